Background: an optimization exercise with open tools, aiming at small area, a short achievable clock period and few clock cycles per item. Do not read the settings as production practice. At most, simulation tests tie the RTL to the original design; equivalence was not proved. Runs are listed by start time; runs that overlapped did not see each other's results, and the first one shown may already differ from the original design. Not every run is shown, and edits may drop behaviour that the tests do not exercise. The RTL of runs 1 to 4 was laid out without a check of its function. Power figures rest on the tool's default switching activity, not on a simulated workload.

==> design.v <==
module srt4_qsel (
    input  wire signed [6:0] p8,
    input  wire        [3:0] d4,
    input  wire              mode,     
    output reg  signed [2:0] digit,
    output reg               def,      
    output reg               range_err  
);
    wire signed [9:0] p   = {{3{p8[6]}}, p8};
    wire signed [9:0] d16 = {5'd0, 1'b1, d4};
    wire signed [9:0] t   = 6 * p + 10'sd12;
    wire in_range = (6 * p < 8 * (d16 + 10'sd1)) && (t > -8 * (d16 + 10'sd1));
    reg signed [2:0] ideal;
    always @(*) begin
        if      (t <= -4 * (d16 + 10'sd1)) ideal = -3'sd2;
        else if (t <= -(d16 + 10'sd1))     ideal = -3'sd1;
        else if (t <= 2 * d16)             ideal =  3'sd0;
        else if (t <= 5 * d16)             ideal =  3'sd1;
        else                               ideal =  3'sd2;
    end
    wire missing = (d16 == 10'sd17 && p == 10'sd23) ||
                   (d16 == 10'sd20 && p == 10'sd27) ||
                   (d16 == 10'sd23 && p == 10'sd31) ||
                   (d16 == 10'sd26 && p == 10'sd35) ||
                   (d16 == 10'sd29 && p == 10'sd39);
    always @(*) begin
        range_err = 1'b0;
        def       = 1'b0;
        digit     = ideal;
        if (!mode) begin
            if (!in_range) begin
                range_err = 1'b1;
                digit     = 3'sd0;
            end
        end else if (missing || !in_range) begin
            def   = 1'b1;
            digit = 3'sd0;
        end
    end
endmodule
module srt4_divider (
    input  wire         clk,
    input  wire         rst,         
    input  wire         start,
    input  wire [95:0]  x,           
    input  wire [95:0]  y,           
    input  wire [6:0]   cmd,         
    output wire [7:0]   status,      
    output wire         done,
    output wire         err,
    output reg  [95:0]  xn,
    output reg  [6:0]   ex,
    output reg  [95:0]  yn,
    output reg  [6:0]   ey,
    output reg  [95:0]  dapx,
    output reg  [95:0]  q,
    output reg  [95:0]  qs,
    output reg  [98:0]  digits,      
    output reg  [32:0]  defs         
);
    localparam integer E    = 32;
    localparam integer S    = 64;
    localparam integer W    = E + S;
    localparam integer NMAX = S / 2 + 1;
    localparam [1:0] PH_IDLE = 2'd0, PH_RUN = 2'd1, PH_DONE = 2'd2, PH_ERR = 2'd3;
    localparam [1:0] SQ_INIT = 2'd0, SQ_ITER = 2'd1, SQ_ASM = 2'd2;
    localparam [2:0] EC_NONE = 3'd0, EC_TABLE = 3'd2, EC_DOMAIN = 3'd3, EC_PREC = 3'd4;
    reg [1:0]   phase;
    reg [1:0]   seq;
    reg         defect_seen;
    reg [2:0]   errcode;
    reg [5:0]   iter;
    reg [W-1:0] xr, yr;          
    reg [5:0]   nr;              
    reg         moder;           
    reg [W-1:0] rem, car;        
    assign status = {(phase == PH_RUN) ? seq : 2'b00, errcode, defect_seen, phase};
    assign done   = (phase == PH_DONE);
    assign err    = (phase == PH_ERR);
    function [W-1:0] tre4(input [W-1:0] a);
        tre4 = {{(E-4){a[S+3]}}, a[S+3:0]};
    endfunction
    function [W-1:0] rds(input [W-1:0] a, input integer k);
        integer b;
        begin
            rds = a;
            for (b = 0; b < S - k; b = b + 1) rds[b] = 1'b0;
        end
    endfunction
    function [6:0] norm_count(input [W-1:0] a);
        integer b;
        begin
            norm_count = 7'd0;
            for (b = 0; b < E - 1; b = b + 1)
                if (a[S + b]) norm_count = b[6:0];
        end
    endfunction
    wire x_ok   = (xr == {W{1'b0}}) || (!xr[W-1] && (xr[W-2:S] != {(E-1){1'b0}}));
    wire y_ok   = !yr[W-1] && (yr[W-2:S] != {(E-1){1'b0}});
    wire n_ok   = (nr <= NMAX[5:0]);
    wire [6:0]   ex_init   = norm_count(xr);
    wire [6:0]   ey_init   = norm_count(yr);
    wire [W-1:0] xn_init   = xr >> ex_init;
    wire [W-1:0] yn_init   = yr >> ey_init;
    wire [W-1:0] dapx_init = rds(yn_init, 4);
    wire [W-1:0] papx = tre4(rds(car, 3) + rds(rem, 3));
    wire signed [6:0] p8 = papx[S+3:S-3];
    wire [3:0]   d4 = dapx[S-1:S-4];
    wire signed [2:0] sel_digit;
    wire              sel_def;
    wire              sel_range_err;
    srt4_qsel u_qsel (
        .p8        (p8),
        .d4        (d4),
        .mode      (moder),
        .digit     (sel_digit),
        .def       (sel_def),
        .range_err (sel_range_err)
    );
    wire dig_pos = (sel_digit > 3'sd0);
    wire [1:0] dig_mag = (sel_digit == 3'sd2 || sel_digit == -3'sd2) ? 2'd2 :
                         (sel_digit == 3'sd0) ? 2'd0 : 2'd1;
    reg [W-1:0] qd;
    always @(*) begin
        case (dig_mag)
            2'd1:    qd = yn;
            2'd2:    qd = yn << 1;
            default: qd = {W{1'b0}};
        endcase
        if (dig_pos) qd = ~qd;
    end
    wire [W-1:0] remc     = rem ^ car ^ qd;
    wire [W-1:0] carc_raw = ((rem & car) | (rem & qd) | (car & qd)) << 1;
    wire [W-1:0] carc     = {carc_raw[W-1:1], carc_raw[0] | dig_pos};
    wire [W-1:0] rem_next = tre4(remc << 2);
    wire [W-1:0] car_next = tre4(carc << 2);
    reg [W-1:0] pos_acc, neg_acc;
    integer i;
    always @(*) begin
        pos_acc = {W{1'b0}};
        neg_acc = {W{1'b0}};
        for (i = 0; i < NMAX; i = i + 1) begin
            if (i < nr) begin
                case (digits[3*i +: 3])
                    3'b001: pos_acc[S-2*i +: 2] = 2'b01;
                    3'b010: pos_acc[S-2*i +: 2] = 2'b10;
                    3'b111: neg_acc[S-2*i +: 2] = 2'b01;
                    3'b110: neg_acc[S-2*i +: 2] = 2'b10;
                    default: ;
                endcase
            end
        end
    end
    wire [W-1:0]      q_asm  = pos_acc + (~neg_acc + {{(W-1){1'b0}}, 1'b1});
    wire signed [7:0] shamt  = $signed({1'b0, ex}) - $signed({1'b0, ey});
    wire [6:0]        shneg  = -shamt[6:0];
    wire [W-1:0]      q_shl  = q_asm << shamt[6:0];
    wire signed [W-1:0] q_sar = $signed(q_asm) >>> shneg;
    wire [W-1:0]      qs_asm = (shamt >= 0) ? q_shl : q_sar;
    always @(posedge clk) begin
        if (rst) begin
            phase       <= PH_IDLE;
            seq         <= SQ_INIT;
            defect_seen <= 1'b0;
            errcode     <= EC_NONE;
        end else begin
            case (phase)
                PH_RUN: begin
                    case (seq)
                        SQ_INIT: begin
                            if (!n_ok) begin
                                phase   <= PH_ERR;
                                errcode <= EC_PREC;
                            end else if (!x_ok || !y_ok) begin
                                phase   <= PH_ERR;
                                errcode <= EC_DOMAIN;
                            end else begin
                                xn   <= xn_init;
                                ex   <= ex_init;
                                yn   <= yn_init;
                                ey   <= ey_init;
                                dapx <= dapx_init;
                                rem  <= xn_init;
                                car  <= {W{1'b0}};
                                iter <= 6'd0;
                                seq  <= (nr == 6'd0) ? SQ_ASM : SQ_ITER;
                            end
                        end
                        SQ_ITER: begin
                            if (sel_range_err) begin
                                phase   <= PH_ERR;
                                errcode <= EC_TABLE;
                            end else begin
                                rem <= rem_next;
                                car <= car_next;
                                digits[3*iter +: 3] <= sel_digit;
                                defs[iter]          <= sel_def;
                                if (sel_def) defect_seen <= 1'b1;
                                if (iter + 6'd1 < nr)
                                    iter <= iter + 6'd1;
                                else
                                    seq <= SQ_ASM;
                            end
                        end
                        default: begin  
                            q     <= q_asm;
                            qs    <= qs_asm;
                            phase <= PH_DONE;
                        end
                    endcase
                end
                default: begin  
                    if (start) begin
                        xr          <= x;
                        yr          <= y;
                        nr          <= cmd[5:0];
                        moder       <= cmd[6];
                        defect_seen <= 1'b0;
                        errcode     <= EC_NONE;
                        phase       <= PH_RUN;
                        seq         <= SQ_INIT;
                    end
                end
            endcase
        end
    end
endmodule
==> run.sh <==
#!/bin/bash
# synth_recipe.tcl (not shown) runs the flow's synth.tcl, then flattens the netlist and writes it again
# the make line also repeats each setting of config.mk as NAME=value (left out here)
make -C /OpenROAD-flow-scripts/flow DESIGN_CONFIG=/design/flow/config.mk WORK_HOME=/design/flow/orfs CLKGATE_MAP_FILE= SYNTH_SCRIPT=/design/flow/synth_recipe.tcl finish
==> config.mk <==
export PLATFORM = sky130hd
export DESIGN_NAME = srt4_divider
export DESIGN_NICKNAME = srt4_divider
export VERILOG_FILES = /design/flow/design.v
export SDC_FILE = /design/flow/constraint.sdc
export NUM_CORES = 4
export LEC_CHECK = 0
export CAP_MARGIN = 20
export CORE_MARGIN = 2
export CORE_UTILIZATION = 40
export SLEW_MARGIN = 20
==> constraint.sdc <==
create_clock -name core_clock -period 10.0 [get_ports {clk}]
set_input_delay 2.0000 -clock core_clock [delete_from_list [all_inputs] [get_ports {clk}]]
set_output_delay 2.0000 -clock core_clock [all_outputs]
set_load 0.01 [all_outputs]
==> results of run 1 <==
==> cells in the mapped netlist, drive strengths merged, types with 32 or more instances <==
library cell,number
o221ai,47
mux2i,629
edfxtp,865
fa,69
a221oi,43
mux2,122
clkbuf,306
nor4,56
a211o,32
a21oi,401
xnor2,97
and2,62
nand2b,45
mux4,35
a211oi,97
buf,227
a21o,64
nand2,865
a22oi,98
o21ai,397
o21a,69
o211ai,84
o31ai,53
a22o,43
nor3,176
nand3,132
nor2,620
or3,37
nand4,91
and3,45
ha,157
a31oi,63
or2,37
inv,291
o22ai,50
==> registers in the layout, indices dropped and copies added (netlist names) <==
register	flops
digits	99
q	96
qs	96
xn	96
xr	96
yn	96
yr	96
rem	68
car	66
defs	33
iter	6
nr	6
ex	5
ey	5
errcode	3
phase	2
seq	2
defect_seen	1
moder	1
==> power breakdown <==
part / leakage, nW / internal, mW / switching [mW]
Clock: 1.57 / 2.13 / 1.63
Sequential: 7.94 / 4.09 / 0.0555
Combinational: 20.2 / 0.631 / 1.21
==> area by class of cell <==
cell class,instances,area [µm²]
clock buffers,111,2416
multi-input cells,5333,36490
inverters,299,1131
clock inverters,65,888.4
diodes,6,15.01
fillers,15359,84230
well taps,2175,2721
flip-flops and latches,873,26140
repair buffers,919,8930
==> worst max-delay path, delay by kind of cell (launching register included) <==
kind | cells | cell delay (ps)
AND/OR/NAND/NOR | 14 | 3100
AO/OA/AOI/OAI | 6 | 1350
XOR/XNOR | 1 | 200
buffers and inverters | 5 | 1210
flip-flops | 1 | 350
adder cells (fa/ha/maj) | 6 | 2090
==> cells by family after synthesis <==
kind of cell               Yosys count  synth area share
buffers and inverters              832           0.05478
DFF                                873            0.3980
other                                1        0.00005710
muxes                              786            0.1289
and+or+nand+nor                   2283            0.1590
xor gates and xnor gates           124           0.01698
adders and majority gates          226           0.05095
AOI/OAI and AO/OA                 1850            0.1914
==> cell usage in the layout (no fill, tap or decap), drive strengths merged, types with 47 or more instances in the layout <==
cell type,n
a21o,64
nand2,865
ha,157
mux2,122
o221ai,47
nand3,132
inv,296
edfxtp,865
a211oi,97
fa,69
o21a,69
mux2i,629
nor2,620
and2,62
nand4,91
buf,146
o31ai,53
o22ai,50
nor3,176
conb,64
clkbuf,111
o211ai,84
a22oi,98
a31oi,63
clkdlybuf4s50,773
xnor2,97
o21ai,397
a21oi,401
nor4,56
==> metal layers <==
layer	part of all wire	up-vias	GRT usage	wire (µm)
met5	0.00037	-	0	116
met4	0.059	18	0.1801	18600
li1	-	27223	-	-
met3	0.092	720	0.07876	29080
met1	0.39	30745	0.4642	124300
met2	0.46	3498	0.5825	144500
==> worst paths after layout <==
check	to	cells past startpoint
worst max-delay path	rem[15]$_DFFE_PP_	32
worst min-delay path	errcode[2]$_SDFFE_PP0P_	1
worst max register to register	rem[15]$_DFFE_PP_	32
worst min register to register	errcode[2]$_SDFFE_PP0P_	1
==> per-stage QoR <==
stage / area (µm²) / utilization / setup WS, ps
after global routing: 78710 / 0.4830 / 572.3
final: 78720 / 0.4831 / 1328
after detailed placement: 75400 / 0.4627 / 1379
after CTS: 78700 / 0.4830 / 1326
after floorplan: 65940 / - / -977.5
after global placement: 75380 / 0.4626 / 1436
==> results.toml, run 1 <==
[synth]
yosysSeqAreaShare = 0.3980
synthFlopType = "edfxtp_1"
synth_top_area_share = 0.3955
synth_top_area_cell = "edfxtp_1"
yosys.cell_types.count = 111
synth_edf_count = 865
syn_area_um2 = 65670
synth_cells = 6975
syn_avg_cell_area_um2 = 9.415
ys_ff_latch = 873
synthTopCellsByArea = "edfxtp_1 40%, mux2i_1 9.6%, nand2_1 4.9%"
yosysWarnings = 2
async_reset_ff_frac = 0

[clocking]
cts_resized = 0
post-cts-setup-buffer-count = 0
clk_latency_ps = 770
cts_max_path_buffers = 3
cts_buffers = 94
cts_sinks = 873
hold_buffers = 0
path_clk_slew_ps = 60
h-tree-depth = 3
cts_tree = "done"
clock-root-buffer = "clkbuf_16"

[placement]
gp_congestion = 1.028
port_buffers = 773
placed_cells = 9599
dpl.hpwl_mm = 249.3

[finish]
nets = 7948
final_cells = 9781
drive_gt1_frac = 0.07737
areaGrowthSynthToFinish_pct = 19.88

[timing]
relSlewSlack = 0.1742
min_period_over_period = 0.8672
whs_ps = 522.7
max_freq_mhz = 115.3
finalMaxSlewViolations = 0
tns_ps = 0
rsz0062_at_grt = "no"
tightestPinTransition_ps = 1226
fin_crit_ps = 8672
fin_worst_skew_ps = 82.25
hold_viol = 0
setup_viol = 0

[detailed_routing]
drt_pass1_iterations = 8
routed-via-count = 62204
drc = 0
vias_per_cell = 6.360
ant_nets = 0
routed_wl_mm = 316.6
drtIter0Drc = 7677
post_drt_wl_per_cell_um = 32.37

[global_routing]
grt_pass1_vias = 59112
grt.total_usage = 0.3637
grt_pass1_wl_mm = 442.2
antenna_found_initial = 25
overflow = 0
grt_max_degree = 150

[setup_path]
cp_max_fo = 60
max_stage_delay_ps = 580
r2r_slack_ps = 1330
cp-startpoint = "rem[61]$_DFFE_PP_"
startpoint_type = "flop"
critPathSlowestCell = "buf_4"
cp.arrival_ps = 9190
worstSetupPathType = "reg -> reg"
crit_path_end_kind = "flop"
reg2reg_from = "rem[61]$_DFFE_PP_"
path_common_cell = "ha_1"
cp.required_ps = 10510

[die]
die_h_um = 409.2
coreArea_um2 = 163000
ios = 838
start_util = 0.4030
dieArea_um2 = 167400
rows = 148
die_x_um = 409.2

[power_and_ir_drop]
peakVddDrop_mv = 0.1539
power_mw = 9.755
p_leak_nw = 29.69
power.density_nw_per_um2 = 123.9

[min_path]
min_from = "errcode[2]$_SDFFE_PP0P_"
hold_path_class = "reg -> reg"

[run]
maxCapViolations = 0

[status]
status = "no timing/DRC/antenna violations"
==> inputs of run 2 (changes only) <==
==> design.v (replaced) <==
module srt4_thr (
    input  wire [3:0]  d4,
    input  wire        mode,
    output wire [41:0] t         
);
    localparam [32*42-1:0] TBL = {
        7'd40, 7'd56, 7'd72, 7'd87, 7'd106, 7'd19,
        7'd41, 7'd56, 7'd72, 7'd87, 7'd105, 7'd20,
        7'd42, 7'd57, 7'd71, 7'd86, 7'd102, 7'd22,
        7'd42, 7'd57, 7'd71, 7'd85, 7'd102, 7'd23,
        7'd43, 7'd57, 7'd71, 7'd84, 7'd101, 7'd24,
        7'd44, 7'd57, 7'd70, 7'd83, 7'd98, 7'd26,
        7'd44, 7'd57, 7'd70, 7'd82, 7'd98, 7'd27,
        7'd45, 7'd57, 7'd70, 7'd82, 7'd97, 7'd28,
        7'd46, 7'd58, 7'd69, 7'd81, 7'd94, 7'd30,
        7'd46, 7'd58, 7'd69, 7'd80, 7'd94, 7'd31,
        7'd47, 7'd58, 7'd69, 7'd79, 7'd93, 7'd32,
        7'd48, 7'd58, 7'd68, 7'd78, 7'd90, 7'd34,
        7'd48, 7'd58, 7'd68, 7'd77, 7'd90, 7'd35,
        7'd49, 7'd58, 7'd68, 7'd77, 7'd89, 7'd36,
        7'd50, 7'd59, 7'd67, 7'd76, 7'd86, 7'd38,
        7'd50, 7'd59, 7'd67, 7'd75, 7'd86, 7'd39,
        7'd40, 7'd56, 7'd72, 7'd87, 7'd106, 7'd19,
        7'd41, 7'd56, 7'd72, 7'd87, 7'd105, 7'd20,
        7'd42, 7'd57, 7'd71, 7'd86, 7'd103, 7'd22,
        7'd42, 7'd57, 7'd71, 7'd85, 7'd102, 7'd23,
        7'd43, 7'd57, 7'd71, 7'd84, 7'd101, 7'd24,
        7'd44, 7'd57, 7'd70, 7'd83, 7'd99, 7'd26,
        7'd44, 7'd57, 7'd70, 7'd82, 7'd98, 7'd27,
        7'd45, 7'd57, 7'd70, 7'd82, 7'd97, 7'd28,
        7'd46, 7'd58, 7'd69, 7'd81, 7'd95, 7'd30,
        7'd46, 7'd58, 7'd69, 7'd80, 7'd94, 7'd31,
        7'd47, 7'd58, 7'd69, 7'd79, 7'd93, 7'd32,
        7'd48, 7'd58, 7'd68, 7'd78, 7'd91, 7'd34,
        7'd48, 7'd58, 7'd68, 7'd77, 7'd90, 7'd35,
        7'd49, 7'd58, 7'd68, 7'd77, 7'd89, 7'd36,
        7'd50, 7'd59, 7'd67, 7'd76, 7'd87, 7'd38,
        7'd50, 7'd59, 7'd67, 7'd75, 7'd86, 7'd39
    };
    assign t = TBL[{mode, d4} * 42 +: 42];
endmodule
module srt4_qsel (
    input  wire [6:0]  a,
    input  wire [6:0]  b,
    input  wire [41:0] t,
    input  wire        mode,     
    output wire        neg,
    output wire        pos,
    output wire        m1,
    output wire        m2,
    output wire        def,      
    output wire        rerr      
);
    wire [6:0] w = a + {~b[6], b[5:0]};
    wire le1 = (w <= t[41:35]);
    wire le2 = (w <= t[34:28]);
    wire le3 = (w <= t[27:21]);
    wire le4 = (w <= t[20:14]);
    wire hi  = (w >  t[13:7]);
    wire lo  = (w <= t[6:0]);
    wire out = hi | lo;
    wire z   = mode & out;
    assign neg  = le2 & ~z;
    assign pos  = ~le3 & ~z;
    assign m2   = (le1 | ~le4) & ~z;
    assign m1   = ((le2 & ~le1) | (le4 & ~le3)) & ~z;
    assign def  = z;
    assign rerr = ~mode & out;
endmodule
module srt4_divider (
    input  wire         clk,
    input  wire         rst,         
    input  wire         start,
    input  wire [95:0]  x,           
    input  wire [95:0]  y,           
    input  wire [6:0]   cmd,         
    output wire [7:0]   status,      
    output wire         done,
    output wire         err,
    output wire [95:0]  xn,
    output wire [6:0]   ex,
    output wire [95:0]  yn,
    output wire [6:0]   ey,
    output wire [95:0]  dapx,
    output wire [95:0]  q,
    output wire [95:0]  qs,
    output reg  [98:0]  digits,      
    output reg  [32:0]  defs         
);
    localparam integer K    = 2;             
    localparam integer GW   = 2 * K;         
    localparam integer NGR  = 96 / GW;       
    localparam integer OFF  = 8;             
    localparam integer NMAX = 33;
    localparam [1:0] PH_IDLE = 2'd0, PH_RUN = 2'd1, PH_DONE = 2'd2, PH_ERR = 2'd3;
    localparam [2:0] EC_NONE = 3'd0, EC_TABLE = 3'd2, EC_DOMAIN = 3'd3, EC_PREC = 3'd4;
    reg [1:0]  phase;
    reg [2:0]  errcode;
    reg        defect_seen;
    reg [5:0]  nr;
    reg        moder;
    reg [5:0]  j;                
    reg [64:0] xn_r;             
    reg [63:0] yn_r;             
    reg [6:0]  ywn;              
    reg [4:0]  ex_r, ey_r;
    reg [67:0] rem, car;         
    reg [66:0] q_r, qm_r;        
    reg [95:0] qs_r, qsm_r;      
    reg        first;            
    assign status = {2'b00, errcode, defect_seen, phase};
    assign done   = (phase == PH_DONE);
    assign err    = (phase == PH_ERR);
    assign xn     = {31'd0, xn_r};
    assign yn     = {31'd0, 1'b1, yn_r};
    assign ex     = {2'd0, ex_r};
    assign ey     = {2'd0, ey_r};
    assign dapx   = {31'd0, 1'b1, yn_r[63:60], 60'd0};
    assign qs     = qs_r;
    assign q      = {{29{q_r[66]}}, q_r};
    wire run = (phase == PH_RUN);
    function [4:0] lead(input [30:0] a);
        integer b;
        begin
            lead = 5'd0;
            for (b = 0; b < 31; b = b + 1)
                if (a[b]) lead = b[4:0];
        end
    endfunction
    wire        x_ok  = (x == 96'd0) || (!x[95] && (x[94:64] != 31'd0));
    wire        y_ok  = !y[95] && (y[94:64] != 31'd0);
    wire        n_ok  = (cmd[5:0] <= 6'd33);
    wire [4:0]  ex_in = lead(x[94:64]);
    wire [4:0]  ey_in = lead(y[94:64]);
    wire [94:0] xsh   = x[94:0] >> ex_in;
    wire [94:0] ysh   = y[94:0] >> ey_in;
    wire accept = start && (phase != PH_RUN);
    wire [41:0] thr;
    srt4_thr u_thr (.d4(yn_r[63:60]), .mode(moder), .t(thr));
    wire [65:0] y1 = {2'b01, yn_r};
    wire [67:0] m1v = {2'b00, y1};
    wire [67:0] m2v = {1'b0, y1, 1'b0};
    wire [67:0] rs [0:K];
    wire [67:0] cs [0:K];
    wire [K-1:0] neg, pos, m1, m2, dfv, rev;
    assign rs[0] = rem;
    assign cs[0] = car;
    genvar t, c;
    generate for (t = 0; t < K; t = t + 1) begin : g_it
        if (t == 0) begin : g_direct
            srt4_qsel u_qsel (
                .a(rs[0][67:61]), .b(cs[0][67:61]), .t(thr), .mode(moder),
                .neg(neg[0]), .pos(pos[0]), .m1(m1[0]), .m2(m2[0]),
                .def(dfv[0]), .rerr(rev[0])
            );
        end else begin : g_spec
            wire [4:0] cn, cp, c1, c2, cd, ce;
            wire [7:0] w1 = {2'b01, ~ywn[6:1]};      
            wire [7:0] w2 = {1'b1, ~ywn};
            for (c = 0; c < 5; c = c + 1) begin : g_c
                wire [7:0] mg = (c == 0 || c == 4) ? w2 :
                                (c == 1 || c == 3) ? w1 : 8'd0;
                wire [7:0] qd = (c >= 3) ? ~mg : mg;
                wire [7:0] r8 = rs[t-1][65:58];
                wire [7:0] k8 = cs[t-1][65:58];
                wire [7:0] sc = r8 ^ k8 ^ qd;
                wire [7:0] cc = (r8 & k8) | (r8 & qd) | (k8 & qd);
                srt4_qsel u_qsel (
                    .a(sc[7:1]), .b(cc[6:0]), .t(thr), .mode(moder),
                    .neg(cn[c]), .pos(cp[c]), .m1(c1[c]), .m2(c2[c]),
                    .def(cd[c]), .rerr(ce[c])
                );
            end
            wire [4:0] oh = {m2[t-1] & pos[t-1], m1[t-1] & pos[t-1],
                             ~(m1[t-1] | m2[t-1]),
                             m1[t-1] & neg[t-1], m2[t-1] & neg[t-1]};
            assign neg[t] = |(oh & cn);
            assign pos[t] = |(oh & cp);
            assign m1[t]  = |(oh & c1);
            assign m2[t]  = |(oh & c2);
            assign dfv[t] = |(oh & cd);
            assign rev[t] = |(oh & ce);
        end
        wire [67:0] qd = (({68{m1[t]}} & m1v) | ({68{m2[t]}} & m2v)) ^ {68{pos[t]}};
        wire [67:0] sc = rs[t] ^ cs[t] ^ qd;
        wire [67:0] cc = {(rs[t][66:0] & cs[t][66:0]) | (rs[t][66:0] & qd[66:0]) |
                          (cs[t][66:0] & qd[66:0]), pos[t]};
        assign rs[t+1] = {sc[65:0], 2'b00};
        assign cs[t+1] = {cc[65:0], 2'b00};
    end endgenerate
    reg [K-1:0] vld;
    reg         any_err, any_def, last;
    integer u;
    always @(*) begin
        any_err = 1'b0;
        any_def = 1'b0;
        for (u = 0; u < K; u = u + 1) begin
            vld[u] = ({1'b0, j} + u) < {1'b0, nr};
            if (vld[u] && rev[u]) any_err = 1'b1;
            if (vld[u] && dfv[u]) any_def = 1'b1;
        end
        last = ({1'b0, j} + K) >= {1'b0, nr};
    end
    wire        z0   = ~(m1[0] | m2[0]);
    wire        n1   = neg[1] & vld[1];
    wire        p1   = pos[1] & vld[1];
    wire        vneg = neg[0] | (z0 & n1);           
    wire        vpos = pos[0] | (z0 & p1);           
    wire        z1   = ~vld[1] | ~(m1[1] | m2[1]);
    wire [1:0]  d0m  = {m2[0] | (m1[0] & neg[0]), m1[0]};               
    wire [1:0]  d0d  = {(m1[0] & neg[0]) | z0, m2[0] | z0};             
    wire [1:0]  d1m  = {vld[1] & (m2[1] | (m1[1] & neg[1])), vld[1] & m1[1]};
    wire [1:0]  d1d  = {(n1 & m1[1]) | z1, (vld[1] & m2[1]) | z1};     
    wire [GW-1:0] fq  = {n1 ? d0d : d0m, d1m};           
    wire [GW-1:0] fqm = {(n1 | z1) ? d0d : d0m, d1d};    
    wire          aq  = ~run | ~vneg;                 
    wire          aqm = run & vpos;                   
    reg  [66:0]   q_n, qm_n, qmb;
    integer p;
    always @(*) begin
        for (p = 0; p < 67; p = p + 1) begin
            qmb[p] = first ? (p == 66) : qm_r[p];
            if (run && p + 2*j + 2*K >= 66 && p + 2*j + 2*K < 66 + GW) begin
                q_n[p]  = fq[p + 2*j + 2*K - 66];
                qm_n[p] = fqm[p + 2*j + 2*K - 66];
            end else begin
                q_n[p]  = aq  ? q_r[p] : qmb[p];
                qm_n[p] = aqm ? q_r[p] : qmb[p];
            end
        end
    end
    wire [7:0]    ps  = 8'd66 - GW - {1'b0, j, 1'b0} + {3'd0, ex_r} - {3'd0, ey_r};
    wire [$clog2(GW)-1:0] rr = ps[$clog2(GW)-1:0];
    wire [5:0]    go  = ps[7:$clog2(GW)] + OFF;       
    reg  [GW-1:0] rq, rqm;
    reg  [95:0]   qs_n, qsm_n;
    reg  [95:0]   qsmb;
    integer o, n;
    always @(*) begin
        for (o = 0; o < GW; o = o + 1) begin
            rq[o]  = fq[(o - rr + GW) % GW];
            rqm[o] = fqm[(o - rr + GW) % GW];
        end
        for (n = 0; n < NGR; n = n + 1)
            for (o = 0; o < GW; o = o + 1) begin
                if (run && ((go == n + OFF && o >= rr) || (go == n + OFF - 1 && o < rr))) begin
                    qs_n[GW*n + o]  = rq[o];
                    qsm_n[GW*n + o] = rqm[o];
                end else begin
                    qsmb[GW*n + o] = first ? (go < n + OFF - 1 || (go == n + OFF - 1 && o >= rr))
                                           : qsm_r[GW*n + o];
                    qs_n[GW*n + o]  = aq  ? qs_r[GW*n + o] : qsmb[GW*n + o];
                    qsm_n[GW*n + o] = aqm ? qs_r[GW*n + o] : qsmb[GW*n + o];
                end
            end
    end
    always @(posedge clk) begin
        if (rst) begin
            phase       <= PH_IDLE;
            defect_seen <= 1'b0;
            errcode     <= EC_NONE;
        end else if (accept) begin
            defect_seen <= 1'b0;
            if (!n_ok) begin
                phase   <= PH_ERR;
                errcode <= EC_PREC;
            end else if (!x_ok || !y_ok) begin
                phase   <= PH_ERR;
                errcode <= EC_DOMAIN;
            end else begin
                phase   <= (cmd[5:0] == 6'd0) ? PH_DONE : PH_RUN;
                errcode <= EC_NONE;
            end
        end else if (run) begin
            if (any_err) begin
                phase   <= PH_ERR;
                errcode <= EC_TABLE;
            end else begin
                if (any_def) defect_seen <= 1'b1;
                if (last) phase <= PH_DONE;
            end
        end
    end
    always @(posedge clk) begin
        if (accept) begin
            nr     <= cmd[5:0];
            moder  <= cmd[6];
            xn_r   <= xsh[64:0];
            yn_r   <= ysh[63:0];
            ywn    <= ~ysh[63:57];
            ex_r   <= ex_in;
            ey_r   <= ey_in;
            rem    <= {3'd0, xsh[64:0]};
            car    <= 68'd0;
            j      <= 6'd0;
            q_r    <= 67'd0;
            qs_r   <= 96'd0;
            first  <= 1'b1;
        end else begin
            rem   <= rs[K];
            car   <= cs[K];
            q_r   <= q_n;
            qm_r  <= qm_n;
            qs_r  <= qs_n;
            qsm_r <= qsm_n;
            if (run) begin
                first <= 1'b0;
                j  <= j + K;
                for (u = 0; u < NMAX; u = u + 1)
                    if (u / K == j / K && vld[u % K]) begin
                        digits[3*u +: 3] <= {neg[u % K], neg[u % K] | m2[u % K], m1[u % K]};
                        defs[u]          <= dfv[u % K];
                    end
            end
        end
    end
endmodule
==> results.toml, run 2 <==
[clocking]
h-tree-depth = 3
clock-root-buffer = "clkbuf_16"
cts_tree = "done"
cts_max_path_buffers = 3
cts_resized = 0
post-cts-setup-buffer-count = 0
path_clk_slew_ps = 60
cts_sinks = 755
cts_buffers = 88
clk_latency_ps = 740
hold_buffers = 0

[setup_path]
cp_num_buf_inv = 5
reg2reg_depth = 21
worstSetupPathType = "reg -> reg"
cp.required_ps = 10550
cp.arrival_ps = 8550
crit_family = "compound AO/OA/AOI/OAI gates"
startpoint_type = "flop"
crit_chain = "inv_1, ha_1, inv_1, mux2i_1, mux2i_1, buf_4, o21ai_0, ha_1, nor2b_1, o31ai_1, a21oi_1, mux2_4, a221o_1, nand3_1, o211ai_1, nor2_1, clkinv_2, buf_4, o21ai_2, a31oi_4, o211ai_1"
max_stage_delay_ps = 930
timing.rr.end = "qsm_r[45]$_DFFE_PN_"
crit_path_end_kind = "flop"
reg2reg_from = "yn_r[60]$_DFFE_PP_"
r2r_slack_ps = 2000
cp_max_fo = 69
critPathSlowestCell = "edfxtp_1"

[finish]
largestRegisters = "digits (99), qs_r (96), qsm_r (96)"
drive_gt1_frac = 0.09041
areaGrowthSynthToFinish_pct = 18.59
final_common_cell = "clkdlybuf4s50_1"
final_cell_mix = "676 x clkdlybuf4s50_1, 642 x mux2i_1, 474 x nor2_1, 448 x edfxtp_1, 431 x nand2_1"
largest_reg_flops = 99
fillCellCount = 13549
final_cells = 8452
regMostFlops = "digits"
nets = 7079

[min_path]
holdPathEnd = "defect_seen$_SDFFE_PP0P_"
hold_path_class = "reg -> reg"
min_from = "defect_seen$_SDFFE_PP0P_"
hold_depth = 2

[placement]
gp_congestion = 1.001
placed_cells = 8284
port_buffers = 676
dpl.hpwl_mm = 168.6

[global_routing]
antenna_found_initial = 6
grt_pass1_vias = 48873
grt_max_degree = 176
grt_pass1_wl_mm = 334.9
grt.total_usage = 0.2998
overflow = 0

[synth]
syn_avg_cell_area_um2 = 9.621
async_reset_ff_frac = 0
synth_top_area_share = 0.2317
synth_most_common_cell = "mux2i_1"
synthFlopType = "edfxtp_1"
syn_area_um2 = 58070
synth_compound_area_frac = 0.1728
yosysWarnings = 1
synth_edf_count = 448
ys_top_cells_by_count = "643 x mux2i_1, 480 x nor2_1, 448 x edfxtp_1, 433 x nand2_1, 307 x dfxtp_1"
synthMuxAreaShare = 0.1650
synth_top_area_cell = "edfxtp_1"
yosys.cell_types.count = 102
synthTopCellsByArea = "edfxtp_1 23%, mux2i_1 11%, dfxtp_1 11%"
synth_fa_ha_area_frac = 0.1074
ys_ff_latch = 755
yosys.area_share.simple = 0.1256
yosysSeqAreaShare = 0.3375
synth_cells = 6035
synth_xor_area_frac = 0.02622
synth_comb_area_leader = "compound AO/OA/AOI/OAI gates"

[die]
die_x_um = 385.0
rows = 139
die_h_um = 385.0
dieArea_um2 = 148200
coreArea_um2 = 143800
start_util = 0.4037
ios = 838

[timing]
setup_viol = 0
fin_crit_ps = 7999
relSlewSlack = 0.2100
tightestPinTransition_ps = 1185
min_period_over_period = 0.7999
max_freq_mhz = 125.0
finalMaxSlewViolations = 0
fin_worst_skew_ps = 62.90
tns_ps = 0
rsz0062_at_grt = "no"
hold_viol = 0

[detailed_routing]
routed_wl_mm = 232.1
ant_nets = 0
routed-via-count = 51296
post_drt_wl_per_cell_um = 27.46
vias_per_cell = 6.069
drc = 0
drt_pass1_iterations = 8
drtIter0Drc = 5429

[status]
status = "no timing/DRC/antenna violations"

[run]
maxCapViolations = 0
run 2: cell count changes after synthesis, sizes merged, moves of 90 or more:
cell / delta
a211oi: +140
a21oi: -169
buf: +100
dfxtp: +299
edfxtp: -417
ha: +90
inv: -94
mux2: +135
nand2: -432
nor2: -140
o21ai: -182
run 2: cell families (layout without fill, tap and decap cells):
group	Yosys count	count (layout)
DFF	755	755
buffers and inverters	782	1136
muxes	911	911
and+or+nand+nor	1551	1551
other	2	162
adders and majority gates	404	404
xor gates and xnor gates	173	173
AOI/OAI and AO/OA	1457	1457
run 2: worst max path at each step:
stage / startpoint / endpoint / slack (ps) / depth (start not counted)
5_1_grt: car[59]$_SDFF_PP0_ / qsm_r[25]$_DFFE_PN_ / 1630 / 20
6_report: yn_r[60]$_DFFE_PP_ / qsm_r[45]$_DFFE_PN_ / 2000 / 21
2_1_floorplan: start / ex_r[0]$_DFFE_PP_ / 2290 / 5
4_1_cts: yn_r[60]$_DFFE_PP_ / qsm_r[37]$_DFFE_PN_ / 2080 / 20
3_5_place_dp: yn_r[60]$_DFFE_PP_ / qsm_r[45]$_DFFE_PN_ / 2070 / 21
3_3_place_gp: yn_r[60]$_DFFE_PP_ / qsm_r[45]$_DFFE_PN_ / 2200 / 20
run 2: per-layer routing:
layer / part of all wire / GRT usage
met5: 0.00012 / 0
met4: 0.049 / 0.1314
met3: 0.085 / 0.06373
met2: 0.46 / 0.4872
met1: 0.40 / 0.3830
run 2: layout make-up:
type | count | area [µm²] | area share
Antenna cell | 1 | 2.502 | 0.00003634
Clock buffer | 119 | 2390 | 0.03471
Clock inverter | 46 | 604.3 | 0.008776
Inverter | 202 | 777.0 | 0.01128
Multi-Input combinational cell | 4657 | 35570 | 0.5166
Sequential cell | 755 | 19600 | 0.2847
Tap cell | 1903 | 2381 | 0.03458
Timing Repair Buffer | 769 | 7532 | 0.1094
run 2: worst min-delay path: stages (launching register included):
cell and delay, ps:
dfxtp_1 320, inv_1 50, a211oi_1 50
run 2: per-stage QoR:
stage	hold WS (ps)	utilization	setup WS (ps)	instance area, µm²
3_3_place_gp	466.7	0.4574	2197	65790
3_5_place_dp	481.0	0.4575	2071	65810
2_1_floorplan	425.7	-	2286	58660
4_1_cts	490.8	0.4783	2081	68800
6_report	477.2	0.4788	2002	68860
5_1_grt	503.4	0.4787	1633	68860
Power of run 2 is not shown: default switching activity piles up to over one toggle a cycle in this logic, so the estimate is an artifact.
==> inputs of run 3 (changes only) <==
--- a/config.mk
+++ b/config.mk
@@ -7,5 +7,6 @@
 export LEC_CHECK = 0
 export CAP_MARGIN = 20
 export CORE_MARGIN = 2
-export CORE_UTILIZATION = 40
+export CORE_UTILIZATION = 50
+export SETUP_SLACK_MARGIN = 5
 export SLEW_MARGIN = 20
==> results.toml, run 3 <==
[die]
coreArea_um2 = 115700
dieArea_um2 = 118900
die_x_um = 344.8
rows = 125
ios = 838
start_util = 0.5017
die_h_um = 344.8

[finish]
nets = 7484
final_cells = 8490
drive_gt1_frac = 0.2782
ff_latch_area_um2 = 19640
regMostFlops = "digits"
largestRegisters = "digits (99), qs_r (96), qsm_r (96)"
final_cell_mix = "648 x clkdlybuf4s50_1, 495 x mux2i_1, 448 x nor2_1, 448 x edfxtp_1, 360 x nand2_1"
post-route-util = 0.7040
final_common_cell = "clkdlybuf4s50_1"
areaGrowthSynthToFinish_pct = 40.33
largest_reg_flops = 99
fillCellCount = 8516
multi_input_area_um2 = 42020

[detailed_routing]
routed-via-count = 57524
ant_nets = 0
post_drt_wl_per_cell_um = 32.29
drc = 0
drtIter0Drc = 7613
routed_wl_mm = 274.1
vias_per_cell = 6.776
drt_pass1_iterations = 9

[synth]
synth_edf_count = 448
syn_area_um2 = 58070
yosysWarnings = 1
ys_top_cells_by_count = "643 x mux2i_1, 480 x nor2_1, 448 x edfxtp_1, 433 x nand2_1, 307 x dfxtp_1"
synth_top_area_cell = "edfxtp_1"
synthTopCellsByArea = "edfxtp_1 23%, mux2i_1 11%, dfxtp_1 11%"
synth_cells = 6035
yosysSeqAreaShare = 0.3375
synthFlopType = "edfxtp_1"
yosys.cell_types.count = 102
synth_most_common_cell = "mux2i_1"
ys_ff_latch = 755
syn_avg_cell_area_um2 = 9.621
synth_top_area_share = 0.2317
async_reset_ff_frac = 0

[setup_path]
cp.required_ps = 10420
crit_family = "compound AO/OA/AOI/OAI gates"
cp_num_buf_inv = 9
path_common_cell = "buf_6"
worstSetupPathType = "reg -> reg"
cp_max_fo = 6
reg2reg_depth = 26
cp.arrival_ps = 6550
path_depth = 26
startpoint_type = "flop"
max_stage_delay_ps = 510
critPathSlowestCell = "o22ai_4"
crit_path_end_kind = "flop"

[placement]
port_buffers = 676
pre_cts_slack_ps = 2467
gp_congestion = 0.9701
placed_cells = 7908
dpl.hpwl_mm = 169.8

[clocking]
clk_latency_ps = 750
cts_sinks = 755
clock-root-buffer = "clkbuf_16"
cts_tree = "done"
cts_buffers = 89
h-tree-depth = 3
cts_max_path_buffers = 3
path_clk_slew_ps = 60

[timing]
relSlewSlack = 0.2006
tightestPinTransition_ps = 1195
rsz0062_at_grt = "yes"
min_period_over_period = 0.6132
max_freq_mhz = 163.1
setup_viol = 0
hold_viol = 0
finalWorstSetupSlack_ps = 3868
fin_crit_ps = 6132
tns_ps = 0
fin_worst_skew_ps = 68.05
finalMaxSlewViolations = 0

[global_routing]
antenna_found_initial = 19
grt_pass1_wl_mm = 377.6
overflow = 0
grt_max_degree = 138
grt_pass1_vias = 53344
grt.total_usage = 0.4328

[run]
maxCapViolations = 0

[min_path]
hold_depth = 2
hold_path_class = "reg -> reg"

[status]
status = "no timing/DRC/antenna violations"
-- run 3: cell counts after synthesis --
No cell type changed its count.
-- run 3: layer usage --
metal	up-vias	track usage	routed length [µm]
met5	-	0.001603	335
li1	23940	-	-
met3	1100	0.1439	36630
met1	28166	0.5609	101200
met2	4300	0.6445	117900
met4	18	0.2192	18090
-- run 3: stage by stage --
stage,area [µm²],hold slack [ps]
after floorplan,59430,425.7
after global placement,65910,449.0
after detailed placement,65940,455.7
after CTS,77610,463.8
after global routing,81460,485.8
final,81480,462.6
-- run 3: path summary, 6_finish.rpt --
path | start | end | slack [ps]
max | rem[59]$_DFF_P_ | qsm_r[22]$_DFFE_PN_ | 3870
min | defect_seen$_SDFFE_PP0P_ | defect_seen$_SDFFE_PP0P_ | 460
max reg2reg | rem[59]$_DFF_P_ | qsm_r[22]$_DFFE_PN_ | 3870
min reg2reg | defect_seen$_SDFFE_PP0P_ | defect_seen$_SDFFE_PP0P_ | 460
-- run 3: worst min-delay path: stages (launching register included) --
cell and delay, ps:
dfxtp_1 310, inv_1 50, a211oi_1 50
-- run 3: cell type report --
type / count / share of cell area
multi-input combinational: 4673 / 0.5156
sequential: 755 / 0.2410
timing repair buffer: 1151 / 0.1695
clock buffer: 120 / 0.03039
tap: 1524 / 0.02340
inverter: 202 / 0.01146
clock inverter: 45 / 0.007278
timing repair inverter: 6 / 0.0008906
antenna: 14 / 0.0004299
-- run 3: cell families after synthesis --
logic type | Yosys count | synth area share
AO/OA/AOI/OAI | 1457 | 0.1728
XOR/XNOR | 173 | 0.02622
adder cells (fa/ha/maj) | 404 | 0.1074
buffers and inverters | 782 | 0.06542
flip-flops | 755 | 0.3375
multiplexers | 911 | 0.1650
other | 2 | 0.0001293
AND/OR/NAND/NOR | 1551 | 0.1256
-- run 3: what timing repair did --
action                                   CTS  global route
gates resized for setup                 1005           547
endpoints found under the setup margin   700           644
cloned                                    96             8
setup buffers                            237            61
pin swaps                                293           210
hold buffers                               0             0
Power of run 3 is left out for the same reason.
==> inputs of run 4 (changes only) <==
--- a/design.v
+++ b/design.v
@@ -105,9 +105,8 @@
     reg [6:0]  ywn;              
     reg [4:0]  ex_r, ey_r;
     reg [67:0] rem, car;         
-    reg [66:0] q_r, qm_r;        
-    reg [95:0] qs_r, qsm_r;      
-    reg        first;            
+    reg [66:0] q_r;              
+    reg [95:0] qs_r;             
     assign status = {2'b00, errcode, defect_seen, phase};
     assign done   = (phase == PH_DONE);
     assign err    = (phase == PH_ERR);
@@ -203,55 +202,49 @@
     end
     wire        z0   = ~(m1[0] | m2[0]);
     wire        n1   = neg[1] & vld[1];
-    wire        p1   = pos[1] & vld[1];
     wire        vneg = neg[0] | (z0 & n1);           
-    wire        vpos = pos[0] | (z0 & p1);           
-    wire        z1   = ~vld[1] | ~(m1[1] | m2[1]);
     wire [1:0]  d0m  = {m2[0] | (m1[0] & neg[0]), m1[0]};               
     wire [1:0]  d0d  = {(m1[0] & neg[0]) | z0, m2[0] | z0};             
     wire [1:0]  d1m  = {vld[1] & (m2[1] | (m1[1] & neg[1])), vld[1] & m1[1]};
-    wire [1:0]  d1d  = {(n1 & m1[1]) | z1, (vld[1] & m2[1]) | z1};     
     wire [GW-1:0] fq  = {n1 ? d0d : d0m, d1m};           
-    wire [GW-1:0] fqm = {(n1 | z1) ? d0d : d0m, d1d};    
     wire          aq  = ~run | ~vneg;                 
-    wire          aqm = run & vpos;                   
-    reg  [66:0]   q_n, qm_n, qmb;
+    wire [6:0]    pu  = 7'd66 - {j, 1'b0};            
+    reg  [66:0]   q_n, qmb, qor;
     integer p;
     always @(*) begin
         for (p = 0; p < 67; p = p + 1) begin
-            qmb[p] = first ? (p == 66) : qm_r[p];
-            if (run && p + 2*j + 2*K >= 66 && p + 2*j + 2*K < 66 + GW) begin
-                q_n[p]  = fq[p + 2*j + 2*K - 66];
-                qm_n[p] = fqm[p + 2*j + 2*K - 66];
-            end else begin
-                q_n[p]  = aq  ? q_r[p] : qmb[p];
-                qm_n[p] = aqm ? q_r[p] : qmb[p];
-            end
+            qor[p] = (p == 0) ? 1'b0 : (qor[p-1] | q_r[p-1]);
+            qmb[p] = q_r[p] ^ ((p >= pu) & ~qor[p]);
+            if (run && p + 2*j + 2*K >= 66 && p + 2*j + 2*K < 66 + GW)
+                q_n[p] = fq[p + 2*j + 2*K - 66];
+            else
+                q_n[p] = aq ? q_r[p] : qmb[p];
         end
     end
     wire [7:0]    ps  = 8'd66 - GW - {1'b0, j, 1'b0} + {3'd0, ex_r} - {3'd0, ey_r};
     wire [$clog2(GW)-1:0] rr = ps[$clog2(GW)-1:0];
     wire [5:0]    go  = ps[7:$clog2(GW)] + OFF;       
-    reg  [GW-1:0] rq, rqm;
-    reg  [95:0]   qs_n, qsm_n;
-    reg  [95:0]   qsmb;
+    wire [7:0]    pus = ps + GW;                      
+    wire          ulo = pus[7];                       
+    wire [4:0]    sr  = ey_r - ex_r;                  
+    reg  [29:0]   qlm;
+    reg  [GW-1:0] rq;
+    reg  [95:0]   qs_n, qsmb, qsor;
     integer o, n;
     always @(*) begin
-        for (o = 0; o < GW; o = o + 1) begin
-            rq[o]  = fq[(o - rr + GW) % GW];
-            rqm[o] = fqm[(o - rr + GW) % GW];
-        end
+        for (o = 0; o < 30; o = o + 1)
+            qlm[o] = q_r[o] & (o < sr);
+        for (o = 0; o < GW; o = o + 1)
+            rq[o] = fq[(o - rr + GW) % GW];
         for (n = 0; n < NGR; n = n + 1)
             for (o = 0; o < GW; o = o + 1) begin
-                if (run && ((go == n + OFF && o >= rr) || (go == n + OFF - 1 && o < rr))) begin
-                    qs_n[GW*n + o]  = rq[o];
-                    qsm_n[GW*n + o] = rqm[o];
-                end else begin
-                    qsmb[GW*n + o] = first ? (go < n + OFF - 1 || (go == n + OFF - 1 && o >= rr))
-                                           : qsm_r[GW*n + o];
-                    qs_n[GW*n + o]  = aq  ? qs_r[GW*n + o] : qsmb[GW*n + o];
-                    qsm_n[GW*n + o] = aqm ? qs_r[GW*n + o] : qsmb[GW*n + o];
-                end
+                qsor[GW*n + o] = (GW*n + o == 0) ? 1'b0 : (qsor[GW*n + o - 1] | qs_r[GW*n + o - 1]);
+                qsmb[GW*n + o] = qs_r[GW*n + o] ^
+                                 ((ulo ? ~|qlm : ({1'b0, pus} <= GW*n + o)) & ~qsor[GW*n + o]);
+                if (run && ((go == n + OFF && o >= rr) || (go == n + OFF - 1 && o < rr)))
+                    qs_n[GW*n + o] = rq[o];
+                else
+                    qs_n[GW*n + o] = aq ? qs_r[GW*n + o] : qsmb[GW*n + o];
             end
     end
     always @(posedge clk) begin
@@ -295,16 +288,12 @@
             j      <= 6'd0;
             q_r    <= 67'd0;
             qs_r   <= 96'd0;
-            first  <= 1'b1;
         end else begin
             rem   <= rs[K];
             car   <= cs[K];
             q_r   <= q_n;
-            qm_r  <= qm_n;
             qs_r  <= qs_n;
-            qsm_r <= qsm_n;
             if (run) begin
-                first <= 1'b0;
                 j  <= j + K;
                 for (u = 0; u < NMAX; u = u + 1)
                     if (u / K == j / K && vld[u % K]) begin
--- a/config.mk
+++ b/config.mk
@@ -5,8 +5,10 @@
 export SDC_FILE = /design/flow/constraint.sdc
 export NUM_CORES = 4
 export LEC_CHECK = 0
+export ABC_AREA = 1
 export CAP_MARGIN = 20
 export CORE_MARGIN = 2
 export CORE_UTILIZATION = 50
 export SETUP_SLACK_MARGIN = 5
 export SLEW_MARGIN = 20
+export TNS_END_PERCENT = 10
==> results.toml, run 4 <==
[die]
ios = 838
coreArea_um2 = 101400
rows = 117
start_util = 0.5023
die_h_um = 323.2
dieArea_um2 = 104500
die_x_um = 323.2

[min_path]
min_from = "errcode[1]$_SDFFE_PP0P_"
holdPathEnd = "errcode[1]$_SDFFE_PP0P_"
hold_depth = 2
hold_path_class = "reg -> reg"

[synth]
synth_cells = 7141
synth_compound_area_frac = 0.1816
syn_area_um2 = 50960
yosys.area_share.simple = 0.2207
synthFlopType = "dfxtp_1"
yosysSeqAreaShare = 0.2882
synth_top_area_share = 0.1680
yosys.cell_types.count = 82
synth_xor_area_frac = 0.03948
yosysWarnings = 1
synth_edf_count = 285
async_reset_ff_frac = 0
synthMuxAreaShare = 0.01788
synth_top_area_cell = "edfxtp_1"
synthTopCellsByArea = "edfxtp_1 17%, dfxtp_1 12%, nand2_1 11%"
syn_avg_cell_area_um2 = 7.136
synth_most_common_cell = "nand2_1"
synth_fa_ha_area_frac = 0.1252
ys_ff_latch = 591
ys_top_cells_by_count = "1,544 x nand2_1, 971 x inv_1, 835 x o21ai_0, 566 x nor2_1, 306 x dfxtp_1"
synth_comb_area_leader = "simple AND/OR/NAND/NOR gates"

[setup_path]
reg2reg_from = "ywn[4]$_DFFE_PP_"
startpoint_type = "flop"
crit_path_end_kind = "flop"
cp_max_fo = 6
cp.arrival_ps = 6140
path_common_cell = "nand2_1"
r2r_slack_ps = 4400
crit_family = "adder cells"
critPathSlowestCell = "fa_2"
timing.rr.end = "rem[47]$_DFF_P_"
cp_num_buf_inv = 7
cp.required_ps = 10540
worstSetupPathType = "reg -> reg"
max_stage_delay_ps = 600
reg2reg_depth = 30

[finish]
final_common_cell = "nand2_1"
post-route-util = 0.6642
nets = 8506
areaGrowthSynthToFinish_pct = 32.24
num_antenna_cells = 0
largestRegisters = "digits (99), qs_r (96), rem (68)"
final_cell_mix = "1,477 x nand2_1, 904 x inv_1, 656 x clkdlybuf4s50_1, 527 x nor2_1, 474 x o21ai_0"
final_cells = 9317
drive_gt1_frac = 0.1511
regMostFlops = "digits"
largest_reg_flops = 99

[global_routing]
grt_max_degree = 177
grt.total_usage = 0.4005
grt_pass1_vias = 50380
antenna_found_initial = 3
overflow = 0
grt_pass1_wl_mm = 315.9

[status]
status = "no timing/DRC/antenna violations"

[timing]
tns_ps = 0
max_freq_mhz = 178.6
tightestPinTransition_ps = 1140
min_period_over_period = 0.5598
fin_crit_ps = 5598
relSlewSlack = 0.2303
setup_viol = 0
finalMaxSlewViolations = 0
fin_worst_skew_ps = 26.29
rsz0062_at_grt = "yes"
hold_viol = 0

[clocking]
cts_sinks = 591
clock-root-buffer = "clkbuf_16"
clk_latency_ps = 660
cts_tree = "done"
h-tree-depth = 3
hold_buffers = 0
cts_buffers = 72
cts_max_path_buffers = 3
path_clk_slew_ps = 60

[placement]
gp_congestion = 1.052
port_buffers = 676
placed_cells = 8909
dpl.hpwl_mm = 158.9

[detailed_routing]
vias_per_cell = 5.888
wl_met3_mm = 21.08
wl_met2_mm = 100.9
post_drt_wl_per_cell_um = 23.84
top_layer_used = "met5"
routed-via-count = 54863
drt_pass1_iterations = 10
ant_nets = 0
drtIter0Drc = 6763
wl_met1_mm = 84.02
drc = 0
routed_wl_mm = 222.1

[run]
maxCapViolations = 0
-- run 4: cell types whose count changed after synthesis, moves of 137 or more --
cell and change:
xnor2_1 -137, inv_1 +783, a211oi_1 -206, o21ai_0 +623
xor2_1 +191, nand2_1 +1111, mux2_2 -256, nand3_1 +150
mux2i_1 -552, edfxtp_1 -163
-- run 4: kinds of logic after synthesis --
family,Yosys count
adders and majority gates,415
muxes,91
buffers and inverters,1510
DFF,591
and+or+nand+nor,2666
other,2
AOI/OAI and AO/OA,1638
xor gates and xnor gates,228
-- run 4: worst register-to-register path, delay by kind of cell (launching register included) --
kind,cells,cell delay [ps]
AOI/OAI and AO/OA,6,920
adders and majority gates,4,1610
buffers and inverters,7,730
DFF,1,390
xor gates and xnor gates,2,570
and+or+nand+nor,11,1270
-- run 4: area by class of cell --
cell class | instances | area [µm²]
clock buffer | 94 | 1956
clock inverter | 40 | 500.5
fill | 8793 | 34070
inverter | 1005 | 3978
multi-input combinational | 5213 | 33980
sequential | 591 | 14720
tap | 1368 | 1712
timing repair buffer | 1000 | 10440
timing repair inverter | 6 | 96.34
-- run 4: worst max path at each step --
| stage | start | endpoint | slack (ps) | cells past startpoint |
|---|---|---|---|---|
| 6_report | ywn[4]$_DFFE_PP_ | rem[47]$_DFF_P_ | 4400 | 30 |
| 5_1_grt | car[62]$_SDFF_PP0_ | rem[47]$_DFF_P_ | 4240 | 29 |
| 4_1_cts | car[59]$_SDFF_PP0_ | rem[4]$_DFF_P_ | 4590 | 28 |
| 3_5_place_dp | yn_r[61]$_DFFE_PP_ | qs_r[42]$_SDFFE_PP0P_ | 2650 | 35 |
| 3_3_place_gp | yn_r[60]$_DFFE_PP_ | qs_r[26]$_SDFFE_PP0P_ | 2630 | 35 |
| 2_1_floorplan | yn_r[61]$_DFFE_PP_ | rem[25]$_DFF_P_ | 4890 | 35 |
-- run 4: what timing repair did --
action                     4_1_cts  5_1_grt
setup buffers                  156       71
pin swaps                      103      155
gates resized for setup        513      704
setup endpoints to repair      518      450
gates cloned                    34       13
-- run 4: layer usage --
metal / track usage / vias to the layer above
li1: - / 24912
met1: 0.4982 / 25842
met2: 0.6434 / 3282
met3: 0.07256 / 819
met4: 0.2503 / 8
met5: 0 / -
-- run 4: metrics by stage --
step           setup slack [ps]  hold slack [ps]  area (µm²)
2_1_floorplan              4891            476.9       51930
4_1_cts                    4587            468.4       64520
6_report                   4402            468.1       67380
3_3_place_gp               2629            459.2       58310
5_1_grt                    4240            501.9       67380
3_5_place_dp               2650            459.2       58310
Power of run 4 is left out for the same reason.
==> inputs of run 5 (changes only) <==
--- a/design.v
+++ b/design.v
@@ -89,6 +89,7 @@
 );
     localparam integer K    = 2;             
     localparam integer GW   = 2 * K;         
+    localparam integer LGW  = 2;             
     localparam integer NGR  = 96 / GW;       
     localparam integer OFF  = 8;             
     localparam integer NMAX = 33;
@@ -222,8 +223,8 @@
         end
     end
     wire [7:0]    ps  = 8'd66 - GW - {1'b0, j, 1'b0} + {3'd0, ex_r} - {3'd0, ey_r};
-    wire [$clog2(GW)-1:0] rr = ps[$clog2(GW)-1:0];
-    wire [5:0]    go  = ps[7:$clog2(GW)] + OFF;       
+    wire [LGW-1:0] rr = ps[LGW-1:0];
+    wire [5:0]    go  = ps[7:LGW] + OFF;       
     wire [7:0]    pus = ps + GW;                      
     wire          ulo = pus[7];                       
     wire [4:0]    sr  = ey_r - ex_r;                  
--- a/config.mk
+++ b/config.mk
@@ -11,4 +11,3 @@
 export CORE_UTILIZATION = 50
 export SETUP_SLACK_MARGIN = 5
 export SLEW_MARGIN = 20
-export TNS_END_PERCENT = 10
==> results.toml, run 5 <==
[status]
status = "no timing/DRC/antenna violations"

[finish]
regMostFlops = "digits"
multi_input_area_um2 = 37550
post-route-util = 0.7190
nets = 8653
largest_reg_flops = 99
final_cell_mix = "1,387 x nand2_1, 843 x inv_1, 654 x clkdlybuf4s50_1, 497 x nor2_1, 304 x o21ai_0"
areaGrowthSynthToFinish_pct = 43.15
final_common_cell = "nand2_1"
ff_latch_area_um2 = 14710
largestRegisters = "digits (99), qs_r (96), rem (68)"
drive_gt1_frac = 0.2452
fillCellCount = 7799
stdcell_area_um2 = 72940

[clocking]
h-tree-depth = 3
hold_buffers = 0
cts_tree = "done"
cts_sinks = 591
clock-root-buffer = "clkbuf_16"
path_clk_slew_ps = 70
clk_latency_ps = 650
cts_buffers = 73
cts_max_path_buffers = 3

[detailed_routing]
post_drt_wl_per_cell_um = 25.13
vias_per_cell = 6.078
routed_wl_mm = 237.9
drt_pass1_iterations = 7
routed-via-count = 57531
drc = 0
drtIter0Drc = 8134
ant_nets = 0

[timing]
fin_crit_ps = 5686
tightestPinTransition_ps = 1365
hold_viol = 0
max_freq_mhz = 175.9
rsz0062_at_grt = "yes"
min_period_over_period = 0.5686
setup_viol = 0
finalMaxSlewViolations = 0
finalWorstSetupSlack_ps = 4314
relSlewSlack = 0.08136
fin_worst_skew_ps = 36.00
tns_ps = 0

[die]
rows = 117
start_util = 0.5023
coreArea_um2 = 101400
dieArea_um2 = 104500
die_h_um = 323.2
die_x_um = 323.2
ios = 838

[global_routing]
grt.total_usage = 0.4131
antenna_found_initial = 12
grt_pass1_vias = 51449
grt_max_degree = 128
grt_pass1_wl_mm = 325.1
overflow = 0

[setup_path]
crit_path_end_kind = "flop"
worstSetupPathType = "reg -> reg"
cp.required_ps = 10490
cp.arrival_ps = 6180
cp_max_fo = 8
cp-startpoint = "ywn[1]$_DFFE_PP_"
startpoint_type = "flop"
reg2reg_from = "ywn[1]$_DFFE_PP_"
r2r_slack_ps = 4310

[min_path]
min_from = "errcode[0]$_SDFFE_PP0P_"
hold_path_class = "reg -> reg"

[synth]
synthTopCellsByArea = "edfxtp_1 17%, dfxtp_1 12%, nand2_1 11%"
synth_top_area_cell = "edfxtp_1"
synth_top_area_share = 0.1680
synth_edf_count = 285
yosys.cell_types.count = 82
synth_cells = 7141
ys_top_cells_by_count = "1,544 x nand2_1, 971 x inv_1, 835 x o21ai_0, 566 x nor2_1, 306 x dfxtp_1"
async_reset_ff_frac = 0
synthFlopType = "dfxtp_1"
syn_area_um2 = 50960
synth_most_common_cell = "nand2_1"
ys_ff_latch = 591
yosysWarnings = 1
yosysSeqAreaShare = 0.2882
syn_avg_cell_area_um2 = 7.136

[run]
maxCapViolations = 0

[placement]
place_area_um2 = 58460
pre_cts_slack_ps = 2550
port_buffers = 676
gp_congestion = 1.050
dpl.hpwl_mm = 154.9
==> run 5: changes by cell type in the layout (fill, tap and decap cells not counted), moves of 44 or more <==
cell,change
o21ai_0,-170
o21ai_2,+160
nand2_1,-90
buf_6,+69
inv_1,-61
fa_1,-54
fa_2,+54
inv_2,+53
nand3_1,-52
nand2_2,+47
nand3_2,+44
==> run 5: critical path, cell delays in order, from the launching register on <==
cell and delay (ps):
edfxtp_1 540, inv_2 90, fa_1 570, inv_2 60, ha_4 160, fa_2 390, a31oi_4 200, xor2_2 260
inv_4 120, ha_4 240, a21oi_1 160, o21ai_1 120, a21oi_2 190, o221ai_4 170, nand2_2 120, nand2_4 90
nor2_4 130, a21oi_2 70, o221ai_2 70, nand2b_4 200, buf_16 220, clkinv_16 130, buf_12 170, o22ai_2 120
xor2_1 230, fa_1 440, nor2_1 110, a31oi_1 60
==> run 5: layout make-up <==
class                           count  share of cell area
Clock buffer                       97             0.02834
Multi-Input combinational cell   5223              0.5148
Antenna cell                        2          0.00006861
Timing Repair Buffer             1128              0.1682
Tap cell                         1368             0.02347
Sequential cell                   591              0.2017
Timing Repair inverter             14            0.003585
Clock inverter                     38            0.004597
Inverter                         1005             0.05525
==> run 5: repair_timing <==
| action | 4_1_cts | 5_1_grt |
|---|---|---|
| pin swaps | 167 | 321 |
| resized for setup | 1022 | 1303 |
| setup buffers | 198 | 148 |
| endpoints found under the setup margin | 517 | 457 |
| cloned | 54 | 28 |
==> run 5: logic make-up after synthesis <==
kind of cell / share of synthesized area
flops: 0.2882
compound gates: 0.1816
xor+xnor: 0.03948
fa+ha+maj: 0.1252
buf+inv: 0.1269
other cells: 0.0001474
mux: 0.01788
simple gates: 0.2207
==> run 5: worst paths after layout <==
check / to / cells past startpoint
worst max register to register: rem[38]$_DFF_P_ / 27
worst min-delay path: errcode[0]$_SDFFE_PP0P_ / 2
worst min register to register: errcode[0]$_SDFFE_PP0P_ / 2
worst max-delay path: rem[38]$_DFF_P_ / 27
==> run 5: layer usage <==
layer,share of wire,track usage
met1,0.36,0.5126
met3,0.12,0.09529
met5,0.00082,0
met2,0.44,0.6480
met4,0.083,0.2614
==> run 5: through the flow <==
stage / hold WS (ps) / cells
6_report: 473.7 / 9466
4_1_cts: 470.2 / 9288
2_1_floorplan: 476.9 / 7300
5_1_grt: 515.1 / 9464
3_3_place_gp: 452.5 / 8901
3_5_place_dp: 459.5 / 8901
Testbench counts for the RTL of run 5, summed over its fixed seeds: cycles 33,224, items 2,400.
Power of run 5 is left out for the same reason.
==> inputs of run 6 (changes only) <==
==> flow/run.sh (new file) <==
#!/bin/bash
# The standard layout (standard.sh, all steps), with one change: the
# buffers that buffer_ports puts on every input and output port are
# sky130_fd_sc_hd__buf_1 cells instead of the cell buffer_ports picks by
# itself (clkdlybuf4s50_1, a delay cell of 10 um2). Every port still gets
# its own buffer; the resizer may upsize it like any other cell.
set -euo pipefail
export BUFFER_PORTS_ARGS="-buffer_cell sky130_fd_sc_hd__buf_1"
bash standard.sh > standard.log 2>&1
==> standard.sh (new file) <==
#!/bin/bash
# synth_recipe.tcl (not shown) runs the flow's synth.tcl, then flattens the netlist and writes it again
# the make line also repeats each setting of config.mk as NAME=value (left out here)
make -C /OpenROAD-flow-scripts/flow DESIGN_CONFIG=/design/flow/config.mk WORK_HOME=/design/flow/orfs CLKGATE_MAP_FILE= SYNTH_SCRIPT=/design/flow/synth_recipe.tcl "${@:-finish}"
--- a/config.mk
+++ b/config.mk
@@ -11,3 +11,4 @@
 export CORE_UTILIZATION = 50
 export SETUP_SLACK_MARGIN = 5
 export SLEW_MARGIN = 20
+export TNS_END_PERCENT = 10
removed: run.sh
==> results.toml, run 6 <==
[status]
status = "no timing/DRC/antenna violations"

[finish]
drive_gt1_frac = 0.1271
nets = 8473
final_cell_mix = "1,500 x nand2_1, 915 x inv_1, 672 x buf_1, 648 x o21ai_0, 534 x nor2_1"
ff_latch_area_um2 = 14710
largest_reg_flops = 99
final_cells = 9286
fillCellCount = 9491
multi_input_area_um2 = 33010
final_common_cell = "nand2_1"
regMostFlops = "digits"
areaGrowthSynthToFinish_pct = 21.37
largestRegisters = "digits (99), qs_r (96), rem (68)"

[detailed_routing]
ant_nets = 0
drtIter0Drc = 5888
wl_met2_mm = 99.53
wl_met3_mm = 20.54
routed-via-count = 53761
drt_pass1_iterations = 6
vias_per_cell = 5.789
routed_wl_mm = 217.6
drc = 0
post_drt_wl_per_cell_um = 23.43
wl_met1_mm = 83.58
top_layer_used = "met5"

[clocking]
h-tree-depth = 3
path_clk_slew_ps = 60
cts_tree = "done"
cts_max_path_buffers = 3
clock-root-buffer = "clkbuf_16"
cts_sinks = 591
clk_latency_ps = 660
cts_buffers = 71
hold_buffers = 0

[setup_path]
worstSetupPathType = "reg -> reg"
cp.arrival_ps = 6230
cp.required_ps = 10590
cp_max_fo = 8
crit_family = "simple AND/OR/NAND/NOR gates"
r2r_slack_ps = 4370
cp_num_buf_inv = 7
startpoint_type = "flop"
critPathSlowestCell = "fa_1"
crit_path_end_kind = "flop"
max_stage_delay_ps = 600

[timing]
finalMaxSlewViolations = 0
whs_ps = 472.7
tns_ps = 0
tightestPinTransition_ps = 1080
rsz0062_at_grt = "yes"
setup_viol = 0
max_freq_mhz = 177.5
finalWorstSetupSlack_ps = 4366
hold_viol = 0
fin_crit_ps = 5634
fin_worst_skew_ps = 20.67
min_period_over_period = 0.5634
relSlewSlack = 0.2802

[global_routing]
grt_max_degree = 158
grt_pass1_vias = 49264
grt_pass1_wl_mm = 308.5
overflow = 0
grt.total_usage = 0.3928
antenna_found_initial = 5

[synth]
synth_cells = 7141
yosysSeqAreaShare = 0.2882
ys_top_cells_by_count = "1,544 x nand2_1, 971 x inv_1, 835 x o21ai_0, 566 x nor2_1, 306 x dfxtp_1"
synth_top_area_cell = "edfxtp_1"
synth_edf_count = 285
synth_most_common_cell = "nand2_1"
ys_ff_latch = 591
syn_avg_cell_area_um2 = 7.136
yosys.cell_types.count = 82
syn_area_um2 = 50960
yosysWarnings = 1
synthFlopType = "dfxtp_1"
synth_top_area_share = 0.1680
synthTopCellsByArea = "edfxtp_1 17%, dfxtp_1 12%, nand2_1 11%"
async_reset_ff_frac = 0

[die]
die_x_um = 323.2
rows = 117
die_h_um = 323.2
dieArea_um2 = 104500
ios = 838
coreArea_um2 = 101400
start_util = 0.5023

[placement]
placed_cells = 8906
dpl.hpwl_mm = 157.3
gp_congestion = 1.043
pre_cts_slack_ps = 2772
port_buffers = 676

[min_path]
hold_path_class = "reg -> reg"

[run]
maxCapViolations = 0
run 6: cell counts after synthesis:
Identical to the previous run, type by type.
run 6: stage by stage:
stage | util | area, µm²
2_1_floorplan | - | 51930
3_3_place_gp | 0.5328 | 54060
3_5_place_dp | 0.5329 | 54060
4_1_cts | 0.5885 | 59710
5_1_grt | 0.6095 | 61830
6_report | 0.6096 | 61850
run 6: kinds of logic (layout without fill, tap and decap cells):
| group | after synthesis | count (layout) | synth area share |
|---|---|---|---|
| other cells | 2 | 166 | 0.0001474 |
| compound gates | 1638 | 1639 | 0.1816 |
| simple gates | 2666 | 2675 | 0.2207 |
| fa+ha+maj | 415 | 415 | 0.1252 |
| flops | 591 | 591 | 0.2882 |
| mux | 91 | 91 | 0.01788 |
| buf+inv | 1510 | 2113 | 0.1269 |
| xor+xnor | 228 | 228 | 0.03948 |
run 6: final timing paths:
path                                 from  cells after the start                 endpoint
hold reg to reg   errcode[1]$_SDFFE_PP0P_                      2  errcode[1]$_SDFFE_PP0P_
hold / removal    errcode[1]$_SDFFE_PP0P_                      2  errcode[1]$_SDFFE_PP0P_
setup reg to reg         ywn[2]$_DFFE_PP_                     32          rem[57]$_DFF_P_
setup / recovery         ywn[2]$_DFFE_PP_                     32          rem[57]$_DFF_P_
run 6: layout make-up:
| type | count | area share |
|---|---|---|
| Multi-Input combinational cell | 5209 | 0.5337 |
| Sequential cell | 591 | 0.2379 |
| Timing Repair Buffer | 967 | 0.09347 |
| Inverter | 1005 | 0.06438 |
| Clock buffer | 94 | 0.03259 |
| Tap cell | 1368 | 0.02768 |
| Clock inverter | 36 | 0.006656 |
| Timing Repair inverter | 11 | 0.003480 |
| Antenna cell | 5 | 0.0002023 |
run 6: repair_timing:
item | 4_1_cts | 5_1_grt
cloned | 24 | 20
endpoints found under the setup margin | 500 | 433
gates resized for setup | 379 | 426
setup buffers | 146 | 55
pin swaps | 95 | 56
run 6: worst reg2reg max path, delay by kind of cell (launching register included):
family,cells,cell delay [ps]
AND/OR/NAND/NOR,15,1920
adder cells (fa/ha/maj),4,1550
buffers and inverters,7,850
AO/OA/AOI/OAI,4,490
flip-flops,1,440
XOR/XNOR,2,340
run 6: metal layers:
layer  up-vias  GRT usage
met5         -          0
li1      24806          -
met2      2973     0.6386
met1     25295     0.4909
met3       681    0.07125
met4         6     0.2228
Power of run 6 is left out for the same reason.
==> inputs of run 7 (changes only) <==
--- a/config.mk
+++ b/config.mk
@@ -8,7 +8,9 @@
 export ABC_AREA = 1
 export CAP_MARGIN = 20
 export CORE_MARGIN = 2
-export CORE_UTILIZATION = 50
+export CORE_UTILIZATION = 55
+export CTS_BUF_LIST = sky130_fd_sc_hd__clkbuf_8
+export PLACE_DENSITY = 0.7
 export SETUP_SLACK_MARGIN = 5
 export SLEW_MARGIN = 20
 export TNS_END_PERCENT = 10
==> results.toml, run 7 <==
[status]
status = "no timing/DRC/antenna violations"

[finish]
drive_gt1_frac = 0.1355
regMostFlops = "digits"
final_cells = 9259
final_common_cell = "nand2_1"
largest_reg_flops = 99
final_cell_mix = "1,506 x nand2_1, 935 x inv_1, 673 x buf_1, 660 x o21ai_0, 536 x nor2_1"
largestRegisters = "digits (99), qs_r (96), rem (68)"
nets = 8541
post-route-util = 0.6738
areaGrowthSynthToFinish_pct = 21.39

[global_routing]
grt_pass1_wl_mm = 311.2
antenna_found_initial = 5
overflow = 0
grt.busiest_layer = "met2"
met2_usage = 0.6760
grt_pass1_vias = 50171
grt.total_usage = 0.4339
grt_max_degree = 192
grt_util_met1 = 0.5303
met3_usage = 0.1062

[clocking]
clk_latency_ps = 810
cts_sinks = 591
cts_tree = "done"
clock-root-buffer = "clkbuf_8"
cts_max_path_buffers = 3
path_clk_slew_ps = 60
h-tree-depth = 3
cts_buffers = 102

[synth]
synth_top_area_share = 0.1680
yosys.area_share.simple = 0.2207
synth_cells = 7141
yosysWarnings = 1
ys_ff_latch = 591
synth_compound_area_frac = 0.1816
synth_top_area_cell = "edfxtp_1"
yosysSeqAreaShare = 0.2882
ys_top_cells_by_count = "1,544 x nand2_1, 971 x inv_1, 835 x o21ai_0, 566 x nor2_1, 306 x dfxtp_1"
synthFlopType = "dfxtp_1"
synth_xor_area_frac = 0.03948
syn_area_um2 = 50960
synth_most_common_cell = "nand2_1"
syn_avg_cell_area_um2 = 7.136
synth_fa_ha_area_frac = 0.1252
synthTopCellsByArea = "edfxtp_1 17%, dfxtp_1 12%, nand2_1 11%"
synthMuxAreaShare = 0.01788
synth_comb_area_leader = "simple AND/OR/NAND/NOR gates"
synth_edf_count = 285
yosys.cell_types.count = 82
async_reset_ff_frac = 0

[timing]
fin_crit_ps = 5956
finalMaxSlewViolations = 0
hold_viol = 0
max_freq_mhz = 167.9
tns_ps = 0
rsz0062_at_grt = "yes"
fin_worst_skew_ps = 57.70
min_period_over_period = 0.5956
setup_viol = 0
tightestPinTransition_ps = 1221
relSlewSlack = 0.1755

[placement]
gp_congestion = 1.065
dpl.hpwl_mm = 152.8
placed_cells = 8776
port_buffers = 676

[min_path]
min_from = "errcode[0]$_SDFFE_PP0P_"
hold_path_class = "reg -> reg"

[die]
rows = 111
ios = 838
die_h_um = 308.4
die_x_um = 308.4
coreArea_um2 = 91800
dieArea_um2 = 95100
start_util = 0.5551

[detailed_routing]
routed_wl_mm = 220.9
drt_pass1_iterations = 8
routed-via-count = 55638
drc = 0
vias_per_cell = 6.009
post_drt_wl_per_cell_um = 23.86
ant_nets = 0
drtIter0Drc = 7154

[setup_path]
reg2reg_from = "rem[61]$_DFF_P_"
worstSetupPathType = "reg -> reg"
cp_max_fo = 8
cp.required_ps = 10630
startpoint_type = "flop"
crit_path_end_kind = "flop"
cp-startpoint = "rem[61]$_DFF_P_"
cp.arrival_ps = 6590

[run]
maxCapViolations = 0
## run 7: cell count changes in the layout (fill, tap and decap cells not counted), sizes merged
| cell | before | now |
|---|---|---|
| buf | 947 | 978 |
| clkbuf | 110 | 132 |
| inv | 994 | 1015 |
| clkinv | 36 | 48 |
| clkinvlp | 16 | 22 |
| nand2 | 1567 | 1569 |
| bufbuf | 4 | 5 |
| bufinv | 6 | 7 |
| diode | 5 | 6 |
| o21ai | 863 | 864 |
## run 7: metrics by stage
stage / worst slack (ps) / instance area (µm²) / hold WS, ps
6_report: 4044 / 61860 / 470.1
3_3_place_gp: 2741 / 53880 / 450.3
3_5_place_dp: 2516 / 53880 / 462.8
4_1_cts: 4726 / 59560 / 471.2
2_1_floorplan: 4891 / 51930 / 476.9
5_1_grt: 3880 / 61850 / 486.5
## run 7: critical path, stage by stage (launching register included)
cell	delay, ps
dfxtp_4	370
inv_4	60
fa_2	600
inv_1	80
ha_4	300
nand3_1	100
nand3_1	120
xor2_1	540
inv_1	290
ha_1	360
nand4_1	120
o211ai_1	230
o21ai_2	90
nor2_2	180
nor2_2	60
nor2_2	180
nand2_2	110
o221ai_4	200
nand2b_4	210
buf_16	200
buf_12	150
inv_16	50
o22ai_2	150
xor2_1	270
fa_1	550
nor2_1	140
a31oi_1	60
## run 7: path summary, 6_finish.rpt
check	to	slack, ps	depth (start not counted)
setup / recovery	rem[5]$_DFF_P_	4040	26
setup reg to reg	rem[5]$_DFF_P_	4040	26
hold / removal	errcode[0]$_SDFFE_PP0P_	470	2
hold reg to reg	errcode[0]$_SDFFE_PP0P_	470	2
## run 7: per-layer routing
metal	vias up	routed length (µm)
met5	-	29
met4	4	18280
met3	1040	25810
met2	3875	96550
met1	25740	80240
li1	24979	-
## run 7: cells by family after synthesis
logic type,count (synthesis)
AND/OR/NAND/NOR,2666
AO/OA/AOI/OAI,1638
buffers and inverters,1510
flip-flops,591
adder cells (fa/ha/maj),415
XOR/XNOR,228
multiplexers,91
other,2
## run 7: layout make-up
type	instances	area, µm²
multi-input cells	5212	33220
fillers	8011	29950
repair inverters	17	289.0
flip-flops and latches	591	14730
clock inverters	70	530.5
well taps	1243	1555
inverters	1005	3955
clock buffers	120	1652
diodes	6	15.01
repair buffers	995	5909
## run 7: what timing repair did
action	CTS	global route
endpoints found under the setup margin	500	449
gates resized for setup	385	420
pin swaps	87	82
setup buffers	159	73
cloned	33	22
hold buffers	0	0
Power of run 7 is left out for the same reason.
==> inputs of run 8 (changes only) <==
--- a/design.v
+++ b/design.v
@@ -67,6 +67,30 @@
     assign def  = z;
     assign rerr = ~mode & out;
 endmodule
+module srt4_preor #(parameter integer W = 8) (
+    input  wire [W-1:0] a,
+    output wire [W-1:0] y
+);
+    localparam integer NG = (W + 7) / 8;
+    wire [8*NG-1:0] ax = {{(8*NG-W){1'b0}}, a};
+    reg  [NG-1:0]   g, gp;       
+    reg  [8*NG-1:0] lp, yx;      
+    integer k, i;
+    always @(*) begin
+        for (k = 0; k < NG; k = k + 1) begin
+            g[k] = |ax[8*k +: 8];
+            lp[8*k] = 1'b0;
+            for (i = 1; i < 8; i = i + 1)
+                lp[8*k + i] = lp[8*k + i - 1] | ax[8*k + i - 1];
+        end
+        gp[0] = 1'b0;
+        for (k = 1; k < NG; k = k + 1)
+            gp[k] = gp[k-1] | g[k-1];
+        for (k = 0; k < 8*NG; k = k + 1)
+            yx[k] = gp[k / 8] | lp[k];
+    end
+    assign y = yx[W-1:0];
+endmodule
 module srt4_divider (
     input  wire         clk,
     input  wire         rst,         
@@ -171,9 +195,10 @@
                     .def(cd[c]), .rerr(ce[c])
                 );
             end
+            wire       ld = (t == K - 1) & accept;
             wire [4:0] oh = {m2[t-1] & pos[t-1], m1[t-1] & pos[t-1],
                              ~(m1[t-1] | m2[t-1]),
-                             m1[t-1] & neg[t-1], m2[t-1] & neg[t-1]};
+                             m1[t-1] & neg[t-1], m2[t-1] & neg[t-1]} & {5{~ld}};
             assign neg[t] = |(oh & cn);
             assign pos[t] = |(oh & cp);
             assign m1[t]  = |(oh & c1);
@@ -181,11 +206,14 @@
             assign dfv[t] = |(oh & cd);
             assign rev[t] = |(oh & ce);
         end
+        wire        ld = (t == K - 1) & accept;
+        wire [67:0] ra = ld ? {5'd0, xsh[64:2]} : rs[t];
+        wire [67:0] ca = ld ? 68'd0 : cs[t];
         wire [67:0] qd = (({68{m1[t]}} & m1v) | ({68{m2[t]}} & m2v)) ^ {68{pos[t]}};
-        wire [67:0] sc = rs[t] ^ cs[t] ^ qd;
-        wire [67:0] cc = {(rs[t][66:0] & cs[t][66:0]) | (rs[t][66:0] & qd[66:0]) |
-                          (cs[t][66:0] & qd[66:0]), pos[t]};
-        assign rs[t+1] = {sc[65:0], 2'b00};
+        wire [67:0] sc = ra ^ ca ^ qd;
+        wire [67:0] cc = {(ra[66:0] & ca[66:0]) | (ra[66:0] & qd[66:0]) |
+                          (ca[66:0] & qd[66:0]), pos[t]};
+        assign rs[t+1] = {sc[65:0], ld ? xsh[1:0] : 2'b00};
         assign cs[t+1] = {cc[65:0], 2'b00};
     end endgenerate
     reg [K-1:0] vld;
@@ -210,11 +238,12 @@
     wire [GW-1:0] fq  = {n1 ? d0d : d0m, d1m};           
     wire          aq  = ~run | ~vneg;                 
     wire [6:0]    pu  = 7'd66 - {j, 1'b0};            
-    reg  [66:0]   q_n, qmb, qor;
+    reg  [66:0]   q_n, qmb;
+    wire [66:0]   qor;                                
+    srt4_preor #(.W(67)) u_qor (.a(q_r), .y(qor));
     integer p;
     always @(*) begin
         for (p = 0; p < 67; p = p + 1) begin
-            qor[p] = (p == 0) ? 1'b0 : (qor[p-1] | q_r[p-1]);
             qmb[p] = q_r[p] ^ ((p >= pu) & ~qor[p]);
             if (run && p + 2*j + 2*K >= 66 && p + 2*j + 2*K < 66 + GW)
                 q_n[p] = fq[p + 2*j + 2*K - 66];
@@ -230,7 +259,9 @@
     wire [4:0]    sr  = ey_r - ex_r;                  
     reg  [29:0]   qlm;
     reg  [GW-1:0] rq;
-    reg  [95:0]   qs_n, qsmb, qsor;
+    reg  [95:0]   qs_n, qsmb;
+    wire [95:0]   qsor;                               
+    srt4_preor #(.W(96)) u_qsor (.a(qs_r), .y(qsor));
     integer o, n;
     always @(*) begin
         for (o = 0; o < 30; o = o + 1)
@@ -239,7 +270,6 @@
             rq[o] = fq[(o - rr + GW) % GW];
         for (n = 0; n < NGR; n = n + 1)
             for (o = 0; o < GW; o = o + 1) begin
-                qsor[GW*n + o] = (GW*n + o == 0) ? 1'b0 : (qsor[GW*n + o - 1] | qs_r[GW*n + o - 1]);
                 qsmb[GW*n + o] = qs_r[GW*n + o] ^
                                  ((ulo ? ~|qlm : ({1'b0, pus} <= GW*n + o)) & ~qsor[GW*n + o]);
                 if (run && ((go == n + OFF && o >= rr) || (go == n + OFF - 1 && o < rr)))
@@ -276,6 +306,10 @@
         end
     end
     always @(posedge clk) begin
+        rem <= rs[K];
+        car <= cs[K];
+    end
+    always @(posedge clk) begin
         if (accept) begin
             nr     <= cmd[5:0];
             moder  <= cmd[6];
@@ -284,14 +318,10 @@
             ywn    <= ~ysh[63:57];
             ex_r   <= ex_in;
             ey_r   <= ey_in;
-            rem    <= {3'd0, xsh[64:0]};
-            car    <= 68'd0;
             j      <= 6'd0;
             q_r    <= 67'd0;
             qs_r   <= 96'd0;
         end else begin
-            rem   <= rs[K];
-            car   <= cs[K];
             q_r   <= q_n;
             qs_r  <= qs_n;
             if (run) begin
--- a/config.mk
+++ b/config.mk
@@ -8,9 +8,7 @@
 export ABC_AREA = 1
 export CAP_MARGIN = 20
 export CORE_MARGIN = 2
-export CORE_UTILIZATION = 55
-export CTS_BUF_LIST = sky130_fd_sc_hd__clkbuf_8
-export PLACE_DENSITY = 0.7
+export CORE_UTILIZATION = 50
 export SETUP_SLACK_MARGIN = 5
 export SLEW_MARGIN = 20
 export TNS_END_PERCENT = 10
==> results.toml, run 8 <==
[global_routing]
grt.busiest_layer = "met2"
overflow = 0
grt_util_met1 = 0.5411
grt_pass1_vias = 54617
grt.total_usage = 0.4219
antenna_found_initial = 17
met3_usage = 0.1105
grt_pass1_wl_mm = 346.6
grt_max_degree = 215
met2_usage = 0.6533

[detailed_routing]
drt_pass1_iterations = 7
routed-via-count = 60536
drc = 0
vias_per_cell = 6.098
routed_wl_mm = 247.1
post_drt_wl_per_cell_um = 24.89
ant_nets = 0
drtIter0Drc = 7889

[placement]
placed_cells = 9514
gp_congestion = 1.041
dpl.hpwl_mm = 172.8
port_buffers = 676

[finish]
regMostFlops = "digits"
final_common_cell = "nand2_1"
largestRegisters = "digits (99), qs_r (96), rem (68)"
fillCellCount = 9761
drive_gt1_frac = 0.1463
final_cells = 9927
areaGrowthSynthToFinish_pct = 22.77
final_cell_mix = "1,475 x nand2_1, 1,273 x nand3_1, 911 x inv_1, 673 x buf_1, 534 x nor2_1"
largest_reg_flops = 99
nets = 9090

[setup_path]
crit_path_end = "rem[51]$_DFF_P_"
cp_max_fo = 6
crit_path_end_kind = "flop"
cp.required_ps = 10620
timing.rr.end = "rem[51]$_DFF_P_"
critPathSlowestCell = "fa_1"
r2r_slack_ps = 4410
reg2reg_from = "ywn[2]$_DFFE_PP_"
startpoint_type = "flop"
reg2reg_depth = 29
worstSetupPathType = "reg -> reg"
cp.arrival_ps = 6210
cp-startpoint = "ywn[2]$_DFFE_PP_"
max_stage_delay_ps = 580

[synth]
synthFlopType = "dfxtp_1"
synthTopCellsByArea = "edfxtp_1 16%, nand3_1 14%, dfxtp_1 12%"
synthMuxAreaShare = 0
syn_area_um2 = 53380
ys_ff_latch = 593
synth_top_area_share = 0.1603
ys_top_cells_by_count = "1,575 x nand2_1, 1,546 x nand3_1, 961 x inv_1, 561 x nor2_1, 308 x dfxtp_1"
synth_compound_area_frac = 0.1048
async_reset_ff_frac = 0
synth_top_area_cell = "edfxtp_1"
yosysSeqAreaShare = 0.2759
synth_comb_area_leader = "simple AND/OR/NAND/NOR gates"
synth_fa_ha_area_frac = 0.1205
yosysWarnings = 3
synth_cells = 7762
syn_avg_cell_area_um2 = 6.877
synth_edf_count = 285
synth_most_common_cell = "nand2_1"
synth_xor_area_frac = 0.03706
yosys.area_share.simple = 0.3383
yosys.cell_types.count = 76

[die]
die_x_um = 330.7
ios = 838
die_h_um = 330.7
rows = 119
dieArea_um2 = 109400
start_util = 0.5056
coreArea_um2 = 105600

[timing]
hold_viol = 0
setup_viol = 0
min_period_over_period = 0.5589
fin_worst_skew_ps = 39.80
relSlewSlack = 0.1189
fin_crit_ps = 5589
finalMaxSlewViolations = 0
tns_ps = 0
max_freq_mhz = 178.9
tightestPinTransition_ps = 1313
rsz0062_at_grt = "yes"

[clocking]
clk_latency_ps = 680
clock-root-buffer = "clkbuf_16"
cts_buffers = 72
path_clk_slew_ps = 60
cts_tree = "done"
h-tree-depth = 3
cts_max_path_buffers = 3
cts_sinks = 593

[status]
status = "no timing/DRC/antenna violations"

[min_path]
hold_path_class = "reg -> reg"

[run]
maxCapViolations = 0
## run 8: cell count changes in the layout (fill, tap and decap cells not counted), sizes merged, moves of 14 or more
cell / change
inv: -35
o31ai: -14
o221ai: -14
clkbuf: -20
a21oi: -44
o211ai: -28
or2: +41
nor2: -18
nand3: +1312
o21ai: -548
nand2: +46
mux2i: -91
nand4: -15
## run 8: stage by stage
stage          hold slack [ps]    util  cell area [µm²]  setup WS (ps)
3_3_place_gp             475.1  0.5316            56120           2659
3_5_place_dp             473.1  0.5316            56120           2407
5_1_grt                  502.0  0.6206            65510           4257
6_report                 488.6  0.6208            65530           4411
2_1_floorplan            432.1       -            54020           4712
4_1_cts                  486.4  0.5896            62240           4719
## run 8: what timing repair did
action                     in CTS  in global routing
pin swaps                      83                153
setup endpoints to repair     502                454
gates resized for setup       429                479
hold buffers                    0                  0
setup buffers                 158                 58
gates cloned                   33                 24
## run 8: final cells by class
cell class | instances | area (µm²) | area share
multi-input combinational | 5806 | 36500 | 0.5570
sequential | 593 | 14750 | 0.2250
tap | 1391 | 1740 | 0.02656
antenna | 11 | 27.53 | 0.0004200
clock inverter | 34 | 300.3 | 0.004582
inverter | 993 | 3885 | 0.05928
timing repair buffer | 999 | 6295 | 0.09606
clock buffer | 95 | 1979 | 0.03021
timing repair inverter | 5 | 55.05 | 0.0008401
## run 8: how the worst min path moves through the flow
stage | start | endpoint | slack [ps] | cells after the start
floorplan | defect_seen$_SDFFE_PP0P_ | defect_seen$_SDFFE_PP0P_ | 430 | 2
global placement | qs_r[84]$_SDFFE_PP0P_ | qs_r[84]$_SDFFE_PP0P_ | 480 | 2
detailed placement | qs_r[84]$_SDFFE_PP0P_ | qs_r[84]$_SDFFE_PP0P_ | 470 | 2
CTS | qs_r[84]$_SDFFE_PP0P_ | qs_r[84]$_SDFFE_PP0P_ | 490 | 2
global route | qs_r[84]$_SDFFE_PP0P_ | qs_r[84]$_SDFFE_PP0P_ | 500 | 2
finish | qs_r[81]$_SDFFE_PP0P_ | qs_r[81]$_SDFFE_PP0P_ | 490 | 2
## run 8: cell families after synthesis
logic type | after synthesis
adders and majority gates | 418
other | 2
buffers and inverters | 1539
AOI/OAI and AO/OA | 953
DFF | 593
and+or+nand+nor | 4032
xor gates and xnor gates | 225
## run 8: metal layers
metal / part of all wire / wire length, µm
met4: 0.063 / 15680
met2: 0.44 / 109000
met1: 0.38 / 93550
met5: 0.00038 / 93
met3: 0.12 / 28760
## run 8: critical path: cells and delay by family, from the launching register on
family | cells | cell delay (ps)
xor gates and xnor gates | 2 | 440
buffers and inverters | 8 | 970
adders and majority gates | 5 | 1960
and+or+nand+nor | 7 | 790
AOI/OAI and AO/OA | 7 | 940
DFF | 1 | 390
Testbench counts for the RTL of run 8, summed over its fixed seeds: cycles 33,224, items 2,400.
Power of run 8 is left out for the same reason.
==> inputs of run 9 (changes only) <==
==> design.v: back to that of run 5 <==
--- a/config.mk
+++ b/config.mk
@@ -11,4 +11,4 @@
 export CORE_UTILIZATION = 50
 export SETUP_SLACK_MARGIN = 5
 export SLEW_MARGIN = 20
-export TNS_END_PERCENT = 10
+export TNS_END_PERCENT = 2
==> results.toml, run 9 <==
[clocking]
cts_buffers = 71
hold_buffers = 0
clock-root-buffer = "clkbuf_16"
path_clk_slew_ps = 60
cts_max_path_buffers = 3
clk_latency_ps = 660
cts_tree = "done"
h-tree-depth = 3
cts_sinks = 591

[timing]
hold_viol = 0
max_freq_mhz = 179.7
setup_viol = 0
rsz0062_at_grt = "yes"
tns_ps = 0
tightestPinTransition_ps = 1084
finalMaxSlewViolations = 0
min_period_over_period = 0.5565
fin_crit_ps = 5565
fin_worst_skew_ps = 22.73
relSlewSlack = 0.2709
whs_ps = 474.2

[detailed_routing]
post_drt_wl_per_cell_um = 23.18
vias_per_cell = 5.775
routed_wl_mm = 214.1
ant_nets = 0
routed-via-count = 53345
drc = 0
drt_pass1_iterations = 7
drtIter0Drc = 5700

[setup_path]
cp_num_buf_inv = 7
cp.required_ps = 10560
r2r_slack_ps = 4430
crit_family = "simple AND/OR/NAND/NOR gates"
cp.arrival_ps = 6130
cp_max_fo = 8
critPathSlowestCell = "fa_1"
path_common_cell = "nand2_1"
worstSetupPathType = "reg -> reg"
max_stage_delay_ps = 600
startpoint_type = "flop"
crit_path_end_kind = "flop"

[die]
start_util = 0.5023
coreArea_um2 = 101400
ios = 838
dieArea_um2 = 104500
die_h_um = 323.2
die_x_um = 323.2
rows = 117

[finish]
final_cells = 9238
largestRegisters = "digits (99), qs_r (96), rem (68)"
drive_gt1_frac = 0.1096
final_common_cell = "nand2_1"
nets = 8428
final_cell_mix = "1,517 x nand2_1, 917 x inv_1, 711 x o21ai_0, 673 x buf_1, 537 x nor2_1"
stdcell_area_um2 = 60380
regMostFlops = "digits"
areaGrowthSynthToFinish_pct = 18.49
largest_reg_flops = 99

[global_routing]
antenna_found_initial = 5
grt_pass1_vias = 48832
overflow = 0
grt_max_degree = 158
grt_pass1_wl_mm = 306.0
grt.total_usage = 0.3895

[synth]
syn_area_um2 = 50960
syn_avg_cell_area_um2 = 7.136
yosysSeqAreaShare = 0.2882
synth_cells = 7141
yosys.cell_types.count = 82
async_reset_ff_frac = 0
ys_ff_latch = 591
synth_top_area_cell = "edfxtp_1"
synth_most_common_cell = "nand2_1"
synthFlopType = "dfxtp_1"
yosysWarnings = 1
synthTopCellsByArea = "edfxtp_1 17%, dfxtp_1 12%, nand2_1 11%"
ys_top_cells_by_count = "1,544 x nand2_1, 971 x inv_1, 835 x o21ai_0, 566 x nor2_1, 306 x dfxtp_1"
synth_top_area_share = 0.1680
synth_edf_count = 285

[min_path]
hold_path_class = "reg -> reg"

[placement]
dpl.hpwl_mm = 157.3
placed_cells = 8906
port_buffers = 676
place_area_um2 = 54060
gp_congestion = 1.043

[run]
maxCapViolations = 0

[status]
status = "no timing/DRC/antenna violations"
-- run 9: final cells by class --
class                           instances  area, µm²
Inverter                             1005       3953
Antenna cell                            2      5.005
Tap cell                             1368       1712
Timing Repair inverter                  8      126.4
Timing Repair Buffer                  925       5136
Clock buffer                           94       2016
Clock inverter                         36      411.6
Multi-Input combinational cell       5209      32310
Sequential cell                       591      14700
Fill cell                            9688      41070
-- run 9: through the flow --
stage,util,setup slack (ps)
after floorplan,-,4891
after global placement,0.5328,2921
after detailed placement,0.5329,2772
after CTS,0.5790,4543
after global routing,0.5951,4198
final,0.5951,4435
-- run 9: what timing repair did --
| action | CTS | global route |
|---|---|---|
| pin swaps | 77 | 76 |
| gates resized for setup | 262 | 295 |
| cloned | 21 | 14 |
| setup buffers | 103 | 62 |
| endpoints found under the setup margin | 500 | 435 |
-- run 9: worst paths after layout --
kind / depth (start not counted) / endpoint / from
setup / recovery: 32 / rem[7]$_DFF_P_ / ywn[3]$_DFFE_PP_
hold / removal: 2 / errcode[1]$_SDFFE_PP0P_ / errcode[1]$_SDFFE_PP0P_
setup reg to reg: 32 / rem[7]$_DFF_P_ / ywn[3]$_DFFE_PP_
hold reg to reg: 2 / errcode[1]$_SDFFE_PP0P_ / errcode[1]$_SDFFE_PP0P_
-- run 9: kinds of logic (layout without fill, tap and decap cells) --
group,after synthesis,count (layout),synth area share
AO/OA/AOI/OAI,1638,1639,0.1816
XOR/XNOR,228,228,0.03948
adder cells (fa/ha/maj),415,415,0.1252
buffers and inverters,1510,2068,0.1269
flip-flops,591,591,0.2882
multiplexers,91,91,0.01788
other,2,163,0.0001474
AND/OR/NAND/NOR,2666,2675,0.2207
-- run 9: metal layers --
metal	share of wire	up-vias	track usage
met4	0.063	10	0.2172
met1	0.38	24977	0.4873
met5	0.00031	-	0
met3	0.097	665	0.07357
li1	-	24727	-
met2	0.46	2966	0.6323
-- run 9: worst reg2reg max path: cells and delay by family, from the launching register on --
kind / cells / cell delay (ps)
and+or+nand+nor: 14 / 1750
adders and majority gates: 4 / 1570
buffers and inverters: 7 / 810
AOI/OAI and AO/OA: 5 / 640
DFF: 1 / 380
xor gates and xnor gates: 2 / 330
Testbench counts for the RTL of run 9, summed over its fixed seeds: cycles 33,224, items 2,400.
Power of run 9 is left out for the same reason.
==> inputs of run 10 (changes only) <==
--- a/config.mk
+++ b/config.mk
@@ -9,6 +9,6 @@
 export CAP_MARGIN = 20
 export CORE_MARGIN = 2
 export CORE_UTILIZATION = 50
-export SETUP_SLACK_MARGIN = 5
+export SETUP_SLACK_MARGIN = 4.5
 export SLEW_MARGIN = 20
-export TNS_END_PERCENT = 2
+export TNS_END_PERCENT = 10
==> results.toml, run 10 <==
[synth]
synth_top_area_cell = "edfxtp_1"
synth_cells = 7141
synth_edf_count = 285
ys_ff_latch = 591
synthTopCellsByArea = "edfxtp_1 17%, dfxtp_1 12%, nand2_1 11%"
yosysWarnings = 1
synth_top_area_share = 0.1680
ys_top_cells_by_count = "1,544 x nand2_1, 971 x inv_1, 835 x o21ai_0, 566 x nor2_1, 306 x dfxtp_1"
yosys.cell_types.count = 82
synthFlopType = "dfxtp_1"
syn_area_um2 = 50960
syn_avg_cell_area_um2 = 7.136
async_reset_ff_frac = 0
synth_most_common_cell = "nand2_1"
yosysSeqAreaShare = 0.2882

[placement]
port_buffers = 676
dpl.hpwl_mm = 154.3
gp_congestion = 1.034

[timing]
fin_crit_ps = 5545
relSlewSlack = 0.2934
finalMaxSlewViolations = 0
max_freq_mhz = 180.4
min_period_over_period = 0.5545
hold_viol = 0
fin_worst_skew_ps = 30.74
tightestPinTransition_ps = 1050
rsz0062_at_grt = "yes"
setup_viol = 0
tns_ps = 0

[global_routing]
grt.total_usage = 0.3794
grt_pass1_wl_mm = 300.4
grt_pass1_vias = 48193
grt_max_degree = 159
antenna_found_initial = 1
overflow = 0

[clocking]
hold_buffers = 0
cts_buffers = 71
cts_tree = "done"
h-tree-depth = 3
clk_latency_ps = 670
cts_max_path_buffers = 3
path_clk_slew_ps = 60
clock-root-buffer = "clkbuf_16"
cts_sinks = 591

[detailed_routing]
drtIter0Drc = 5963
drt_pass1_iterations = 8
drc = 0
ant_nets = 0
routed_wl_mm = 211.1
routed-via-count = 53207
post_drt_wl_per_cell_um = 22.83
vias_per_cell = 5.753

[status]
status = "no timing/DRC/antenna violations"

[die]
die_h_um = 323.2
coreArea_um2 = 101400
rows = 117
start_util = 0.5023
die_x_um = 323.2
ios = 838
dieArea_um2 = 104500

[setup_path]
worstSetupPathType = "reg -> reg"
crit_path_end_kind = "flop"
cp.required_ps = 10500
cp.arrival_ps = 6040
cp_max_fo = 16
startpoint_type = "flop"

[run]
maxCapViolations = 0

[finish]
regMostFlops = "digits"
nets = 8442
drive_gt1_frac = 0.1051
areaGrowthSynthToFinish_pct = 18.00
final_cell_mix = "1,512 x nand2_1, 926 x inv_1, 693 x o21ai_0, 676 x buf_1, 540 x nor2_1"
largest_reg_flops = 99
largestRegisters = "digits (99), qs_r (96), rem (68)"
num_antenna_cells = 0
fillCellCount = 9866
final_common_cell = "nand2_1"

[min_path]
hold_path_class = "reg -> reg"
run 10: changes by cell type in the layout (fill, tap and decap cells not counted), sizes merged:
cell,change
o21ai,+2
clkinvlp,+9
buf,+13
clkinv,+2
clkbuf,-4
diode,-2
bufbuf,-3
inv,-3
nand2,+3
a21oi,-1
bufinv,-6
run 10: path summary, 6_finish.rpt:
path / end / start / cells after the start / slack (ps)
max: rem[64]$_DFF_P_ / car[59]$_SDFF_PP0_ / 26 / 4460
min: errcode[0]$_SDFFE_PP0P_ / errcode[0]$_SDFFE_PP0P_ / 2 / 470
max reg2reg: rem[64]$_DFF_P_ / car[59]$_SDFF_PP0_ / 26 / 4460
min reg2reg: errcode[0]$_SDFFE_PP0P_ / errcode[0]$_SDFFE_PP0P_ / 2 / 470
run 10: metrics by stage:
stage / setup slack [ps] / utilization / instance area [µm²] / hold WS (ps) / std cells
2_1_floorplan: 3952 / - / 51550 / 476.9 / 7300
3_3_place_gp: 2135 / 0.5302 / 53790 / 455.4 / 8908
3_5_place_dp: 1779 / 0.5303 / 53790 / 455.7 / 8908
4_1_cts: 4405 / 0.5704 / 57870 / 465.3 / 9135
5_1_grt: 4216 / 0.5927 / 60130 / 491.3 / 9248
6_report: 4455 / 0.5927 / 60130 / 466.0 / 9248
run 10: cells by family after synthesis:
group                      synth area share
DFF                                  0.2882
and+or+nand+nor                      0.2207
AOI/OAI and AO/OA                    0.1816
xor gates and xnor gates            0.03948
adders and majority gates            0.1252
buffers and inverters                0.1269
other                             0.0001474
muxes                               0.01788
run 10: area by class of cell:
type / instances / area (µm²) / area share
Sequential cell: 591 / 14720 / 0.2448
Multi-Input combinational cell: 5213 / 32360 / 0.5382
Clock buffer: 93 / 1983 / 0.03298
Timing Repair inverter: 11 / 118.9 / 0.001977
Timing Repair Buffer: 932 / 5041 / 0.08384
Clock inverter: 35 / 261.5 / 0.004349
Tap cell: 1368 / 1712 / 0.02847
Inverter: 1005 / 3934 / 0.06543
run 10: timing repair:
action,in CTS,in global routing
resized for setup,230,368
endpoints found under the setup margin,508,429
gates cloned,17,24
setup buffers,82,89
pin swaps,44,98
run 10: metal layers:
| metal | vias up | track usage | wire length, µm |
|---|---|---|---|
| met1 | 25011 | 0.4764 | 82100 |
| met4 | 2 | 0.2107 | 14010 |
| met2 | 2796 | 0.6117 | 95550 |
| met3 | 652 | 0.07476 | 19440 |
| li1 | 24746 | - | - |
| met5 | - | 0 | 13 |
run 10: worst max-delay path, stage by stage (launching register included):
cell and delay (ps):
dfxtp_4 350, buf_4 160, ha_1 280, ha_1 160, inv_1 60, fa_1 400
nand3b_1 170, and2_1 190, nor2_1 90, nor2_1 50, o21bai_1 160, xnor2_1 340
inv_2 200, nor3_1 250, o21ai_0 160, a31oi_2 280, o21ai_0 280, a31oi_2 320
nand2_2 140, clkinv_8 130, buf_12 120, buf_16 170, o22ai_4 100, xor2_2 150
fa_1 480, nand2_1 100, o21ai_1 80
Power of run 10 is left out for the same reason.
==> inputs of run 11 (changes only) <==
--- a/config.mk
+++ b/config.mk
@@ -9,6 +9,6 @@
 export CAP_MARGIN = 20
 export CORE_MARGIN = 2
 export CORE_UTILIZATION = 50
-export SETUP_SLACK_MARGIN = 4.5
+export SETUP_SLACK_MARGIN = 5
 export SLEW_MARGIN = 20
-export TNS_END_PERCENT = 10
+export TNS_END_PERCENT = 0
==> results.toml, run 11 <==
[status]
status = "no timing/DRC/antenna violations"

[die]
die_x_um = 323.2
die_h_um = 323.2
start_util = 0.5023
dieArea_um2 = 104500
ios = 838
rows = 117
coreArea_um2 = 101400

[synth]
synth_most_common_cell = "nand2_1"
ys_top_cells_by_count = "1,544 x nand2_1, 971 x inv_1, 835 x o21ai_0, 566 x nor2_1, 306 x dfxtp_1"
yosys.cell_types.count = 82
synth_cells = 7141
synth_top_area_cell = "edfxtp_1"
synth_top_area_share = 0.1680
synthTopCellsByArea = "edfxtp_1 17%, dfxtp_1 12%, nand2_1 11%"
synth_edf_count = 285
yosysWarnings = 1
yosysSeqAreaShare = 0.2882
synthFlopType = "dfxtp_1"
async_reset_ff_frac = 0
syn_area_um2 = 50960
syn_avg_cell_area_um2 = 7.136
ys_ff_latch = 591

[timing]
fin_crit_ps = 5597
finalMaxSlewViolations = 0
whs_ps = 470.9
tns_ps = 0
max_freq_mhz = 178.7
fin_worst_skew_ps = 24.07
hold_viol = 0
min_period_over_period = 0.5597
tightestPinTransition_ps = 1099
relSlewSlack = 0.2607
setup_viol = 0
rsz0062_at_grt = "yes"

[global_routing]
grt_pass1_wl_mm = 305.2
grt_max_degree = 158
grt.total_usage = 0.3883
overflow = 0
antenna_found_initial = 4
grt_pass1_vias = 48598

[placement]
port_buffers = 676
gp_congestion = 1.043
place_area_um2 = 54060
dpl.hpwl_mm = 157.3

[detailed_routing]
drtIter0Drc = 5799
vias_per_cell = 5.759
drt_pass1_iterations = 7
routed-via-count = 53148
ant_nets = 0
routed_wl_mm = 213.8
drc = 0
post_drt_wl_per_cell_um = 23.16

[finish]
areaGrowthSynthToFinish_pct = 17.54
regMostFlops = "digits"
final_common_cell = "nand2_1"
largest_reg_flops = 99
final_cell_mix = "1,522 x nand2_1, 921 x inv_1, 766 x o21ai_0, 676 x buf_1, 534 x nor2_1"
nets = 8418
largestRegisters = "digits (99), qs_r (96), rem (68)"
drive_gt1_frac = 0.1003
post-route-util = 0.5904
stdcell_area_um2 = 59890

[setup_path]
worstSetupPathType = "reg -> reg"
r2r_slack_ps = 4400
startpoint_type = "flop"
reg2reg_depth = 31
max_stage_delay_ps = 620
crit_path_end_kind = "flop"
cp.arrival_ps = 6140
path_common_cell = "nand2_1"
cp_max_fo = 15
cp.required_ps = 10550
critPathSlowestCell = "fa_2"

[clocking]
path_clk_slew_ps = 60
cts_buffers = 71
cts_sinks = 591
clock-root-buffer = "clkbuf_16"
h-tree-depth = 3
clk_latency_ps = 660
cts_tree = "done"
cts_max_path_buffers = 3
hold_buffers = 0

[min_path]
hold_path_class = "reg -> reg"
hold_depth = 2

[run]
maxCapViolations = 0
[run 11: worst paths after layout]
| check | startpoint | end |
|---|---|---|
| max | ywn[4]$_DFFE_PP_ | rem[46]$_DFF_P_ |
| min | errcode[0]$_SDFFE_PP0P_ | errcode[0]$_SDFFE_PP0P_ |
| max reg2reg | ywn[4]$_DFFE_PP_ | rem[46]$_DFF_P_ |
| min reg2reg | errcode[0]$_SDFFE_PP0P_ | errcode[0]$_SDFFE_PP0P_ |
[run 11: stage by stage]
stage / cells / setup WS, ps
after floorplan: 7300 / 4891
after global placement: 8905 / 2921
after detailed placement: 8906 / 2772
after CTS: 9142 / 4543
after global routing: 9226 / 4173
final: 9228 / 4403
[run 11: critical path, delay by kind of cell (launching register included)]
kind	cells	cell delay, ps
simple gates	13	1310
xor+xnor	2	570
flops	1	360
fa+ha+maj	4	1670
compound gates	4	560
buf+inv	8	990
[run 11: area by class of cell]
type / instances / area [µm²]
clock inverter: 36 / 411.6
timing repair inverter: 5 / 80.08
timing repair buffer: 917 / 4947
tap: 1368 / 1712
fill: 9731 / 41560
antenna: 2 / 5.005
inverter: 1005 / 3926
sequential: 591 / 14710
multi-input combinational: 5210 / 32090
clock buffer: 94 / 2016
[run 11: repair_timing]
| item | CTS | global route |
|---|---|---|
| endpoints found under the hold margin | 0 | 0 |
| setup buffers | 87 | 72 |
| endpoints found under the setup margin | 500 | 437 |
| pin swaps | 73 | 73 |
| gates cloned | 19 | 12 |
| gates resized for setup | 244 | 171 |
[run 11: layer usage]
metal / global-route usage / up-vias / share of wire
li1: - / 24687 / -
met1: 0.4862 / 24948 / 0.39
met2: 0.6323 / 2853 / 0.46
met3: 0.07382 / 654 / 0.093
met5: 0 / - / 0.00018
met4: 0.2098 / 6 / 0.063
[run 11: kinds of logic after synthesis]
kind of cell	synth area share
AOI/OAI and AO/OA	0.1816
xor gates and xnor gates	0.03948
adders and majority gates	0.1252
buffers and inverters	0.1269
DFF	0.2882
muxes	0.01788
other	0.0001474
and+or+nand+nor	0.2207
Power of run 11 is left out for the same reason.

==> static timing again, ports no longer ideal <==
Ports are ideal in the flow. The routed layouts listed here were re-timed in OpenROAD. Step 1 assumes that a clkbuf_16 drives the clock port and a buf_2 every other input. Step 2 moves the port delays by t, midway between the first and last clock arrival at a register: inputs arrive t later, outputs are due t later. That takes back most of the time a late clock gives input paths. Three values: ideal, step 1, step 2; two values: the first two.
| run | shift t [ns] | setup slack, ns | worst setup path at the end | latest minus earliest clock arrival (ns) | worst data-port slew with drivers (ns) |
|---|---|---|---|---|---|
| run 1 | 0.825 | 1.328 / 1.328 / 1.328 | register to register | 0.084 / 0.083 | 0.10 |
| run 2 | 0.777 | 2.001 / 2.001 / 2.001 | register to register | 0.064 / 0.064 | 0.15 |
| run 3 | 0.798 | 3.868 / 3.868 / 3.868 | register to register | 0.069 / 0.069 | 0.24 |
| run 4 | 0.730 | 4.402 / 4.402 / 4.105 | input to register | 0.027 / 0.028 | 0.09 |
| run 5 | 0.712 | 4.314 / 4.314 / 4.256 | input to register | 0.038 / 0.037 | 0.07 |
| run 6 | 0.723 | 4.366 / 4.366 / 3.879 | input to register | 0.020 / 0.020 | 0.06 |
| run 7 | 0.855 | 4.044 / 4.044 / 3.864 | input to register | 0.066 / 0.065 | 0.09 |
| run 8 | 0.738 | 4.411 / 4.411 / 3.890 | input to register | 0.044 / 0.043 | 0.10 |
| run 9 | 0.724 | 4.435 / 4.435 / 3.834 | input to register | 0.025 / 0.025 | 0.06 |
| run 10 | 0.728 | 4.455 / 4.455 / 3.973 | input to register | 0.031 / 0.031 | 0.05 |
| run 11 | 0.722 | 4.403 / 4.403 / 3.904 | input to register | 0.024 / 0.024 | 0.06 |
After both steps every run listed still meets setup and hold. The setup slack of run 9, which loses most, moves by 0.000 ns with the drivers and by -0.601 ns with both steps.
